From an optimization exercise on the open Yosys and OpenROAD flow, aimed at small area, a short achievable clock period and few clock cycles; shortcuts taken in it are not production practice. Only simulation tests tie the RTL to the original design; equivalence was not proved. The runs stand in the order in which they began. Some may have run side by side, so a run need not build on the results above it, and the first need not be the original design. Not every run is shown, and edits may drop behaviour that the tests do not exercise.

===== flow/flow/run.sh =====
#!/bin/bash
# The standard layout (standard.sh: standard synthesis, floorplan, place,
# CTS, route, finish) with ORFS's setup repair aiming past the required time:
# repair_timing's setup margin is raised so that the resizer keeps shortening
# the longest paths although they already meet the 25 ns clock, and it works
# on the worst 10% of endpoints only. Constraints and clock are unchanged.
set -euo pipefail
export SETUP_SLACK_MARGIN=12
export TNS_END_PERCENT=10
bash standard.sh > standard.log 2>&1

===== flow/standard.sh =====
#!/bin/bash
# synth_recipe.tcl (not shown) runs the flow's synth.tcl, then flattens the netlist and writes it again
# the make line also repeats each setting of config.mk as NAME=value (left out here)
make -C /OpenROAD-flow-scripts/flow DESIGN_CONFIG=/design/flow/config.mk WORK_HOME=/design/flow/orfs CLKGATE_MAP_FILE= SYNTH_SCRIPT=/design/flow/synth_recipe.tcl "${@:-finish}"

===== flow/config.mk =====
export PLATFORM = sky130hd
export DESIGN_NAME = svf_core
export DESIGN_NICKNAME = svf_core
export VERILOG_FILES = /design/flow/design.v
export SDC_FILE = /design/flow/constraint.sdc
export NUM_CORES = 4
export LEC_CHECK = 0
export ABC_AREA = 1
export CAP_MARGIN = 20
export CORE_MARGIN = 2
export CORE_UTILIZATION = 40
export PLACE_DENSITY = 0.5
export SLEW_MARGIN = 20

===== flow/constraint.sdc =====
create_clock -name core_clock -period 25.0 [get_ports {clk}]
set_input_delay 5.0000 -clock core_clock [delete_from_list [all_inputs] [get_ports {clk}]]
set_output_delay 5.0000 -clock core_clock [all_outputs]
set_load 0.01 [all_outputs]

===== flow/design.v =====
module fpr_rec (
    input  wire [31:0] f,
    output wire [35:0] r
);
    wire [7:0]  ef = f[30:23];
    wire [22:0] fr = f[22:0];
    integer i;
    reg [4:0] lz;
    always @* begin
        lz = 5'd0;
        for (i = 0; i < 23; i = i + 1)
            if (fr[i]) lz = 22 - i;
    end
    wire [22:0] sfr = fr << lz;
    wire        e0  = (ef == 8'd0);
    wire        e1  = (ef == 8'hFF);
    wire        fz  = (fr == 23'd0);
    wire [1:0]  cls = e1 ? (fz ? 2'd2 : 2'd3) : (e0 & fz) ? 2'd1 : 2'd0;
    wire [9:0]  ex  = e0 ? (10'd897 - {5'd0, lz}) : ({2'b00, ef} - 10'd127);    
    assign r = {cls, f[31], ex, e0 ? {sfr[21:0], 1'b0} : fr};
endmodule
module fpr_unrec (
    input  wire [35:0] r,
    output reg  [31:0] f
);
    wire [1:0]  cls = r[35:34];
    wire        s   = r[33];
    wire [9:0]  ex  = r[32:23];
    wire [22:0] fr  = r[22:0];
    wire        sub = $signed(ex) < -10'sd126;
    wire [9:0]  shr = 10'd898 - ex;            
    wire [23:0] m   = {1'b1, fr} >> shr[4:0];
    wire [9:0]  eb  = ex + 10'd127;
    always @* begin
        case (cls)
            2'd3:    f = 32'h7FC00000;
            2'd2:    f = {s, 8'hFF, 23'd0};
            2'd1:    f = {s, 31'd0};
            default: f = sub ? {s, 8'd0, m[22:0]} : {s, eb[7:0], fr};
        endcase
    end
endmodule
module fpr_round (
    input  wire [1:0]         cls,
    input  wire               sign,
    input  wire signed [10:0] e0,
    input  wire               hi,
    input  wire [24:0]        v,
    input  wire               st,
    output wire [35:0]        y
);
    wire signed [10:0] e1 = e0 + 11'sd1;
    wire        huge0 = e0 > 11'sd127,   huge1 = e0 > 11'sd126;
    wire        tiny0 = e0 < -11'sd150,  tiny1 = e0 < -11'sd151;
    wire        top0  = e0 == 11'sd127,  top1  = e0 == 11'sd126;
    wire        bot0  = e0 == -11'sd150, bot1  = e0 == -11'sd151;
    wire [10:0] rw0 = -11'sd126 - e0;
    wire [10:0] rw1 = -11'sd127 - e0;
    wire [4:0]  rp0 = (e0 < -11'sd126) ? rw0[4:0] : 5'd0;
    wire [4:0]  rp1 = (e0 < -11'sd127) ? rw1[4:0] : 5'd0;
    wire [25:0] half0 = 26'd1 << rp0, half1 = 26'd1 << rp1;
    wire [25:0] low0  = half0 - 26'd1, low1 = half1 - 26'd1;
    wire signed [10:0] e2 = e0 + 11'sd2;
    wire        huge = hi ? huge1 : huge0;
    wire        tiny = hi ? tiny1 : tiny0;
    wire        top  = hi ? top1  : top0;
    wire        bot  = hi ? bot1  : bot0;
    wire [25:0] half = hi ? half1 : half0;
    wire [25:0] low  = hi ? low1  : low0;
    wire        rb   = |(v & half[24:0]);
    wire        stk  = (|(v & low[24:0])) | st;
    wire        tie  = rb & ~stk;
    wire [25:0] x    = {1'b0, v | low[24:0]};
    wire [25:0] w;
    assign w[0] = ~x[0];
    genvar gi;
    generate
        for (gi = 1; gi < 26; gi = gi + 1) begin : g_inc
            assign w[gi] = x[gi] ^ (&x[gi-1:0]);
        end
    endgenerate
    wire [25:0] wm   = w & ~(low | half) & ~(tie ? {half[24:0], 1'b0} : 26'd0);
    wire        cy   = wm[25];
    wire [10:0] ef   = hi ? (cy ? e2 : e1) : (cy ? e1 : e0);
    wire        zero = tiny | (bot & tie);
    wire        inf  = huge | (top & cy);
    assign y = (cls != 2'd0) ? {cls, sign, 33'd0} :
               inf  ? {2'd2, sign, 33'd0} :
               zero ? {2'd1, sign, 33'd0} :
                      {2'd0, sign, ef[9:0], cy ? 23'd0 : wm[23:1]};
endmodule
module fpr_add (
    input  wire [35:0] a,
    input  wire [35:0] b,
    output reg  [35:0] y
);
    wire [1:0] ca = a[35:34], cb = b[35:34];
    wire a_nan = ca == 2'd3, b_nan = cb == 2'd3;
    wire a_inf = ca == 2'd2, b_inf = cb == 2'd2;
    wire a_zero = ca == 2'd1, b_zero = cb == 2'd1;
    wire [32:0] ka = {~a[32], a[31:0]};
    wire [32:0] kb = {~b[32], b[31:0]};
    wire        swap = ka < kb;
    wire [35:0] l = swap ? b : a;
    wire [35:0] s = swap ? a : b;
    wire [9:0]  d  = l[32:23] - s[32:23];
    wire [4:0]  dc = (d > 10'd27) ? 5'd27 : d[4:0];
    wire [50:0] s_sh = {1'b1, s[22:0], 27'd0} >> dc;
    wire [26:0] am   = {1'b1, l[22:0], 3'b000};
    wire [26:0] bm   = {s_sh[50:25], |s_sh[24:0]};
    wire        eff_sub = l[33] ^ s[33];
    wire [27:0] sum  = eff_sub ? ({1'b0, am} - {1'b0, bm}) : ({1'b0, am} + {1'b0, bm});
    integer i;
    reg [4:0] lz;
    always @* begin
        lz = 5'd0;
        for (i = 0; i < 28; i = i + 1)
            if (sum[i]) lz = 27 - i;
    end
    wire [27:0] nrm = sum << lz;
    wire        rnd = nrm[3] & ((|nrm[2:0]) | nrm[4]);
    wire [24:0] m   = {1'b0, nrm[27:4]} + {24'd0, rnd};
    wire [10:0] ef  = {l[32], l[32:23]} + 11'd1 - {6'd0, lz} + {10'd0, m[24]};
    wire        ovf = $signed(ef) > 11'sd127;
    always @* begin
        if (a_nan || b_nan || (a_inf && b_inf && (a[33] != b[33])))
            y = {2'd3, 34'd0};
        else if (a_inf)
            y = a;
        else if (b_inf)
            y = b;
        else if (a_zero && b_zero)
            y = {2'd1, a[33] & b[33], 33'd0};
        else if (a_zero)
            y = b;
        else if (b_zero)
            y = a;
        else if (sum == 28'd0)
            y = {2'd1, 34'd0};
        else if (ovf)
            y = {2'd2, l[33], 33'd0};
        else
            y = {2'd0, l[33], ef[9:0], m[24] ? 23'd0 : m[22:0]};
    end
endmodule
module fpr_mul (
    input  wire [35:0]        a,
    input  wire [35:0]        b,
    output reg  [1:0]         cls,
    output wire               sign,
    output wire signed [10:0] e0,
    output wire               hi,
    output wire [24:0]        v,
    output wire               st
);
    wire [1:0] ca = a[35:34], cb = b[35:34];
    assign sign = a[33] ^ b[33];
    wire [47:0] prod = {1'b1, a[22:0]} * {1'b1, b[22:0]};
    assign hi = prod[47];
    assign e0 = $signed({a[32], a[32:23]}) + $signed({b[32], b[32:23]});
    assign v  = hi ? prod[47:23] : prod[46:22];
    integer i;
    reg [4:0] tza, tzb;
    always @* begin
        tza = 5'd23;
        tzb = 5'd23;
        for (i = 22; i >= 0; i = i - 1) begin
            if (a[i]) tza = i;
            if (b[i]) tzb = i;
        end
    end
    wire [5:0] tz = {1'b0, tza} + {1'b0, tzb};
    assign st = hi ? (tz < 6'd23) : (tz < 6'd22);
    always @* begin
        if (ca == 2'd3 || cb == 2'd3 || (ca == 2'd2 && cb == 2'd1) || (ca == 2'd1 && cb == 2'd2))
            cls = 2'd3;
        else if (ca == 2'd2 || cb == 2'd2)
            cls = 2'd2;
        else if (ca == 2'd1 || cb == 2'd1)
            cls = 2'd1;
        else
            cls = 2'd0;
    end
endmodule
module fpr_div #(
    parameter K = 7
) (
    input  wire               clk,
    input  wire               start,
    input  wire [35:0]        a,
    input  wire [35:0]        b,
    output reg  [1:0]         cls,
    output reg                sign,
    output reg signed [10:0]  e,
    output wire [24:0]        v,
    output wire               st
);
    localparam ND = (24 + K - 1) / K;
    localparam S  = 1 + ND * K;                
    wire [1:0] ca = a[35:34], cb = b[35:34];
    wire [23:0] na = {1'b1, a[22:0]};
    wire [23:0] nb = {1'b1, b[22:0]};
    wire        lt = na < nb;
    reg [23:0]        dvs;                     
    reg [27:0]        ws, wc;                  
    reg               dp, dn;                  
    reg [S-1:0]       qp, qn;                  
    wire [27:0]       dv = {3'd0, dvs, 1'b0};  
    function [1:0] sel;
        input [3:0] ts, tc;
        reg   [3:0] y4;
        begin
            y4  = ts + tc;
            sel = {~y4[3], y4[3] & ~(&y4)};    
        end
    endfunction
    reg [27:0] s, c, s2, c2, add, ap, an;
    reg [S-1:0] p, n;
    reg        qpos, qneg;
    reg [1:0]  tp, t0, tn;
    reg [3:0]  hp_s, hp_c, h0_s, h0_c, hn_s, hn_c;
    integer k;
    always @* begin
        s = ws;
        c = wc;
        p = qp;
        n = qn;
        qpos = dp;
        qneg = dn;
        ap = ~dv;
        an = dv;
        for (k = 0; k < K; k = k + 1) begin
            s2   = {s[26:0], 1'b0};
            c2   = {c[26:0], 1'b0};
            hp_s = s2[26:23] ^ c2[26:23] ^ ap[26:23];
            hp_c = (s2[25:22] & c2[25:22]) | (s2[25:22] & ap[25:22]) | (c2[25:22] & ap[25:22]);
            h0_s = s2[26:23] ^ c2[26:23];
            h0_c = s2[25:22] & c2[25:22];
            hn_s = s2[26:23] ^ c2[26:23] ^ an[26:23];
            hn_c = (s2[25:22] & c2[25:22]) | (s2[25:22] & an[25:22]) | (c2[25:22] & an[25:22]);
            tp   = sel(hp_s, hp_c);
            t0   = sel(h0_s, h0_c);
            tn   = sel(hn_s, hn_c);
            add  = qpos ? ap : qneg ? an : 28'd0;
            s    = s2 ^ c2 ^ add;
            c    = {((s2[26:0] & c2[26:0]) | (s2[26:0] & add[26:0]) | (c2[26:0] & add[26:0])), qpos};
            p    = {p[S-2:0], qpos};
            n    = {n[S-2:0], qneg};
            {qpos, qneg} = qpos ? tp : qneg ? tn : t0;
        end
    end
    wire [27:0] w0  = lt ? {3'd0, na, 1'b0} : {4'd0, na};
    wire [27:0] dv0 = {3'd0, nb, 1'b0};
    wire [27:0] s1  = {w0[26:0], 1'b0} ^ ~dv0;
    wire [27:0] c1  = {({w0[25:0], 1'b0} & ~dv0[26:0]), 1'b1};
    wire [1:0]  q2  = sel(s1[26:23], c1[26:23]);
    always @(posedge clk) begin
        if (start) begin
            sign <= a[33] ^ b[33];
            e    <= $signed({a[32], a[32:23]}) - $signed({b[32], b[32:23]}) - $signed({10'd0, lt});
            dvs  <= nb;
            ws   <= s1;
            wc   <= c1;
            dp   <= q2[1];
            dn   <= q2[0];
            qp   <= {{(S-1){1'b0}}, 1'b1};     
            qn   <= {S{1'b0}};
            if (ca == 2'd3 || cb == 2'd3 || (ca == 2'd2 && cb == 2'd2) || (ca == 2'd1 && cb == 2'd1))
                cls <= 2'd3;
            else if (ca == 2'd2 || cb == 2'd1)
                cls <= 2'd2;
            else if (cb == 2'd2 || ca == 2'd1)
                cls <= 2'd1;
            else
                cls <= 2'd0;
        end else begin
            ws <= s;
            wc <= c;
            dp <= qpos;
            dn <= qneg;
            qp <= p;
            qn <= n;
        end
    end
    wire [27:0]  rem = ws + wc;
    wire         neg = rem[27];
    wire         rz  = (rem == 28'd0);
    wire         rzd = ((rem ^ dv) == {(rem[26:0] | dv[26:0]), 1'b0});    
    wire [S-1:0] q   = qp + ~qn + {{(S-1){1'b0}}, ~neg};
    assign v  = q[S-1:S-25];
    assign st = (neg ? ~rzd : ~rz) | ((S > 25) ? (|(q << 25)) : 1'b0);
endmodule
module svf_core (
    input  wire        clk,
    input  wire        rst,
    input  wire        cmd_valid,
    output wire        cmd_ready,
    input  wire        cmd_op,       
    input  wire [1:0]  cmd_unit,
    input  wire [1:0]  cmd_mode,     
    input  wire [31:0] cmd_a,        
    input  wire [31:0] cmd_b,        
    output reg         out_valid,
    output reg  [31:0] out_y
);
    localparam K  = 8;                       
    localparam ND = (24 + K - 1) / K;        
    localparam II = 3 + ND;                  
    localparam HZ = 9 + ND;                  
    localparam L  = 10 + ND;                 
    localparam T5 = 4 + ND, T6 = 5 + ND, T7 = 6 + ND, T8 = 7 + ND, T9 = 8 + ND, TF = 9 + ND;
    localparam [35:0] ONE  = {2'd0, 1'b0, 10'd0, 23'd0};
    localparam [35:0] TWO  = {2'd0, 1'b0, 10'd1, 23'd0};
    localparam [35:0] ZERO = {2'd1, 34'd0};
    reg [35:0] g_r   [0:3];
    reg [35:0] a_r   [0:3];
    reg [35:0] den_r [0:3];
    reg [35:0] z1_r  [0:3];
    reg [35:0] z2_r  [0:3];
    reg [1:0]  mode_r [0:3];
    reg [3:0]  cfg_v, z1_v, z2_v;
    reg [L-1:0] tk, cf;
    wire [L-1:0] pr = tk & ~cf;
    reg [3:0]  sc;                           
    reg [1:0]  lu;                           
    reg [1:0]  u_h, u_d, u_t;                
    reg [1:0]  m_h, m_d, m_t;                
    reg [35:0] xr;                           
    reg [35:0] tmp, ct;
    reg [35:0] aa, ab, ma, mb;               
    wire [1:0]  z1_u = tk[T6] ? u_t : cmd_unit;
    wire [1:0]  z2_u = tk[1]  ? u_h : u_t;
    wire [35:0] z1  = z1_v[z1_u] ? z1_r[z1_u] : ZERO;
    wire [35:0] z2  = z2_v[z2_u] ? z2_r[z2_u] : ZERO;
    wire [35:0] g   = cfg_v[u_t] ? g_r[u_t]   : ZERO;
    wire [35:0] den = cfg_v[u_h] ? den_r[u_h] : ONE;
    wire [35:0] a_in = cfg_v[cmd_unit] ? a_r[cmd_unit] : TWO;
    wire [1:0]  m_in = cfg_v[cmd_unit] ? mode_r[cmd_unit] : 2'd0;
    wire [35:0] ra, rb;
    fpr_rec u_rec_a (.f(cmd_a), .r(ra));
    fpr_rec u_rec_b (.f(cmd_b), .r(rb));
    wire rdy = ((sc == II[3:0]) & (cmd_unit != lu)) | (sc >= HZ[3:0]);
    assign cmd_ready = rdy;
    wire take      = cmd_valid & rdy;
    wire take_proc = take & ~cmd_op;
    wire take_cfg  = take & cmd_op;
    wire [35:0] add_y, rnd_y;
    wire [1:0]  m_cls, d_cls;
    wire        m_sign, d_sign, m_st, d_st;
    wire signed [10:0] m_e, d_e;
    wire        m_hi;
    wire [24:0] m_v, d_v;
    fpr_add u_add (.a(aa), .b(ab), .y(add_y));
    fpr_mul u_mul (.a(ma), .b(mb), .cls(m_cls), .sign(m_sign), .e0(m_e), .hi(m_hi), .v(m_v), .st(m_st));
    fpr_div #(.K(K)) u_div (.clk(clk), .start(pr[3]), .a(ma), .b(mb),
                            .cls(d_cls), .sign(d_sign), .e(d_e), .v(d_v), .st(d_st));
    wire dsel = tk[T5];
    fpr_round u_round (.cls(dsel ? d_cls : m_cls), .sign(dsel ? d_sign : m_sign),
                       .e0(dsel ? d_e : m_e), .hi(~dsel & m_hi), .v(dsel ? d_v : m_v), .st(dsel ? d_st : m_st),
                       .y(rnd_y));
    wire [35:0] mul_y = rnd_y;
    wire [35:0] div_y = rnd_y;
    wire [31:0] yv;
    fpr_unrec u_unrec (.r(tk[TF] ? ab : mb), .f(yv));
    always @(posedge clk) begin
        if (rst) begin
            tk        <= {L{1'b0}};
            cf        <= {L{1'b0}};
            sc        <= 4'd15;
            out_valid <= 1'b0;
            cfg_v     <= 4'd0;
            z1_v      <= 4'd0;
            z2_v      <= 4'd0;
        end else begin
            tk <= {tk[L-2:0], take};
            cf <= {cf[L-2:0], take_cfg};
            if (take)              sc <= 4'd1;
            else if (sc != 4'd15)  sc <= sc + 4'd1;
            out_valid <= pr[TF];
            if (take_cfg) begin
                g_r[cmd_unit]    <= ra;
                mode_r[cmd_unit] <= cmd_mode;
                cfg_v[cmd_unit]  <= 1'b1;
            end
            if (cf[T7]) a_r[u_t]   <= add_y;
            if (cf[T9]) den_r[u_t] <= add_y;
            if (pr[T8]) begin
                z1_r[u_t] <= add_y;
                z1_v[u_t] <= 1'b1;
            end
            if (pr[TF]) begin
                z2_r[u_t] <= add_y;
                z2_v[u_t] <= 1'b1;
            end
        end
    end
    always @(posedge clk) begin
        if (take) begin
            lu  <= cmd_unit;
            u_h <= cmd_unit;
            m_h <= m_in;
        end
        xr <= cmd_op ? rb : ra;
        if (tk[3]) begin
            u_d <= u_h;
            m_d <= m_h;
        end
        if (tk[T5 - 1]) begin
            u_t <= u_d;
            m_t <= m_d;
        end
        case (1'b1)
            tk[0]:  begin aa <= cf[0] ? ONE : xr;
                          ab <= cf[0] ? {xr[35:34], ~xr[33], xr[32:0]}
                                      : {mul_y[35:34], ~mul_y[33], mul_y[32:0]}; end
            tk[1]:  begin aa <= add_y;
                          ab <= cf[1] ? add_y : {z2[35:34], ~z2[33], z2[32:0]}; end
            tk[T6]: begin aa <= cf[T6] ? ct : mul_y;   ab <= cf[T6] ? g : z1;     end
            tk[T7]: begin aa <= cf[T7] ? ONE : tmp;    ab <= cf[T7] ? tmp : add_y; end
            tk[T8]: begin aa <= cf[T8] ? add_y : mul_y; ab <= cf[T8] ? mul_y : z2; end
            default: begin aa <= tmp;                  ab <= add_y;               end    
        endcase
        case (1'b1)
            take_proc: begin ma <= a_in;  mb <= z1;  end
            tk[2]:     begin ma <= add_y; mb <= den; end
            tk[T5]:    begin ma <= cf[T5] ? ct : g;  mb <= cf[T5] ? g : div_y;   end
            default:   begin ma <= g;                mb <= cf[T7] ? g : add_y;   end    
        endcase
        tmp <= mul_y;                           
        if (cf[2]) ct <= add_y;                 
        if ((pr[T6] && m_t == 2'd1) ||             
            (pr[T8] && m_t == 2'd2) ||             
            (pr[TF] && m_t == 2'd0))               
            out_y <= yv;
    end
endmodule

==> flow_summary.toml, run 1 <==
[floorplanning]
design.portCount = 106
std_cell_core_area_um2 = 252000
start_util_pct = 40.3
die-height_um = 508
die_area_um2 = 258000
rows = 184
die_w_um = 508

[placement]
routabilityCongestion = 1.02
dpl.hpwl_mm = 324
port-buffer-count = 105

[sta]
final_max_slew_viol_count = 0
tightestPinTransition_ns = 1.25
final_worst_path_period_need_ns = 13.12
rsz0062_at_grt = "yes"
fin_setup_tns_ns = 0
worst_slew_margin_rel_pct = 16.1
setup_viol_count_final = 0
fin_crit_share_pct = 52.5
finalClockSkew_ns = 0.0924
f_max_ghz = 0.0762
finalHoldViolCount = 0

[worst_setup_path]
setup.reg_to_reg.worst_slack_ns = 11.88
cp_endpoint_kind = "flop"
critical_path.startpoint = "ab[32]"
critPathKind = "flop to flop"
crit_path_frequent_cell = "sky130_fd_sc_hd__nand2_1"
cp_data_required_time_ns = 25.71
worstReg2RegEnd = "ab[22]"
cp-endpoint = "ab[22]"
crit_fanout = 15
cp_data_arrival_time_ns = 13.83
cp_slowest_stage_delay_ns = 0.39
kind_of_start_point_of_the_critical_path = "flop"
reg2reg_depth = 103
r2r-start = "ab[32]"
critical-path-slowest-cell = "sky130_fd_sc_hd__dfxtp_4"

[cts]
htree_num_levels = 4
clock_latency_on_the_worst_skew_pair_ns = 0.86
clk_root_buffer_cell = "sky130_fd_sc_hd__clkbuf_16"
tritoncts = "done"
number_of_buffers_between_clock_root_and_the_deepest_sink = 3
cts_hold_buf = 0
cts_clk_pin_slew_worst_paths_ns = 0.06
cts_inserted_buffers = 143
clock-sinks = 1208

[yosys]
avgSynthCellArea_um2 = 7.85
yosys_register_bits = 1208
netlist_area_um2 = 102000
yosys.cell_types.count = 76
synth_edf_count = 841
postSynth.asyncResetShare_pct = 0
net_count_after_synthesis = 14300
yosysSeqAreaShare_pct = 32.1
synth_ff_type = "sky130_fd_sc_hd__edfxtp_1"
synthesis.yosys.warnings = 6
post_synth_inst_count = 12900

[final_layout]
area_growth_pct = 18.6
nNetsFinal = 14600
fillerInstances = 24800
final_layout_size_suffix_gt1_share_pct = 14.5

[grt]
grt_start_max_net_pins = 81
grt_overflow_total = 0
antenna_violations_before_repair = 36
wire_length_of_the_first_global_routing_pass_mm = 649
grt_pass1_vias = 93200
grt_use_total_pct = 34.5

[detailed_routing]
postRouteWirelength_mm = 459
wl_per_cell_um = 27.5
viasPerCell = 5.72
drt-pass1-iter-count = 6
route.antenna.remaining_nets = 0
drc = 0
dr.first_iter.drc_count = 9970
num_vias = 95300

[worst_hold_path]
worst_min_path_class = "flop to flop"

[flow_run]
number_of_max_capacitance_violations_reported = 0

[run_status]
result_of_the_run = "no timing/DRC/antenna violations"
## how the worst min path moves through the flow
stage               startpoint  slack [ns]     end  cells after the start
global route            tk[11]        0.42  tk[12]                      2
global placement         cf[5]        0.39   cf[6]                      2
finish                  tk[11]        0.40  tk[12]                      2
floorplan                cf[4]        0.39   cf[5]                      2
detailed placement      tk[11]        0.39  tk[12]                      2
CTS                     tk[11]        0.40  tk[12]                      2
## cells in the mapped netlist (all sizes together), types with 8 or more instances
cell type / count / area [um2]
nand2: 3020 / 11400
inv: 1967 / 7380
o21ai: 1306 / 6580
nor2: 1042 / 4020
edfxtp: 841 / 25300
fa: 712 / 14300
nand3: 625 / 3170
ha: 617 / 7720
clkbuf: 578 / 2170
a21oi: 545 / 2750
dfxtp: 367 / 7350
o22ai: 194 / 1230
xor2: 147 / 1310
o211ai: 105 / 788
nor3: 88 / 445
buf: 85 / 462
xnor2: 77 / 674
a22oi: 73 / 548
nand4: 66 / 419
a31oi: 50 / 313
a221oi: 47 / 412
o221ai: 45 / 394
o32ai: 41 / 359
a22o: 36 / 315
or2: 35 / 219
nor4: 27 / 169
o21bai: 25 / 188
a21o: 19 / 143
clkinv: 18 / 67.6
a211oi: 17 / 128
a21boi: 14 / 105
o2111ai: 12 / 105
o31ai: 12 / 90.1
and2: 10 / 62.6
mux2i: 8 / 80.1
nand3b: 8 / 60.1
o311ai: 8 / 70.1
## placed cells by master (no fill, tap or decap), types with 44 or more instances in the layout
cell	n
sky130_fd_sc_hd__buf_4	496
sky130_fd_sc_hd__nand3_4	44
sky130_fd_sc_hd__o21ai_1	113
sky130_fd_sc_hd__dfxtp_2	48
sky130_fd_sc_hd__a22oi_1	70
sky130_fd_sc_hd__a31oi_1	46
sky130_fd_sc_hd__dfxtp_1	308
sky130_fd_sc_hd__inv_2	78
sky130_fd_sc_hd__o21ai_0	1105
sky130_fd_sc_hd__nor2_1	943
sky130_fd_sc_hd__fa_1	708
sky130_fd_sc_hd__edfxtp_1	841
sky130_fd_sc_hd__clkbuf_16	149
sky130_fd_sc_hd__nor3_1	65
sky130_fd_sc_hd__o211ai_1	105
sky130_fd_sc_hd__nand3_1	446
sky130_fd_sc_hd__xnor2_1	76
sky130_fd_sc_hd__nor2_4	70
sky130_fd_sc_hd__a21oi_1	490
sky130_fd_sc_hd__o22ai_1	179
sky130_fd_sc_hd__nand4_1	65
sky130_fd_sc_hd__ha_1	580
sky130_fd_sc_hd__nand2_4	74
sky130_fd_sc_hd__buf_6	57
sky130_fd_sc_hd__inv_1	1847
sky130_fd_sc_hd__nand2_2	186
sky130_fd_sc_hd__o21ai_2	72
sky130_fd_sc_hd__clkdlybuf4s50_1	103
sky130_fd_sc_hd__buf_12	57
sky130_fd_sc_hd__xor2_1	139
sky130_fd_sc_hd__nand3_2	138
sky130_fd_sc_hd__a21oi_2	47
sky130_fd_sc_hd__nand2_1	2754
## final cells by class
class / instances / area (um2) / share of cell area [%]
flip-flops and latches: 1208 / 32700 / 27.2
clock buffers: 202 / 3960 / 3.29
repair inverters: 3 / 21.3 / 0.0177
well taps: 3348 / 4190 / 3.48
repair buffers: 748 / 7280 / 6.04
multi-input cells: 9088 / 63700 / 52.9
inverters: 1985 / 7690 / 6.39
clock inverters: 65 / 873 / 0.725
diodes: 14 / 35.0 / 0.0291
## stage by stage
stage | setup slack [ns] | cell area, um2 | instances | hold slack, ns | utilization, %
floorplan | 12.05 | 102000 | 12900 | 0.388 | -
global placement | 7.97 | 106000 | 15900 | 0.391 | 42.2
detailed placement | 7.94 | 106000 | 15900 | 0.392 | 42.2
CTS | 11.93 | 116000 | 16500 | 0.400 | 46.1
global route | 11.16 | 120000 | 16700 | 0.418 | 47.8
finish | 11.88 | 120000 | 16700 | 0.398 | 47.8
## sequential cells by signal (all words and copies together), names as in the netlist, 35 cells and up, named ones only
register  cells
tmp          36
z1_r        144
ct           36
z2_r        144
g_r         140
aa           36
mb           36
ab           36
xr           35
a_r         144
ma           36
den_r       144
## cells by family (layout without fill, tap and decap cells)
family | Yosys count | count (layout) | share of synthesized area [%]
AND/OR/NAND/NOR | 4927 | 4942 | 19.7
buffers and inverters | 2648 | 3003 | 9.93
AO/OA/AOI/OAI | 2584 | 2585 | 14.6
adder cells (fa/ha/maj) | 1329 | 1329 | 21.6
flip-flops | 1208 | 1208 | 32.1
XOR/XNOR | 224 | 224 | 1.95
multiplexers | 8 | 8 | 0.0789
other | 0 | 14 | 0
## metal layers
| metal | global-route usage, % | wire length (um) |
|---|---|---|
| met4 | 19.7 | 32600 |
| met5 | 0 | 81 |
| met3 | 5.69 | 37400 |
| met1 | 44.3 | 182000 |
| met2 | 55.2 | 207000 |
## critical path: cells and delay by family (launching register included)
kind	cells	cell delay, ns
xor gates and xnor gates	2	0.51
buffers and inverters	18	2.18
adders and majority gates	5	1.39
DFF	1	0.39
AOI/OAI and AO/OA	15	1.92
and+or+nand+nor	63	6.52
## timing repair
item                       4_1_cts  5_1_grt
cloned                          33        8
setup endpoints to repair      808      807
setup buffers                  234      162
resized for setup              589      723
pin swaps                      152      322
Testbench counts, summed over its fixed seeds: cycles 19,152.
Power of run 1 is not shown: default switching activity piles up to over one toggle a cycle in this logic, so the estimate is an artifact.
==> inputs of run 2 (changes only) <==
--- a/flow/design.v
+++ b/flow/design.v
@@ -1,4 +1,10 @@
+module fpr_cls (
+    input  wire [32:0] r,
+    output wire [1:0]  c
+);
+    assign c = (r[31] & r[30]) ? {1'b1, r[29]} : (r[31:23] == 9'd0) ? 2'd1 : 2'd0;
+endmodule
 module fpr_rec (
     input  wire [31:0] f,
-    output wire [35:0] r
+    output wire [32:0] r
 );
@@ -17,18 +23,19 @@
     wire        fz  = (fr == 23'd0);
-    wire [1:0]  cls = e1 ? (fz ? 2'd2 : 2'd3) : (e0 & fz) ? 2'd1 : 2'd0;
-    wire [9:0]  ex  = e0 ? (10'd897 - {5'd0, lz}) : ({2'b00, ef} - 10'd127);    
-    assign r = {cls, f[31], ex, e0 ? {sfr[21:0], 1'b0} : fr};
+    wire [8:0]  x   = e1 ? (fz ? 9'h180 : 9'h1C0) :
+                      e0 ? (fz ? 9'd0 : 9'd23 - {4'd0, lz}) : ({1'b0, ef} + 9'd23);
+    assign r = {f[31] & ~(e1 & ~fz), x, (e0 & ~fz) ? {sfr[21:0], 1'b0} : e1 ? 23'd0 : fr};
 endmodule
 module fpr_unrec (
-    input  wire [35:0] r,
+    input  wire [32:0] r,
     output reg  [31:0] f
 );
-    wire [1:0]  cls = r[35:34];
-    wire        s   = r[33];
-    wire [9:0]  ex  = r[32:23];
+    wire [1:0]  cls;
+    fpr_cls u_cls (.r(r), .c(cls));
+    wire        s   = r[32];
+    wire [8:0]  ex  = r[31:23];
     wire [22:0] fr  = r[22:0];
-    wire        sub = $signed(ex) < -10'sd126;
-    wire [9:0]  shr = 10'd898 - ex;            
+    wire        sub = ex < 9'd24;              
+    wire [8:0]  shr = 9'd24 - ex;
     wire [23:0] m   = {1'b1, fr} >> shr[4:0];
-    wire [9:0]  eb  = ex + 10'd127;
+    wire [8:0]  eb  = ex - 9'd23;
     always @* begin
@@ -49,3 +56,3 @@
     input  wire               st,
-    output wire [35:0]        y
+    output wire [32:0]        y
 );
@@ -83,16 +90,18 @@
     wire        cy   = wm[25];
-    wire [10:0] ef   = hi ? (cy ? e2 : e1) : (cy ? e1 : e0);
+    wire [10:0] ef   = (hi ? (cy ? e2 : e1) : (cy ? e1 : e0)) + 11'd150;
     wire        zero = tiny | (bot & tie);
     wire        inf  = huge | (top & cy);
-    assign y = (cls != 2'd0) ? {cls, sign, 33'd0} :
-               inf  ? {2'd2, sign, 33'd0} :
-               zero ? {2'd1, sign, 33'd0} :
-                      {2'd0, sign, ef[9:0], cy ? 23'd0 : wm[23:1]};
+    assign y = (cls == 2'd3)          ? {1'b0, 9'h1C0, 23'd0} :
+               (cls == 2'd2) | inf    ? {sign, 9'h180, 23'd0} :
+               (cls == 2'd1) | zero   ? {sign, 32'd0} :
+                                        {sign, ef[8:0], cy ? 23'd0 : wm[23:1]};
 endmodule
 module fpr_add (
-    input  wire [35:0] a,
-    input  wire [35:0] b,
-    output reg  [35:0] y
+    input  wire [32:0] a,
+    input  wire [32:0] b,
+    output reg  [32:0] y
 );
-    wire [1:0] ca = a[35:34], cb = b[35:34];
+    wire [1:0] ca, cb;
+    fpr_cls u_ca (.r(a), .c(ca));
+    fpr_cls u_cb (.r(b), .c(cb));
     wire a_nan = ca == 2'd3, b_nan = cb == 2'd3;
@@ -100,14 +109,15 @@
     wire a_zero = ca == 2'd1, b_zero = cb == 2'd1;
-    wire [32:0] ka = {~a[32], a[31:0]};
-    wire [32:0] kb = {~b[32], b[31:0]};
-    wire        swap = ka < kb;
-    wire [35:0] l = swap ? b : a;
-    wire [35:0] s = swap ? a : b;
-    wire [9:0]  d  = l[32:23] - s[32:23];
-    wire [4:0]  dc = (d > 10'd27) ? 5'd27 : d[4:0];
-    wire [50:0] s_sh = {1'b1, s[22:0], 27'd0} >> dc;
+    wire        swap = a[31:0] < b[31:0];
+    wire [32:0] l = swap ? b : a;
+    wire [32:0] s = swap ? a : b;
+    wire [8:0]  d  = l[31:23] - s[31:23];
+    wire [4:0]  dc = (d > 9'd27) ? 5'd27 : d[4:0];
+    wire [25:0] ms2  = {1'b1, s[22:0], 2'b00};
+    wire [25:0] al   = ms2 >> dc;
+    wire [27:0] msk  = (28'd1 << dc) - 28'd1;
+    wire        stk  = |(ms2 & msk[25:0]);
     wire [26:0] am   = {1'b1, l[22:0], 3'b000};
-    wire [26:0] bm   = {s_sh[50:25], |s_sh[24:0]};
-    wire        eff_sub = l[33] ^ s[33];
-    wire [27:0] sum  = eff_sub ? ({1'b0, am} - {1'b0, bm}) : ({1'b0, am} + {1'b0, bm});
+    wire [26:0] bm   = {al, stk};
+    wire        eff_sub = l[32] ^ s[32];
+    wire [27:0] sum  = {1'b0, am} + ({1'b0, bm} ^ {28{eff_sub}}) + {27'd0, eff_sub};
     integer i;
@@ -121,8 +131,20 @@
     wire        rnd = nrm[3] & ((|nrm[2:0]) | nrm[4]);
-    wire [24:0] m   = {1'b0, nrm[27:4]} + {24'd0, rnd};
-    wire [10:0] ef  = {l[32], l[32:23]} + 11'd1 - {6'd0, lz} + {10'd0, m[24]};
-    wire        ovf = $signed(ef) > 11'sd127;
+    wire [23:0] mx  = nrm[27:4];
+    wire [24:0] m;
+    assign m[0] = mx[0] ^ rnd;
+    genvar gi;
+    generate
+        for (gi = 1; gi < 25; gi = gi + 1) begin : g_inc
+            if (gi < 24) begin : g_b
+                assign m[gi] = mx[gi] ^ (rnd & (&mx[gi-1:0]));
+            end else begin : g_c
+                assign m[gi] = rnd & (&mx);
+            end
+        end
+    endgenerate
+    wire [9:0]  ef  = {1'b0, l[31:23]} + 10'd1 - {5'd0, lz} + {9'd0, m[24]};
+    wire        ovf = ef > 10'd277;
     always @* begin
-        if (a_nan || b_nan || (a_inf && b_inf && (a[33] != b[33])))
-            y = {2'd3, 34'd0};
+        if (a_nan || b_nan || (a_inf && b_inf && (a[32] != b[32])))
+            y = {1'b0, 9'h1C0, 23'd0};
         else if (a_inf)
@@ -132,3 +154,3 @@
         else if (a_zero && b_zero)
-            y = {2'd1, a[33] & b[33], 33'd0};
+            y = {a[32] & b[32], 32'd0};
         else if (a_zero)
@@ -138,7 +160,7 @@
         else if (sum == 28'd0)
-            y = {2'd1, 34'd0};
+            y = 33'd0;
         else if (ovf)
-            y = {2'd2, l[33], 33'd0};
+            y = {l[32], 9'h180, 23'd0};
         else
-            y = {2'd0, l[33], ef[9:0], m[24] ? 23'd0 : m[22:0]};
+            y = {l[32], ef[8:0], m[24] ? 23'd0 : m[22:0]};
     end
@@ -146,4 +168,4 @@
 module fpr_mul (
-    input  wire [35:0]        a,
-    input  wire [35:0]        b,
+    input  wire [32:0]        a,
+    input  wire [32:0]        b,
     output reg  [1:0]         cls,
@@ -155,7 +177,9 @@
 );
-    wire [1:0] ca = a[35:34], cb = b[35:34];
-    assign sign = a[33] ^ b[33];
+    wire [1:0] ca, cb;
+    fpr_cls u_ca (.r(a), .c(ca));
+    fpr_cls u_cb (.r(b), .c(cb));
+    assign sign = a[32] ^ b[32];
     wire [47:0] prod = {1'b1, a[22:0]} * {1'b1, b[22:0]};
     assign hi = prod[47];
-    assign e0 = $signed({a[32], a[32:23]}) + $signed({b[32], b[32:23]});
+    assign e0 = $signed({2'b00, a[31:23]}) + $signed({2'b00, b[31:23]}) - 11'sd300;
     assign v  = hi ? prod[47:23] : prod[46:22];
@@ -184,26 +208,20 @@
 endmodule
-module fpr_div #(
-    parameter K = 7
+module fpr_srt #(
+    parameter N = 7,
+    parameter S = 25
 ) (
-    input  wire               clk,
-    input  wire               start,
-    input  wire [35:0]        a,
-    input  wire [35:0]        b,
-    output reg  [1:0]         cls,
-    output reg                sign,
-    output reg signed [10:0]  e,
-    output wire [24:0]        v,
-    output wire               st
+    input  wire [27:0]  dv,
+    input  wire [27:0]  s_in,
+    input  wire [27:0]  c_in,
+    input  wire         dp_in,
+    input  wire         dn_in,
+    input  wire [S-1:0] p_in,
+    input  wire [S-1:0] n_in,
+    output reg  [27:0]  s,
+    output reg  [27:0]  c,
+    output reg          qpos,
+    output reg          qneg,
+    output reg  [S-1:0] p,
+    output reg  [S-1:0] n
 );
-    localparam ND = (24 + K - 1) / K;
-    localparam S  = 1 + ND * K;                
-    wire [1:0] ca = a[35:34], cb = b[35:34];
-    wire [23:0] na = {1'b1, a[22:0]};
-    wire [23:0] nb = {1'b1, b[22:0]};
-    wire        lt = na < nb;
-    reg [23:0]        dvs;                     
-    reg [27:0]        ws, wc;                  
-    reg               dp, dn;                  
-    reg [S-1:0]       qp, qn;                  
-    wire [27:0]       dv = {3'd0, dvs, 1'b0};  
     function [1:0] sel;
@@ -216,5 +234,3 @@
     endfunction
-    reg [27:0] s, c, s2, c2, add, ap, an;
-    reg [S-1:0] p, n;
-    reg        qpos, qneg;
+    reg [27:0] s2, c2, add, ap, an;
     reg [1:0]  tp, t0, tn;
@@ -223,11 +239,11 @@
     always @* begin
-        s = ws;
-        c = wc;
-        p = qp;
-        n = qn;
-        qpos = dp;
-        qneg = dn;
+        s = s_in;
+        c = c_in;
+        p = p_in;
+        n = n_in;
+        qpos = dp_in;
+        qneg = dn_in;
         ap = ~dv;
         an = dv;
-        for (k = 0; k < K; k = k + 1) begin
+        for (k = 0; k < N; k = k + 1) begin
             s2   = {s[26:0], 1'b0};
@@ -251,2 +267,72 @@
     end
+endmodule
+module fpr_srt_plain #(
+    parameter N = 3,
+    parameter S = 25
+) (
+    input  wire [27:0]  dv,
+    input  wire [27:0]  s_in,
+    input  wire [27:0]  c_in,
+    input  wire         dp_in,
+    input  wire         dn_in,
+    input  wire [S-1:0] p_in,
+    input  wire [S-1:0] n_in,
+    output reg  [27:0]  s,
+    output reg  [27:0]  c,
+    output reg          qpos,
+    output reg          qneg,
+    output reg  [S-1:0] p,
+    output reg  [S-1:0] n
+);
+    reg [27:0] s2, c2, add;
+    reg [3:0]  y4;
+    integer k;
+    always @* begin
+        s = s_in;
+        c = c_in;
+        p = p_in;
+        n = n_in;
+        qpos = dp_in;
+        qneg = dn_in;
+        for (k = 0; k < N; k = k + 1) begin
+            s2   = {s[26:0], 1'b0};
+            c2   = {c[26:0], 1'b0};
+            add  = qpos ? ~dv : qneg ? dv : 28'd0;
+            s    = s2 ^ c2 ^ add;
+            c    = {((s2[26:0] & c2[26:0]) | (s2[26:0] & add[26:0]) | (c2[26:0] & add[26:0])), qpos};
+            p    = {p[S-2:0], qpos};
+            n    = {n[S-2:0], qneg};
+            y4   = s[26:23] + c[26:23];
+            qpos = ~y4[3];
+            qneg = y4[3] & ~(&y4);
+        end
+    end
+endmodule
+module fpr_div #(
+    parameter K  = 7,
+    parameter ND = 3
+) (
+    input  wire               clk,
+    input  wire               start,
+    input  wire [32:0]        a,
+    input  wire [32:0]        b,
+    output reg  [1:0]         cls,
+    output reg                sign,
+    output reg signed [10:0]  e,
+    output wire [24:0]        v,
+    output wire               st
+);
+    localparam J = (25 > ND * K + 1) ? 25 - ND * K : 1;
+    localparam S = J + ND * K;                 
+    wire [1:0] ca, cb;
+    fpr_cls u_ca (.r(a), .c(ca));
+    fpr_cls u_cb (.r(b), .c(cb));
+    wire [23:0] na = {1'b1, a[22:0]};
+    wire [23:0] nb = {1'b1, b[22:0]};
+    wire        lt = na < nb;
+    reg [23:0]        dvs;                     
+    reg [27:0]        ws, wc;                  
+    reg               dp, dn;                  
+    reg [S-1:0]       qp, qn;                  
+    wire [27:0]       dv = {3'd0, dvs, 1'b0};  
     wire [27:0] w0  = lt ? {3'd0, na, 1'b0} : {4'd0, na};
@@ -255,14 +341,27 @@
     wire [27:0] c1  = {({w0[25:0], 1'b0} & ~dv0[26:0]), 1'b1};
-    wire [1:0]  q2  = sel(s1[26:23], c1[26:23]);
+    wire [3:0]  y2  = s1[26:23] + c1[26:23];
+    wire [27:0] s_i, c_i;
+    wire        dp_i, dn_i;
+    wire [S-1:0] p_i, n_i;
+    fpr_srt_plain #(.N(J - 1), .S(S)) u_init (
+        .dv(dv0), .s_in(s1), .c_in(c1), .dp_in(~y2[3]), .dn_in(y2[3] & ~(&y2)),
+        .p_in({{(S-1){1'b0}}, 1'b1}), .n_in({S{1'b0}}),
+        .s(s_i), .c(c_i), .qpos(dp_i), .qneg(dn_i), .p(p_i), .n(n_i));
+    wire [27:0] s_k, c_k;
+    wire        dp_k, dn_k;
+    wire [S-1:0] p_k, n_k;
+    fpr_srt #(.N(K), .S(S)) u_steps (
+        .dv(dv), .s_in(ws), .c_in(wc), .dp_in(dp), .dn_in(dn), .p_in(qp), .n_in(qn),
+        .s(s_k), .c(c_k), .qpos(dp_k), .qneg(dn_k), .p(p_k), .n(n_k));
     always @(posedge clk) begin
         if (start) begin
-            sign <= a[33] ^ b[33];
-            e    <= $signed({a[32], a[32:23]}) - $signed({b[32], b[32:23]}) - $signed({10'd0, lt});
+            sign <= a[32] ^ b[32];
+            e    <= $signed({2'b00, a[31:23]}) - $signed({2'b00, b[31:23]}) - $signed({10'd0, lt});
             dvs  <= nb;
-            ws   <= s1;
-            wc   <= c1;
-            dp   <= q2[1];
-            dn   <= q2[0];
-            qp   <= {{(S-1){1'b0}}, 1'b1};     
-            qn   <= {S{1'b0}};
+            ws   <= s_i;
+            wc   <= c_i;
+            dp   <= dp_i;
+            dn   <= dn_i;
+            qp   <= p_i;
+            qn   <= n_i;
             if (ca == 2'd3 || cb == 2'd3 || (ca == 2'd2 && cb == 2'd2) || (ca == 2'd1 && cb == 2'd1))
@@ -276,8 +375,8 @@
         end else begin
-            ws <= s;
-            wc <= c;
-            dp <= qpos;
-            dn <= qneg;
-            qp <= p;
-            qn <= n;
+            ws <= s_k;
+            wc <= c_k;
+            dp <= dp_k;
+            dn <= dn_k;
+            qp <= p_k;
+            qn <= n_k;
         end
@@ -305,4 +404,4 @@
 );
-    localparam K  = 8;                       
-    localparam ND = (24 + K - 1) / K;        
+    localparam K  = 7;                       
+    localparam ND = 3;                       
     localparam II = 3 + ND;                  
@@ -311,10 +410,10 @@
     localparam T5 = 4 + ND, T6 = 5 + ND, T7 = 6 + ND, T8 = 7 + ND, T9 = 8 + ND, TF = 9 + ND;
-    localparam [35:0] ONE  = {2'd0, 1'b0, 10'd0, 23'd0};
-    localparam [35:0] TWO  = {2'd0, 1'b0, 10'd1, 23'd0};
-    localparam [35:0] ZERO = {2'd1, 34'd0};
-    reg [35:0] g_r   [0:3];
-    reg [35:0] a_r   [0:3];
-    reg [35:0] den_r [0:3];
-    reg [35:0] z1_r  [0:3];
-    reg [35:0] z2_r  [0:3];
+    localparam [32:0] ONE  = {1'b0, 9'd150, 23'd0};
+    localparam [32:0] TWO  = {1'b0, 9'd151, 23'd0};
+    localparam [32:0] ZERO = 33'd0;
+    reg [32:0] g_r   [0:3];
+    reg [32:0] a_r   [0:3];
+    reg [32:0] den_r [0:3];
+    reg [32:0] z1_r  [0:3];
+    reg [32:0] z2_r  [0:3];
     reg [1:0]  mode_r [0:3];
@@ -327,14 +426,14 @@
     reg [1:0]  m_h, m_d, m_t;                
-    reg [35:0] xr;                           
-    reg [35:0] tmp, ct;
-    reg [35:0] aa, ab, ma, mb;               
+    reg [32:0] xr;                           
+    reg [32:0] tmp, ct;
+    reg [32:0] aa, ab, ma, mb;               
     wire [1:0]  z1_u = tk[T6] ? u_t : cmd_unit;
     wire [1:0]  z2_u = tk[1]  ? u_h : u_t;
-    wire [35:0] z1  = z1_v[z1_u] ? z1_r[z1_u] : ZERO;
-    wire [35:0] z2  = z2_v[z2_u] ? z2_r[z2_u] : ZERO;
-    wire [35:0] g   = cfg_v[u_t] ? g_r[u_t]   : ZERO;
-    wire [35:0] den = cfg_v[u_h] ? den_r[u_h] : ONE;
-    wire [35:0] a_in = cfg_v[cmd_unit] ? a_r[cmd_unit] : TWO;
+    wire [32:0] z1  = z1_v[z1_u] ? z1_r[z1_u] : ZERO;
+    wire [32:0] z2  = z2_v[z2_u] ? z2_r[z2_u] : ZERO;
+    wire [32:0] g   = cfg_v[u_t] ? g_r[u_t]   : ZERO;
+    wire [32:0] den = cfg_v[u_h] ? den_r[u_h] : ONE;
+    wire [32:0] a_in = cfg_v[cmd_unit] ? a_r[cmd_unit] : TWO;
     wire [1:0]  m_in = cfg_v[cmd_unit] ? mode_r[cmd_unit] : 2'd0;
-    wire [35:0] ra, rb;
+    wire [32:0] ra, rb;
     fpr_rec u_rec_a (.f(cmd_a), .r(ra));
@@ -346,3 +445,3 @@
     wire take_cfg  = take & cmd_op;
-    wire [35:0] add_y, rnd_y;
+    wire [32:0] add_y, rnd_y;
     wire [1:0]  m_cls, d_cls;
@@ -354,3 +453,3 @@
     fpr_mul u_mul (.a(ma), .b(mb), .cls(m_cls), .sign(m_sign), .e0(m_e), .hi(m_hi), .v(m_v), .st(m_st));
-    fpr_div #(.K(K)) u_div (.clk(clk), .start(pr[3]), .a(ma), .b(mb),
+    fpr_div #(.K(K), .ND(ND)) u_div (.clk(clk), .start(pr[3]), .a(ma), .b(mb),
                             .cls(d_cls), .sign(d_sign), .e(d_e), .v(d_v), .st(d_st));
@@ -360,4 +459,4 @@
                        .y(rnd_y));
-    wire [35:0] mul_y = rnd_y;
-    wire [35:0] div_y = rnd_y;
+    wire [32:0] mul_y = rnd_y;
+    wire [32:0] div_y = rnd_y;
     wire [31:0] yv;
@@ -413,6 +512,6 @@
             tk[0]:  begin aa <= cf[0] ? ONE : xr;
-                          ab <= cf[0] ? {xr[35:34], ~xr[33], xr[32:0]}
-                                      : {mul_y[35:34], ~mul_y[33], mul_y[32:0]}; end
+                          ab <= cf[0] ? {~xr[32], xr[31:0]}
+                                      : {~mul_y[32], mul_y[31:0]}; end
             tk[1]:  begin aa <= add_y;
-                          ab <= cf[1] ? add_y : {z2[35:34], ~z2[33], z2[32:0]}; end
+                          ab <= cf[1] ? add_y : {~z2[32], z2[31:0]}; end
             tk[T6]: begin aa <= cf[T6] ? ct : mul_y;   ab <= cf[T6] ? g : z1;     end
--- a/flow/flow/run.sh
+++ b/flow/flow/run.sh
@@ -7,3 +7,3 @@
 set -euo pipefail
-export SETUP_SLACK_MARGIN=12
+export SETUP_SLACK_MARGIN=12.5
 export TNS_END_PERCENT=10
==> run 2 against run 1 <==
Final cell count shrank 1.5%. Area after synthesis fell by 2.2%. Die area fell by 2.2%. Global-route usage rose by 0.49 points. Clock-buffer cell count shrank 25. Worst hold slack worse by 0.0013 ns. Non-clock buffer count up 30. Via count decreased by 2.0%. First-iteration DRC count decreased by 0.73%. Core utilization increased by 0.40 points. Highest routed layer unchanged.
==> flow_summary.toml, run 2 <==
[sta]
finalClockSkew_ns = 0.0884
finalHoldViolCount = 0
fin_setup_tns_ns = 0
tightestPinTransition_ns = 1.35
final_max_slew_viol_count = 0
setup_viol_count_final = 0
fin_crit_share_pct = 51.3
worst_slew_margin_rel_pct = 8.98
rsz0062_at_grt = "yes"
final_worst_path_period_need_ns = 12.83
f_max_ghz = 0.0779

[detailed_routing]
met3WireLength_mm = 37.5
routedLengthMet1_mm = 181
drc = 0
dr.first_iter.drc_count = 9897
postRouteWirelength_mm = 452
wl_per_cell_um = 27.6
num_vias = 93400
met2_wirelength_mm = 202
topRoutingLayerUsed = "met5"
route.antenna.remaining_nets = 0
viasPerCell = 5.69
drt-pass1-iter-count = 6

[cts]
number_of_buffers_between_clock_root_and_the_deepest_sink = 3
cts_inserted_buffers = 136
clock_latency_on_the_worst_skew_pair_ns = 0.86
cts_clk_pin_slew_worst_paths_ns = 0.06
clock-sinks = 1131
htree_num_levels = 4
tritoncts = "done"
clk_root_buffer_cell = "sky130_fd_sc_hd__clkbuf_16"

[grt]
wire_length_of_the_first_global_routing_pass_mm = 642
grt_overflow_total = 0
grt_use_total_pct = 35.0
grt_pass1_vias = 91500
grt_start_max_net_pins = 92
antenna_violations_before_repair = 29

[yosys]
synthesis.yosys.warnings = 8
netlist.top_cell.by_area = "sky130_fd_sc_hd__edfxtp_1"
avgSynthCellArea_um2 = 7.83
post-synth-top-count-cell = "sky130_fd_sc_hd__nand2_1"
netlist_area_um2 = 99300
post_synth_inst_count = 12700
postSynth.asyncResetShare_pct = 0
synth.cells.most_frequent = "sky130_fd_sc_hd__nand2_1 (2,967), sky130_fd_sc_hd__inv_1 (1,996), sky130_fd_sc_hd__o21ai_0 (1,093)"
yosys_register_bits = 1131
yosysSeqAreaShare_pct = 30.7
synth_ff_type = "sky130_fd_sc_hd__edfxtp_1"
synthDominantCellAreaShare_pct = 23.6
yosys.cell_types.count = 78
net_count_after_synthesis = 14100
synth_area_leaders = "sky130_fd_sc_hd__edfxtp_1 (24%), sky130_fd_sc_hd__fa_1 (15%), sky130_fd_sc_hd__nand2_1 (11%)"
synth_edf_count = 782

[final_layout]
final_layout_size_suffix_gt1_share_pct = 14.3
area_growth_pct = 19.6
most-common-layout-cells = "sky130_fd_sc_hd__nand2_1 (2,782), sky130_fd_sc_hd__inv_1 (1,893), sky130_fd_sc_hd__o21ai_0 (1,035)"
nNetsFinal = 14400
stdcell_count = 16400
fillerInstances = 24200
layout.cells.most_common = "sky130_fd_sc_hd__nand2_1"

[worst_setup_path]
cp_data_arrival_time_ns = 13.56
cp_endpoint_kind = "flop"
kind_of_start_point_of_the_critical_path = "flop"
cp_slowest_stage_delay_ns = 0.95
crit_fanout = 91
critical-path-slowest-cell = "sky130_fd_sc_hd__o21ai_0"
cp_data_required_time_ns = 25.73
crit_path_frequent_cell = "sky130_fd_sc_hd__nand2_1"
critPathKind = "flop to flop"

[floorplanning]
std_cell_core_area_um2 = 246000
design.portCount = 106
die-height_um = 502
rows = 182
die_w_um = 502
start_util_pct = 40.3
die_area_um2 = 252000

[placement]
place.detailed.instances = 15700
port-buffer-count = 105
dpl.hpwl_mm = 316
routabilityCongestion = 1.02

[flow_run]
number_of_max_capacitance_violations_reported = 0

[worst_hold_path]
worst_min_path_class = "flop to flop"

[run_status]
result_of_the_run = "no timing/DRC/antenna violations"
-- run 2: changes by cell type in the layout (fill, tap and decap cells not counted), moves of 41 or more --
cell | before | now
sky130_fd_sc_hd__a21oi_1 | 490 | 579
sky130_fd_sc_hd__a22oi_1 | 70 | 22
sky130_fd_sc_hd__dfxtp_1 | 308 | 265
sky130_fd_sc_hd__dfxtp_4 | 11 | 52
sky130_fd_sc_hd__edfxtp_1 | 841 | 782
sky130_fd_sc_hd__inv_1 | 1847 | 1893
sky130_fd_sc_hd__nand2_2 | 186 | 131
sky130_fd_sc_hd__nand3_1 | 446 | 381
sky130_fd_sc_hd__nor2_1 | 943 | 869
sky130_fd_sc_hd__o21ai_0 | 1105 | 1035
sky130_fd_sc_hd__o22ai_1 | 179 | 84
sky130_fd_sc_hd__o32ai_1 | 41 | 100
-- run 2: what timing repair did --
action,CTS,global route
cloned,63,15
setup buffers,269,135
gates resized for setup,874,458
hold buffers,0,0
setup endpoints to repair,758,750
pin swaps,204,267
-- run 2: layer usage --
layer	up-vias	GRT usage, %
met5	-	0
met4	14	19.9
met3	976	6.06
met2	4184	55.2
met1	46200	45.3
li1	42000	-
-- run 2: logic make-up after synthesis --
kind of cell	after synthesis	synth area share (%)
AND/OR/NAND/NOR	4691	19.0
buffers and inverters	2717	10.4
AO/OA/AOI/OAI	2568	15.2
adder cells (fa/ha/maj)	1334	22.5
flip-flops	1131	30.7
XOR/XNOR	236	2.08
multiplexers	10	0.101
-- run 2: final timing paths --
path	startpoint	end	slack [ns]	cells past startpoint
hold reg to reg	tk[11]	tk[12]	0.40	2
hold / removal	tk[11]	tk[12]	0.40	2
setup reg to reg	ab[25]	ab[23]	12.17	78
setup / recovery	ab[25]	ab[23]	12.17	78
-- run 2: worst max-delay path: cells and delay by family (launching register included) --
kind / cells / cell delay, ns
buffers and inverters: 13 / 1.85
adder cells (fa/ha/maj): 5 / 1.34
AO/OA/AOI/OAI: 26 / 4.88
AND/OR/NAND/NOR: 31 / 3.39
multiplexers: 1 / 0.37
XOR/XNOR: 2 / 0.36
flip-flops: 1 / 0.40
-- run 2: layout make-up --
type	instances	area, um2	share of cell area (%)
Timing Repair Buffer	778	8230	6.92
Clock inverter	76	935	0.787
Antenna cell	8	20.0	0.0169
Clock buffer	177	3690	3.11
Sequential cell	1131	30700	25.8
Multi-Input combinational cell	8850	62900	53.0
Tap cell	3312	4140	3.49
Timing Repair inverter	24	161	0.136
Inverter	2056	8010	6.74
-- run 2: stage by stage --
stage                     hold WS, ns  util (%)  worst slack (ns)  area [um2]
final                           0.397      48.2             12.17      119000
after global routing            0.413      48.2             11.50      119000
after CTS                       0.398      46.9             12.23      116000
after detailed placement        0.390      42.2              8.09      104000
after global placement          0.387      42.2              8.20      104000
after floorplan                 0.388         -             12.73       99300
Testbench counts for the RTL of run 2, summed over its fixed seeds: cycles 19,152.
Power of run 2 is left out for the same reason.
==> inputs of run 3 (changes only) <==
--- a/flow/config.mk
+++ b/flow/config.mk
@@ -10,4 +10,5 @@
 export CORE_MARGIN = 2
-export CORE_UTILIZATION = 40
-export PLACE_DENSITY = 0.5
+export CORE_UTILIZATION = 45
+export CTS_BUF_LIST = sky130_fd_sc_hd__clkbuf_8
+export PLACE_DENSITY = 0.55
 export SLEW_MARGIN = 20
==> run 3 against run 2 <==
Flip-flop and latch count unchanged. Core utilization up 5.2 points. Final cell count down 1.8%. Routed wire length down 2.3%.
==> flow_summary.toml, run 3 <==
[run_status]
result_of_the_run = "no timing/DRC/antenna violations"

[cts]
cts_hold_buf = 0
number_of_buffers_between_clock_root_and_the_deepest_sink = 3
clock-sinks = 1131
cts_clk_pin_slew_worst_paths_ns = 0.07
tritoncts = "done"
htree_num_levels = 4
clk_root_buffer_cell = "sky130_fd_sc_hd__clkbuf_8"
cts_inserted_buffers = 193
clock_latency_on_the_worst_skew_pair_ns = 1.02

[sta]
setup_viol_count_final = 0
f_max_ghz = 0.0788
finalHoldViolCount = 0
tightestPinTransition_ns = 1.32
finalClockSkew_ns = 0.108
final_worst_path_period_need_ns = 12.70
fin_setup_tns_ns = 0
fin_crit_share_pct = 50.8
worst_slew_margin_rel_pct = 11.2
final_max_slew_viol_count = 0
rsz0062_at_grt = "yes"

[yosys]
synthesized_area_fraction_occupied_by_adder_cells_pct = 22.5
yosys.area_share.xor_xnor_pct = 2.08
post-synth-top-count-cell = "sky130_fd_sc_hd__nand2_1"
postSynth.asyncResetShare_pct = 0
yosys.cell_types.count = 78
synth_comb_area_leader = "adder cells"
synth_edf_count = 782
avgSynthCellArea_um2 = 7.83
netlist.top_cell.by_area = "sky130_fd_sc_hd__edfxtp_1"
yosysSeqAreaShare_pct = 30.7
netlist_area_um2 = 99300
post_synth_inst_count = 12700
yosys_register_bits = 1131
synth_compound_area_share_pct = 15.2
synth.cells.most_frequent = "sky130_fd_sc_hd__nand2_1 (2,967), sky130_fd_sc_hd__inv_1 (1,996), sky130_fd_sc_hd__o21ai_0 (1,093)"
synth_area_leaders = "sky130_fd_sc_hd__edfxtp_1 (24%), sky130_fd_sc_hd__fa_1 (15%), sky130_fd_sc_hd__nand2_1 (11%)"
synth-simple-area-share_pct = 19.0
synthesis.yosys.warnings = 8
synth_ff_type = "sky130_fd_sc_hd__edfxtp_1"
net_count_after_synthesis = 14100
yosys-mux-area-fraction_pct = 0.101
synthDominantCellAreaShare_pct = 23.6

[worst_setup_path]
critPathKind = "flop to flop"
cp_data_required_time_ns = 25.90
crit_fanout = 28
cp_data_arrival_time_ns = 13.60
critical-path-slowest-cell = "sky130_fd_sc_hd__a2111o_1"
cp_endpoint_kind = "flop"
setup.reg_to_reg.worst_slack_ns = 12.30
reg2reg_depth = 94
r2r-start = "ab[21]"
kind_of_start_point_of_the_critical_path = "flop"
cp_slowest_stage_delay_ns = 0.39
crit_path_frequent_cell = "sky130_fd_sc_hd__buf_4"
worstReg2RegEnd = "aa[7]"

[final_layout]
fillerInstances = 20900
most-common-layout-cells = "sky130_fd_sc_hd__nand2_1 (2,797), sky130_fd_sc_hd__inv_1 (1,983), sky130_fd_sc_hd__o21ai_0 (1,048)"
design_area_um2 = 117000
layout.cells.most_common = "sky130_fd_sc_hd__nand2_1"
final_layout_size_suffix_gt1_share_pct = 14.3
nNetsFinal = 14500
area_growth_pct = 18.2
sequential_cell_area_um2 = 30700
multiInputGateArea_um2 = 62700
stdcell_count = 16100

[detailed_routing]
wl_per_cell_um = 27.4
postRouteWirelength_mm = 442
viasPerCell = 5.88
route.antenna.remaining_nets = 0
dr.first_iter.drc_count = 10900
drc = 0
drt-pass1-iter-count = 7
num_vias = 94800

[placement]
place.detailed.instances = 15200
routabilityCongestion = 1.06
dpl.hpwl_mm = 303
placed_area_um2 = 103000
port-buffer-count = 105

[floorplanning]
rows = 172
design.portCount = 106
die-height_um = 474
std_cell_core_area_um2 = 220000
die_w_um = 474
start_util_pct = 45.2
die_area_um2 = 224000

[grt]
grt_use_total_pct = 38.4
grt_pass1_vias = 91900
grt_start_max_net_pins = 90
grt_overflow_total = 0
antenna_violations_before_repair = 27
wire_length_of_the_first_global_routing_pass_mm = 630

[worst_hold_path]
worst_min_path_class = "flop to flop"
hold-path-endpoint = "tk[12]"
worstHoldPathCells = 2
hold_start = "tk[11]"

[flow_run]
number_of_max_capacitance_violations_reported = 0
run 3: worst max path at each step:
stage / cells past startpoint / to / start / slack, ns
detailed placement: 89 / ab[29] / ab[23] / 7.86
CTS: 53 / u_div.dn / u_div.dvs[22] / 12.29
global placement: 89 / ab[29] / ab[23] / 8.03
finish: 94 / aa[7] / ab[21] / 12.30
floorplan: 90 / aa[27] / ab[23] / 12.73
global route: 100 / aa[27] / ab[21] / 11.65
run 3: logic make-up after synthesis:
family / after synthesis
xor+xnor: 236
flops: 1131
simple gates: 4691
compound gates: 2568
mux: 10
buf+inv: 2717
fa+ha+maj: 1334
run 3: layout make-up:
type | count | share of cell area [%]
multi-input combinational | 8855 | 53.4
clock inverter | 139 | 0.807
inverter | 2056 | 6.83
clock buffer | 218 | 2.56
tap | 2871 | 3.06
sequential | 1131 | 26.1
timing repair inverter | 19 | 0.108
timing repair buffer | 814 | 7.04
antenna | 14 | 0.0299
run 3: per-layer routing:
| layer | global-route usage (%) | up-vias | share of wire [%] |
|---|---|---|---|
| li1 | - | 42200 | - |
| met1 | 50.0 | 46200 | 39 |
| met2 | 58.2 | 5159 | 43 |
| met3 | 8.70 | 1230 | 10 |
| met4 | 23.1 | 20 | 7.3 |
| met5 | 0 | - | 0.094 |
run 3: through the flow:
step | utilization [%] | hold WS [ns] | worst slack, ns
floorplan | - | 0.388 | 12.73
global placement | 47.1 | 0.385 | 8.03
detailed placement | 47.1 | 0.391 | 7.86
CTS | 52.3 | 0.391 | 12.29
global route | 53.5 | 0.404 | 11.65
finish | 53.5 | 0.390 | 12.30
run 3: critical path, delay by kind of cell (launching register included):
kind | cells | cell delay (ns)
simple gates | 30 | 2.93
fa+ha+maj | 3 | 0.63
compound gates | 22 | 3.62
flops | 1 | 0.36
xor+xnor | 1 | 0.33
buf+inv | 38 | 4.65
run 3: what timing repair did:
action | in CTS | in global routing
setup buffers | 333 | 124
pin swaps | 262 | 199
cloned | 61 | 11
endpoints found under the setup margin | 756 | 734
resized for setup | 892 | 318
Power of run 3 is left out for the same reason.
==> inputs of run 4 (changes only) <==
--- a/flow/design.v
+++ b/flow/design.v
@@ -90,3 +90,4 @@
     wire        cy   = wm[25];
-    wire [10:0] ef   = (hi ? (cy ? e2 : e1) : (cy ? e1 : e0)) + 11'd150;
+    wire [10:0] x0   = e0 + 11'd150, x1 = e0 + 11'd151, x2 = e0 + 11'd152;    
+    wire [10:0] ef   = hi ? (cy ? x2 : x1) : (cy ? x1 : x0);
     wire        zero = tiny | (bot & tie);
@@ -96,3 +97,3 @@
                (cls == 2'd1) | zero   ? {sign, 32'd0} :
-                                        {sign, ef[8:0], cy ? 23'd0 : wm[23:1]};
+                                        {sign, ef[8:0], wm[23:1]};       
 endmodule
@@ -109,6 +110,8 @@
     wire a_zero = ca == 2'd1, b_zero = cb == 2'd1;
-    wire        swap = a[31:0] < b[31:0];
+    wire [9:0]  dab  = {1'b0, a[31:23]} - {1'b0, b[31:23]};
+    wire [9:0]  dba  = {1'b0, b[31:23]} - {1'b0, a[31:23]};
+    wire        swap = dab[9];                        
     wire [32:0] l = swap ? b : a;
     wire [32:0] s = swap ? a : b;
-    wire [8:0]  d  = l[31:23] - s[31:23];
+    wire [8:0]  d  = swap ? dba[8:0] : dab[8:0];
     wire [4:0]  dc = (d > 9'd27) ? 5'd27 : d[4:0];
@@ -121,3 +124,8 @@
     wire        eff_sub = l[32] ^ s[32];
-    wire [27:0] sum  = {1'b0, am} + ({1'b0, bm} ^ {28{eff_sub}}) + {27'd0, eff_sub};
+    wire [27:0] s_add = {1'b0, am} + {1'b0, bm};
+    wire [27:0] s_lm  = {1'b0, am} + {1'b1, ~bm} + 28'd1;        
+    wire [27:0] s_ml  = {1'b0, bm} + {1'b1, ~am} + 28'd1;        
+    wire        flip = eff_sub & s_lm[27];                        
+    wire [27:0] sum  = ~eff_sub ? s_add : flip ? s_ml : s_lm;
+    wire        rs   = flip ? s[32] : l[32];
     integer i;
@@ -145,3 +153,4 @@
     wire [9:0]  ef  = {1'b0, l[31:23]} + 10'd1 - {5'd0, lz} + {9'd0, m[24]};
-    wire        ovf = ef > 10'd277;
+    wire        top = (l[31:23] == 9'd277), top1 = (l[31:23] == 9'd276);
+    wire        ovf = ((lz == 5'd0) & (top | (top1 & m[24]))) | ((lz == 5'd1) & top & m[24]);
     always @* begin
@@ -162,5 +171,5 @@
         else if (ovf)
-            y = {l[32], 9'h180, 23'd0};
+            y = {rs, 9'h180, 23'd0};
         else
-            y = {l[32], ef[8:0], m[24] ? 23'd0 : m[22:0]};
+            y = {rs, ef[8:0], m[22:0]};              
     end
--- a/flow/flow/run.sh
+++ b/flow/flow/run.sh
@@ -7,3 +7,3 @@
 set -euo pipefail
-export SETUP_SLACK_MARGIN=12.5
+export SETUP_SLACK_MARGIN=13.3
 export TNS_END_PERCENT=10
==> run 4 against run 3 <==
Flip-flop and latch count unchanged. Global-route usage down 1.3 points. Synthesized cell count grew 5.4%. Register-to-register slack better by 0.20 ns. Worst hold slack better by 0.0096 ns. Maximum frequency increased by 1.6%. Via count increased by 3.1%. Area after synthesis grew 2.9%. Setup slack gained 0.20 ns. Clock-buffer cell count up 13. Final cell count up 4.4%. Core utilization shrank 0.30 points. Critical path type unchanged.
==> flow_summary.toml, run 4 <==
[run_status]
result_of_the_run = "no timing/DRC/antenna violations"

[yosys]
post-synth-top-count-cell = "sky130_fd_sc_hd__nand2_1"
avgSynthCellArea_um2 = 7.64
netlist.top_cell.by_area = "sky130_fd_sc_hd__edfxtp_1"
synth_area_leaders = "sky130_fd_sc_hd__edfxtp_1 (23%), sky130_fd_sc_hd__fa_1 (15%), sky130_fd_sc_hd__nand2_1 (12%)"
postSynth.asyncResetShare_pct = 0
post_synth_inst_count = 13400
yosysSeqAreaShare_pct = 29.8
synth.cells.most_frequent = "sky130_fd_sc_hd__nand2_1 (3,319), sky130_fd_sc_hd__inv_1 (2,150), sky130_fd_sc_hd__o21ai_0 (1,112)"
synth_ff_type = "sky130_fd_sc_hd__edfxtp_1"
synthesis.yosys.warnings = 8
synthDominantCellAreaShare_pct = 23.0
netlist_area_um2 = 102000
yosys_register_bits = 1131
yosys.cell_types.count = 85
synth_edf_count = 782
net_count_after_synthesis = 14800

[floorplanning]
die_area_um2 = 231000
start_util_pct = 45.4
rows = 174
die-height_um = 481
std_cell_core_area_um2 = 225000
design.portCount = 106
die_w_um = 481

[sta]
f_max_ghz = 0.0800
fin_crit_share_pct = 50.0
tightestPinTransition_ns = 1.27
finalClockSkew_ns = 0.119
worst_slew_margin_rel_pct = 14.1
finalHoldViolCount = 0
setup_viol_count_final = 0
final_worst_path_period_need_ns = 12.50
final_max_slew_viol_count = 0
rsz0062_at_grt = "yes"
fin_setup_tns_ns = 0

[flow_run]
number_of_max_capacitance_violations_reported = 0

[worst_hold_path]
hold-path-endpoint = "tk[5]"
worst_min_path_class = "flop to flop"
hold_start = "tk[4]"
worstHoldPathCells = 2

[worst_setup_path]
critical-path-slowest-cell = "sky130_fd_sc_hd__fa_1"
crit_path_frequent_cell = "sky130_fd_sc_hd__nand2_1"
cp_data_arrival_time_ns = 13.43
worstReg2RegEnd = "ab[17]"
r2r-start = "mb[12]"
setup.reg_to_reg.worst_slack_ns = 12.50
crit_fanout = 5
cp_data_required_time_ns = 25.93
kind_of_start_point_of_the_critical_path = "flop"
reg2reg_depth = 81
critPathKind = "flop to flop"
cp_slowest_stage_delay_ns = 0.54
cp_endpoint_kind = "flop"

[final_layout]
most-common-layout-cells = "sky130_fd_sc_hd__nand2_1 (3,155), sky130_fd_sc_hd__inv_1 (2,143), sky130_fd_sc_hd__o21ai_0 (1,039)"
final_layout_size_suffix_gt1_share_pct = 12.9
layout.cells.most_common = "sky130_fd_sc_hd__nand2_1"
area_growth_pct = 17.2
nNetsFinal = 15100
fillerInstances = 21600

[detailed_routing]
num_vias = 97800
dr.first_iter.drc_count = 11300
postRouteWirelength_mm = 441
viasPerCell = 5.81
drt-pass1-iter-count = 9
route.antenna.remaining_nets = 0
drc = 0
wl_per_cell_um = 26.2

[placement]
port-buffer-count = 105
dpl.hpwl_mm = 304
routabilityCongestion = 1.03

[grt]
wire_length_of_the_first_global_routing_pass_mm = 633
grt_pass1_vias = 94700
grt_start_max_net_pins = 79
grt_use_total_pct = 37.1
grt_overflow_total = 0
antenna_violations_before_repair = 29

[cts]
tritoncts = "done"
number_of_buffers_between_clock_root_and_the_deepest_sink = 3
htree_num_levels = 4
clk_root_buffer_cell = "sky130_fd_sc_hd__clkbuf_8"
clock-sinks = 1131
cts_inserted_buffers = 202
clock_latency_on_the_worst_skew_pair_ns = 1.06
cts_clk_pin_slew_worst_paths_ns = 0.07
-- run 4: cell types whose count changed after synthesis, sizes merged, moves of 16 or more --
cell     before   now
a21oi       627   677
a221oi       40    57
a22o         33     9
buf         107   124
ha          579   609
inv        2034  2200
nand2      2981  3340
nand3       515   647
o2111ai      31    11
o211ai      101    78
o21ai      1183  1199
o221ai       66    38
-- run 4: final cells by class --
cell class | instances | area, um2 | share of cell area, %
Multi-Input combinational cell | 9368 | 64700 | 54.0
Clock inverter | 149 | 990 | 0.826
Timing Repair inverter | 7 | 46.3 | 0.0386
Inverter | 2214 | 8480 | 7.08
Antenna cell | 4 | 10.0 | 0.00836
Clock buffer | 231 | 3180 | 2.65
Sequential cell | 1131 | 30600 | 25.5
Tap cell | 2992 | 3740 | 3.13
Timing Repair Buffer | 731 | 8070 | 6.74
-- run 4: routing by layer --
layer | up-vias | share of wire (%) | global-route usage [%]
met5 | - | 0.064 | 0
met4 | 14 | 7.4 | 22.8
met1 | 47400 | 38 | 46.5
met3 | 1217 | 9.6 | 7.50
met2 | 5228 | 45 | 58.7
li1 | 43900 | - | -
-- run 4: worst max-delay path, delay by kind of cell, from the launching register on --
kind / cells / cell delay [ns]
compound gates: 7 / 0.87
fa+ha+maj: 9 / 4.04
flops: 1 / 0.47
buf+inv: 23 / 2.25
simple gates: 42 / 4.74
-- run 4: how the worst max path moves through the flow --
| stage | from | to | slack [ns] | cells after the start |
|---|---|---|---|---|
| after floorplan | mb[9] | ab[27] | 13.33 | 80 |
| after global placement | mb[15] | ab[16] | 9.47 | 75 |
| after detailed placement | mb[12] | mb[5] | 9.33 | 71 |
| after CTS | u_div.dvs[21] | u_div.ws[3] | 12.30 | 44 |
| after global routing | mb[12] | ab[17] | 11.96 | 81 |
| final | mb[12] | ab[17] | 12.50 | 81 |
-- run 4: logic make-up (layout without fill, tap and decap cells) --
| logic type | count (synthesis) | in the layout | share of synthesized area (%) |
|---|---|---|---|
| xor gates and xnor gates | 228 | 228 | 1.97 |
| buffers and inverters | 2889 | 3332 | 10.7 |
| muxes | 13 | 13 | 0.127 |
| and+or+nand+nor | 5200 | 5214 | 20.7 |
| DFF | 1131 | 1131 | 29.8 |
| AOI/OAI and AO/OA | 2544 | 2545 | 14.4 |
| adders and majority gates | 1368 | 1368 | 22.3 |
| other | 0 | 4 | 0 |
-- run 4: what timing repair did --
| item | 4_1_cts | 5_1_grt |
|---|---|---|
| pin swaps | 229 | 312 |
| hold buffers | 0 | 0 |
| cloned | 47 | 16 |
| setup buffers | 211 | 161 |
| resized for setup | 648 | 511 |
| endpoints found under the setup margin | 761 | 762 |
-- run 4: metrics by stage --
stage	utilization (%)	hold slack, ns	instance area, um2	std cells	setup WS (ns)
after global routing	53.2	0.412	120000	16800	11.96
after detailed placement	47.3	0.392	107000	16000	9.33
after CTS	51.6	0.400	116000	16600	12.30
after floorplan	-	0.388	102000	13400	13.33
after global placement	47.3	0.391	107000	16000	9.47
final	53.2	0.400	120000	16800	12.50
Testbench counts for the RTL of run 4, summed over its fixed seeds: cycles 19,152.
Power of run 4 is left out for the same reason.
==> inputs of run 5 (changes only) <==
--- a/flow/config.mk
+++ b/flow/config.mk
@@ -10,5 +10,4 @@
 export CORE_MARGIN = 2
-export CORE_UTILIZATION = 45
-export CTS_BUF_LIST = sky130_fd_sc_hd__clkbuf_8
-export PLACE_DENSITY = 0.55
+export CORE_UTILIZATION = 40
+export PLACE_DENSITY = 0.5
 export SLEW_MARGIN = 20
==> run 5 against run 4 <==
Worst hold slack gained 0.00058 ns. Synthesized cell count unchanged. Final area grew 0.88%. Register-to-register slack worse by 0.05 ns. Core utilization down 5.6 points. Largest cell class unchanged. Highest routed layer unchanged.
==> flow_summary.toml, run 5 <==
[run_status]
result_of_the_run = "no timing/DRC/antenna violations"

[yosys]
synthesis.yosys.warnings = 8
avgSynthCellArea_um2 = 7.64
yosys.cell_types.count = 85
synth_ff_type = "sky130_fd_sc_hd__edfxtp_1"
synthDominantCellAreaShare_pct = 23.0
synth_edf_count = 782
post_synth_inst_count = 13400
yosysSeqAreaShare_pct = 29.8
synth.cells.most_frequent = "sky130_fd_sc_hd__nand2_1 (3,319), sky130_fd_sc_hd__inv_1 (2,150), sky130_fd_sc_hd__o21ai_0 (1,112)"
netlist.top_cell.by_area = "sky130_fd_sc_hd__edfxtp_1"
postSynth.asyncResetShare_pct = 0
net_count_after_synthesis = 14800
post-synth-top-count-cell = "sky130_fd_sc_hd__nand2_1"
yosys_register_bits = 1131
netlist_area_um2 = 102000
synth_area_leaders = "sky130_fd_sc_hd__edfxtp_1 (23%), sky130_fd_sc_hd__fa_1 (15%), sky130_fd_sc_hd__nand2_1 (12%)"

[final_layout]
fillerInstances = 25200
multiInputGateArea_um2 = 64600
most-common-layout-cells = "sky130_fd_sc_hd__nand2_1 (3,166), sky130_fd_sc_hd__inv_1 (2,046), sky130_fd_sc_hd__o21ai_0 (1,040)"
stdcell_count = 17100
final_layout_size_suffix_gt1_share_pct = 12.5
area_growth_pct = 18.2
layout.cells.most_common = "sky130_fd_sc_hd__nand2_1"
nNetsFinal = 15000
fin_util_pct = 47.5
sequential_cell_area_um2 = 30700

[cts]
number_of_buffers_between_clock_root_and_the_deepest_sink = 3
cts_clk_pin_slew_worst_paths_ns = 0.06
clk_root_buffer_cell = "sky130_fd_sc_hd__clkbuf_16"
tritoncts = "done"
clock-sinks = 1131
clock_latency_on_the_worst_skew_pair_ns = 0.85
cts_inserted_buffers = 138
cts_hold_buf = 0
htree_num_levels = 4

[sta]
hold_slack_ns = 0.400
f_max_ghz = 0.0797
finalClockSkew_ns = 0.0653
rsz0062_at_grt = "yes"
setup_viol_count_final = 0
finalHoldViolCount = 0
tightestPinTransition_ns = 1.30
final_worst_path_period_need_ns = 12.55
final_max_slew_viol_count = 0
fin_crit_share_pct = 50.2
fin_setup_tns_ns = 0
worst_slew_margin_rel_pct = 13.4

[floorplanning]
design.portCount = 106
die-height_um = 510
std_cell_core_area_um2 = 254000
die_w_um = 510
rows = 185
die_area_um2 = 260000
start_util_pct = 40.2

[worst_setup_path]
cp_data_arrival_time_ns = 13.27
reg2reg_depth = 74
setup.reg_to_reg.worst_slack_ns = 12.45
crit_path_frequent_cell = "sky130_fd_sc_hd__buf_4"
crit_fanout = 8
r2r-start = "mb[16]"
critical_path.startpoint = "mb[16]"
critPathKind = "flop to flop"
cp_endpoint_kind = "flop"
cp-endpoint = "ab[17]"
worstReg2RegEnd = "ab[17]"
critical-path-slowest-cell = "sky130_fd_sc_hd__fa_1"
cp_data_required_time_ns = 25.72
cp_slowest_stage_delay_ns = 0.56
kind_of_start_point_of_the_critical_path = "flop"

[detailed_routing]
num_vias = 96700
drt-pass1-iter-count = 7
dr.first_iter.drc_count = 10600
postRouteWirelength_mm = 465
viasPerCell = 5.66
route.antenna.remaining_nets = 0
wl_per_cell_um = 27.2
drc = 0

[grt]
grt_overflow_total = 0
wire_length_of_the_first_global_routing_pass_mm = 654
grt_start_max_net_pins = 94
grt_use_total_pct = 34.5
grt_pass1_vias = 93400
antenna_violations_before_repair = 26

[worst_hold_path]
worstHoldPathCells = 2
worst_min_path_class = "flop to flop"

[flow_run]
number_of_max_capacitance_violations_reported = 0

[placement]
place.detailed.instances = 16400
port-buffer-count = 105
dpl.hpwl_mm = 324
routabilityCongestion = 0.995
[run 5: cell counts after synthesis]
Identical to the previous run, type by type.
[run 5: worst min path at each step]
stage,end,startpoint
2_1_floorplan,cf[5],cf[4]
3_3_place_gp,cf[6],cf[5]
3_5_place_dp,tk[12],tk[11]
4_1_cts,tk[12],tk[11]
5_1_grt,cf[6],cf[5]
6_report,tk[12],tk[11]
[run 5: metrics by stage]
stage,area [um2],setup WS [ns]
global placement,107000,8.43
CTS,116000,12.06
floorplan,102000,13.33
finish,121000,12.45
detailed placement,107000,8.36
global route,121000,11.97
[run 5: kinds of logic after synthesis]
family	count (synthesis)	synth area share, %
AND/OR/NAND/NOR	5200	20.7
buffers and inverters	2889	10.7
AO/OA/AOI/OAI	2544	14.4
adder cells (fa/ha/maj)	1368	22.3
flip-flops	1131	29.8
XOR/XNOR	228	1.97
multiplexers	13	0.127
[run 5: routing by layer]
layer | part of all wire, % | GRT usage (%) | up-vias
met2 | 46 | 56.0 | 4403
met5 | 0.011 | 0 | -
met1 | 39 | 43.8 | 47500
li1 | - | - | 43800
met4 | 6.9 | 18.9 | 8
met3 | 8.0 | 5.61 | 1031
[run 5: what timing repair did]
item,in CTS,in global routing
pin swaps,149,242
endpoints found under the hold margin,0,0
resized for setup,549,628
setup buffers,141,217
cloned,40,33
endpoints found under the setup margin,760,764
[run 5: area by class of cell]
type | count | area share, %
clock buffers | 183 | 3.10
well taps | 3366 | 3.49
repair buffers | 737 | 6.79
inverters | 2214 | 7.05
clock inverters | 74 | 0.679
multi-input cells | 9367 | 53.5
repair inverters | 6 | 0.0393
flip-flops and latches | 1131 | 25.4
diodes | 11 | 0.0228
[run 5: critical path: cells and delay by family, from the launching register on]
| family | cells | cell delay [ns] |
|---|---|---|
| flip-flops | 1 | 0.46 |
| AO/OA/AOI/OAI | 13 | 1.90 |
| adder cells (fa/ha/maj) | 9 | 4.06 |
| buffers and inverters | 22 | 2.52 |
| AND/OR/NAND/NOR | 30 | 3.38 |
Power of run 5 is left out for the same reason.
==> inputs of run 6 (changes only) <==
--- a/flow/design.v
+++ b/flow/design.v
@@ -222,2 +222,3 @@
     input  wire [27:0]  dv,
+    input  wire [27:0]  dvn,                   
     input  wire [27:0]  s_in,
@@ -254,3 +255,3 @@
         qneg = dn_in;
-        ap = ~dv;
+        ap = dvn;
         an = dv;
@@ -341,3 +342,3 @@
     wire        lt = na < nb;
-    reg [23:0]        dvs;                     
+    reg [23:0]        dvs, dvi;                
     reg [27:0]        ws, wc;                  
@@ -345,3 +346,4 @@
     reg [S-1:0]       qp, qn;                  
-    wire [27:0]       dv = {3'd0, dvs, 1'b0};  
+    wire [27:0]       dv  = {3'd0, dvs, 1'b0};  
+    wire [27:0]       dvn = {3'b111, dvi, 1'b1};
     wire [27:0] w0  = lt ? {3'd0, na, 1'b0} : {4'd0, na};
@@ -362,3 +364,3 @@
     fpr_srt #(.N(K), .S(S)) u_steps (
-        .dv(dv), .s_in(ws), .c_in(wc), .dp_in(dp), .dn_in(dn), .p_in(qp), .n_in(qn),
+        .dv(dv), .dvn(dvn), .s_in(ws), .c_in(wc), .dp_in(dp), .dn_in(dn), .p_in(qp), .n_in(qn),
         .s(s_k), .c(c_k), .qpos(dp_k), .qneg(dn_k), .p(p_k), .n(n_k));
@@ -369,2 +371,3 @@
             dvs  <= nb;
+            dvi  <= ~nb;
             ws   <= s_i;
--- a/flow/flow/run.sh
+++ b/flow/flow/run.sh
@@ -7,3 +7,3 @@
 set -euo pipefail
-export SETUP_SLACK_MARGIN=13.3
+export SETUP_SLACK_MARGIN=12.5
 export TNS_END_PERCENT=10
==> run 6 against run 5 <==
The layout now fails its checks (capacitance limit, slew limit). Register-to-register slack gained 0.02 ns. Final area shrank 2.5%. Routed wire length decreased by 1.0%. Highest routed layer unchanged.
==> flow_summary.toml, run 6 <==
[cts]
cts_inserted_buffers = 150
clock-sinks = 1154
tritoncts = "done"
cts_clk_pin_slew_worst_paths_ns = 0.06
number_of_buffers_between_clock_root_and_the_deepest_sink = 4
clock_latency_on_the_worst_skew_pair_ns = 0.87
htree_num_levels = 4
clk_root_buffer_cell = "sky130_fd_sc_hd__clkbuf_16"
cts_hold_buf = 0

[yosys]
avgSynthCellArea_um2 = 7.84
yosys.area_share.xor_xnor_pct = 2.04
synth.cells.most_frequent = "sky130_fd_sc_hd__nand2_1 (2,973), sky130_fd_sc_hd__inv_1 (2,103), sky130_fd_sc_hd__nor2_1 (998)"
synth_comb_area_leader = "adder cells"
yosys-mux-area-fraction_pct = 0.130
postSynth.asyncResetShare_pct = 0
synth_compound_area_share_pct = 15.3
synth_ff_type = "sky130_fd_sc_hd__edfxtp_1"
yosysSeqAreaShare_pct = 30.5
synth_edf_count = 805
synth-simple-area-share_pct = 19.0
synth_area_leaders = "sky130_fd_sc_hd__edfxtp_1 (24%), sky130_fd_sc_hd__fa_1 (15%), sky130_fd_sc_hd__nand2_1 (11%)"
post-synth-top-count-cell = "sky130_fd_sc_hd__nand2_1"
synthesized_area_fraction_occupied_by_adder_cells_pct = 22.3
synthesis.yosys.warnings = 8
synthDominantCellAreaShare_pct = 23.6
netlist.top_cell.by_area = "sky130_fd_sc_hd__edfxtp_1"
netlist_area_um2 = 102000
net_count_after_synthesis = 14500
post_synth_inst_count = 13000
yosys.cell_types.count = 77
yosys_register_bits = 1154

[worst_setup_path]
crit_path_frequent_cell = "sky130_fd_sc_hd__buf_4"
critical_path.startpoint = "mb[3]"
cp.buffers_inverters = 28
cp_endpoint_kind = "flop"
reg2reg_depth = 68
critPathTopFamily = "adder cells"
critPathKind = "flop to flop"
cp_data_arrival_time_ns = 13.17
r2r-start = "mb[3]"
cp_slowest_stage_delay_ns = 0.53
critical-path-slowest-cell = "sky130_fd_sc_hd__fa_1"
crit_fanout = 23
worstReg2RegEnd = "mb[0]"
setup.reg_to_reg.worst_slack_ns = 12.47
kind_of_start_point_of_the_critical_path = "flop"
cp_data_required_time_ns = 25.64

[detailed_routing]
drt-pass1-iter-count = 10
wl_per_cell_um = 27.6
viasPerCell = 5.71
route.antenna.remaining_nets = 0
drc = 0
postRouteWirelength_mm = 460
dr.first_iter.drc_count = 10200
num_vias = 95100

[final_layout]
layout.cells.most_common = "sky130_fd_sc_hd__nand2_1"
nNetsFinal = 14600
final_layout_size_suffix_gt1_share_pct = 10.6
area_growth_pct = 15.2
fin_util_pct = 46.4
sequential_cell_area_um2 = 31300
fillerInstances = 25300
multiInputGateArea_um2 = 62800
most-common-layout-cells = "sky130_fd_sc_hd__nand2_1 (2,910), sky130_fd_sc_hd__inv_1 (2,034), sky130_fd_sc_hd__nor2_1 (899)"

[sta]
final_max_slew_viol_count = 6
fin_setup_tns_ns = 0
rsz0062_at_grt = "yes"
setup_viol_count_final = 0
finalHoldViolCount = 0
worst_slew_margin_rel_pct = -3.43
finalClockSkew_ns = 0.111
final_worst_path_period_need_ns = 12.53
f_max_ghz = 0.0798
fin_crit_share_pct = 50.1
hold_slack_ns = 0.402
tightestPinTransition_ns = 1.54

[run_status]
result_of_the_run = "failed layout checks"
layout.failed_checks = "capacitance limit, slew limit"

[floorplanning]
std_cell_core_area_um2 = 254000
die_w_um = 510
die_area_um2 = 260000
rows = 185
start_util_pct = 40.3
design.portCount = 106
die-height_um = 510

[placement]
port-buffer-count = 105
dpl.hpwl_mm = 330
routabilityCongestion = 0.981

[worst_hold_path]
worstHoldPathCells = 2
hold-path-endpoint = "tk[5]"
worst_min_path_class = "flop to flop"
hold_start = "tk[4]"

[flow_run]
number_of_max_capacitance_violations_reported = 1

[grt]
grt_start_max_net_pins = 80
wire_length_of_the_first_global_routing_pass_mm = 653
grt_pass1_vias = 91800
grt_use_total_pct = 34.5
antenna_violations_before_repair = 23
grt_overflow_total = 0
[run 6: cell types whose count changed after synthesis, sizes merged, moves of 24 or more]
| cell | before | now |
|---|---|---|
| nand2 | 3340 | 3003 |
| o21ai | 1199 | 1053 |
| nand3 | 647 | 521 |
| a22oi | 17 | 127 |
| o22ai | 81 | 176 |
| clkbuf | 551 | 460 |
| buf | 124 | 189 |
| inv | 2200 | 2159 |
| nor2 | 981 | 1012 |
| a22o | 9 | 33 |
[run 6: kinds of logic after synthesis]
logic type / count (synthesis)
AND/OR/NAND/NOR: 4792
AO/OA/AOI/OAI: 2647
XOR/XNOR: 237
adder cells (fa/ha/maj): 1368
multiplexers: 13
buffers and inverters: 2836
flip-flops: 1154
[run 6: layout make-up]
cell class                      instances  area share (%)
Tap cell                             3366            3.57
Clock buffer                          178            3.47
Inverter                             2179            7.05
Multi-Input combinational cell       9073            53.3
Timing Repair inverter                  5          0.0276
Antenna cell                           18          0.0382
Timing Repair Buffer                  606            5.22
Sequential cell                      1154            26.5
Clock inverter                         84           0.808
[run 6: per-stage QoR]
stage | std cells | area (um2) | setup WS [ns]
2_1_floorplan | 13000 | 102000 | 12.97
3_3_place_gp | 16100 | 107000 | 8.65
3_5_place_dp | 16100 | 107000 | 8.82
4_1_cts | 16500 | 115000 | 12.35
5_1_grt | 16700 | 118000 | 11.99
6_report | 16700 | 118000 | 12.47
[run 6: per-layer routing]
layer / vias to the layer above / global-route usage (%) / share of wire [%]
li1: 42900 / - / -
met1: 46600 / 45.1 / 40
met2: 4624 / 54.9 / 45
met3: 952 / 5.80 / 8.3
met4: 8 / 18.1 / 6.6
met5: - / 0 / 0.012
[run 6: worst min-delay path, stage by stage, from the launching register on]
cell and delay [ns]:
sky130_fd_sc_hd__dfxtp_1 0.29, sky130_fd_sc_hd__inv_1 0.04, sky130_fd_sc_hd__nor2_1 0.03
[run 6: worst max path at each step]
stage	depth (start not counted)	endpoint	slack, ns
2_1_floorplan	78	ab[17]	12.97
5_1_grt	78	aa[9]	11.99
3_5_place_dp	76	mb[4]	8.82
4_1_cts	87	ab[30]	12.35
3_3_place_gp	75	mb[4]	8.65
6_report	68	mb[0]	12.47
[run 6: repair_timing]
item / CTS / global route
setup endpoints to repair: 756 / 598
gates cloned: 31 / 18
resized for setup: 391 / 354
setup buffers: 128 / 112
pin swaps: 84 / 179
Testbench counts for the RTL of run 6, summed over its fixed seeds: cycles 19,152.
Power of run 6 is left out for the same reason.

[port drivers added, routing unchanged]
In the flow no input, the clock included, has a driving cell. The finished layouts below were timed again as built, in two steps.
Step 1: set_driving_cell puts a clkbuf_16 on clk and a buf_2 on each other input, an assumption about the parent block.
Step 2 moves the port delays by t, midway between the first and last clock arrival at a register: inputs arrive t later, outputs are due t later. That takes back most of the time a late clock gives input paths.
a / b / c = ideal / step 1 / step 2; a / b = the first two.
run	t, ns	setup WS [ns]	hold slack, ns	slew at the worst register clock pin (ns)
run 1	0.923	11.881 / 11.881 / 11.881	0.398 / 0.398 / 0.398	0.07 / 0.07
run 2	0.912	12.170 / 12.170 / 12.170	0.397 / 0.397 / 0.397	0.08 / 0.08
run 3	1.069	12.302 / 12.302 / 12.302	0.390 / 0.390 / 0.390	0.07 / 0.07
run 4	1.099	12.501 / 12.501 / 12.501	0.400 / 0.400 / 0.400	0.09 / 0.09
run 5	0.919	12.451 / 12.451 / 12.451	0.400 / 0.400 / 0.400	0.07 / 0.07
run 6	0.915	12.466 / 12.466 / 12.466	0.402 / 0.402 / 0.402	0.09 / 0.09
